Background: an optimization exercise with open tools, aiming at small area and a short achievable clock period. Do not read the settings as production practice.
Only simulation tests tie the RTL to the original design; equivalence was not proved.
The runs stand in the order in which they began. Some may have run side by side, so a run need not build on the results above it, and the first need not be the original design.
The series may have gaps, and a smaller design here may also do less where the tests do not look.

===== flow/run.sh =====
#!/bin/bash
# synth_recipe.tcl (not shown) runs the flow's synth.tcl, then flattens the netlist and writes it again
# the make line also repeats each setting of config.mk as NAME=value (left out here)
make -C /OpenROAD-flow-scripts/flow DESIGN_CONFIG=/design/flow/config.mk WORK_HOME=/design/flow/orfs CLKGATE_MAP_FILE= SYNTH_SCRIPT=/design/flow/synth_recipe.tcl finish

===== flow/config.mk =====
export PLATFORM = sky130hd
export DESIGN_NAME = umps_disk
export DESIGN_NICKNAME = umps_disk
export VERILOG_FILES = /design/flow/design.v
export SDC_FILE = /design/flow/constraint.sdc
export NUM_CORES = 4
export LEC_CHECK = 0
export CAP_MARGIN = 20
export CORE_MARGIN = 2
export CORE_UTILIZATION = 40
export SLEW_MARGIN = 20

===== flow/constraint.sdc =====
create_clock -name core_clock -period 260.0 [get_ports {clk}]
set_input_delay 52.0000 -clock core_clock [delete_from_list [all_inputs] [get_ports {clk}]]
set_output_delay 52.0000 -clock core_clock [all_outputs]
set_load 0.01 [all_outputs]

===== flow/design.v =====
module umps_disk (
    input  wire        clk,
    input  wire        rst,           
    input  wire [7:0]  clock_rate,    
    input  wire [15:0] cyls,          
    input  wire [7:0]  heads,         
    input  wire [7:0]  sects,         
    input  wire [15:0] rot_time,      
    input  wire [11:0] seek_time,     
    input  wire [6:0]  data_pct,      
    input  wire [3:0]  dma_ticks,     
    input  wire        tick,          
    input  wire [31:0] tod_lo,        
    input  wire        req_valid,
    input  wire        req_write,
    input  wire [2:0]  req_addr,      
    input  wire [31:0] req_wdata,
    output reg         rvalid,
    output reg  [31:0] rdata,
    input  wire        working,
    input  wire        dma_out_fail,  
    input  wire        dma_in_fail,   
    output reg         dma_out,       
    output reg         dma_in,        
    output reg  [31:0] dma_addr,      
    output reg         img_valid,     
    output reg         img_write,     
    output reg  [15:0] img_cyl,
    output reg  [7:0]  img_head,
    output reg  [7:0]  img_sect,
    output wire        ip             
);
    localparam [31:0] ST_READY    = 32'd1;
    localparam [31:0] ST_ILLEGAL  = 32'd2;
    localparam [31:0] ST_BUSY     = 32'd3;
    localparam [31:0] ST_SEEKERR  = 32'd4;
    localparam [31:0] ST_DREADERR = 32'd5;
    localparam [31:0] ST_DWRITERR = 32'd6;
    localparam [31:0] ST_DMAERR   = 32'd7;
    localparam [2:0] OP_NONE  = 3'd0;
    localparam [2:0] OP_RESET = 3'd1;
    localparam [2:0] OP_SEEK  = 3'd2;
    localparam [2:0] OP_READ  = 3'd3;
    localparam [2:0] OP_WRITE = 3'd4;
    localparam CW = 38;               
    reg [31:0]   status;
    reg [31:0]   command;
    reg [31:0]   data0;
    reg          pend;
    reg [2:0]    op;
    reg [CW-1:0] cnt;                 
    reg [15:0]   op_cyl;              
    reg [7:0]    op_head;             
    reg [7:0]    op_sect;
    reg          op_hit;              
    reg [15:0]   cur_cyl;
    reg          cache_valid;
    reg [15:0]   cache_cyl;
    reg [7:0]    cache_head;
    reg [7:0]    cache_sect;
    assign ip = pend;
    always @(posedge clk) begin
        if (rst) begin
            rvalid <= 1'b0;
            rdata  <= 32'd0;
        end else begin
            rvalid <= req_valid & ~req_write;
            if (req_valid & ~req_write) begin
                case (req_addr)
                    3'd0: rdata <= status;
                    3'd1: rdata <= command;
                    3'd2: rdata <= data0;
                    3'd3: rdata <= {cyls, heads, sects};
                    3'd4: rdata <= {31'd0, pend};
                    default: rdata <= 32'd0;
                endcase
            end
        end
    end
    wire [23:0] st = ({8'd0, rot_time} * {16'd0, clock_rate}) / {16'd0, sects};
    wire [7:0]  rot_sect = req_wdata[15:8];
    wire [31:0] q        = tod_lo / {8'd0, st};
    wire [7:0]  cur_sect = q % {24'd0, sects};
    wire [23:0] rem      = tod_lo % {8'd0, st};
    wire [8:0]  off      = ({1'b0, rot_sect} + {1'b0, sects} - {1'b0, cur_sect} - 9'd1) % {1'b0, sects};
    wire [31:0] data_t   = ({8'd0, st} * {25'd0, data_pct}) / 32'd100;
    wire [CW-1:0] rot_lat = {14'd0, rem} + ({14'd0, st} * {29'd0, off}) + {6'd0, data_t}
                          + {34'd0, dma_ticks};
    wire        due   = tick && op != OP_NONE && cnt == {{(CW-1){1'b0}}, 1'b1};
    wire [15:0] cyl_t = (due && op == OP_RESET)            ? 16'd0  :
                        (due && op == OP_SEEK && working)  ? op_cyl : cur_cyl;
    wire [15:0] seek_c    = req_wdata[31:16];
    wire [15:0] seek_dist = (seek_c >= cyl_t) ? seek_c - cyl_t : cyl_t - seek_c;
    wire [CW-1:0] seek_lat  = {26'd0, seek_time} * {22'd0, seek_dist} * {30'd0, clock_rate};
    wire [CW-1:0] reset_lat = ({26'd0, seek_time} * {22'd0, cyl_t} + 38'd400) * {30'd0, clock_rate};
    wire [CW-1:0] hit_lat = {34'd0, dma_ticks};
    reg [31:0]   n_status;
    reg [31:0]   n_command;
    reg [31:0]   n_data0;
    reg          n_pend;
    reg [2:0]    n_op;
    reg [CW-1:0] n_cnt;
    reg [15:0]   n_op_cyl;
    reg [7:0]    n_op_head;
    reg [7:0]    n_op_sect;
    reg          n_op_hit;
    reg [15:0]   n_cur_cyl;
    reg          n_cache_valid;
    reg [15:0]   n_cache_cyl;
    reg [7:0]    n_cache_head;
    reg [7:0]    n_cache_sect;
    reg          n_dma_out;
    reg          n_dma_in;
    reg          n_img_valid;
    reg          n_img_write;
    reg [15:0]   n_img_cyl;
    reg [7:0]    n_img_head;
    reg [7:0]    n_img_sect;
    reg [7:0]    w_head;
    reg [7:0]    w_sect;
    reg          w_hit;
    always @(*) begin
        n_status      = status;
        n_command     = command;
        n_data0       = data0;
        n_pend        = pend;
        n_op          = op;
        n_cnt         = cnt;
        n_op_cyl      = op_cyl;
        n_op_head     = op_head;
        n_op_sect     = op_sect;
        n_op_hit      = op_hit;
        n_cur_cyl     = cur_cyl;
        n_cache_valid = cache_valid;
        n_cache_cyl   = cache_cyl;
        n_cache_head  = cache_head;
        n_cache_sect  = cache_sect;
        n_dma_out     = 1'b0;
        n_dma_in      = 1'b0;
        n_img_valid   = 1'b0;
        n_img_write   = 1'b0;
        n_img_cyl     = cur_cyl;
        n_img_head    = op_head;
        n_img_sect    = op_sect;
        w_head        = req_wdata[23:16];
        w_sect        = req_wdata[15:8];
        w_hit         = 1'b0;
        if (tick && op != OP_NONE) begin
            if (cnt == {{(CW-1){1'b0}}, 1'b1}) begin
                n_op   = OP_NONE;
                n_pend = 1'b1;
                case (op)
                    OP_RESET: begin
                        n_cur_cyl = 16'd0;
                        n_status  = ST_READY;
                    end
                    OP_SEEK: begin
                        if (working) begin
                            n_cur_cyl = op_cyl;
                            n_status  = ST_READY;
                        end else begin
                            n_status  = ST_SEEKERR;
                        end
                    end
                    OP_READ: begin
                        if (!working) begin
                            n_cache_valid = 1'b0;
                            n_status      = ST_DREADERR;
                        end else begin
                            n_img_valid  = !op_hit;
                            n_img_write  = 1'b0;
                            n_dma_out    = 1'b1;
                            if (dma_out_fail) begin
                                n_cache_valid = 1'b0;
                                n_status      = ST_DMAERR;
                            end else begin
                                n_cache_valid = 1'b1;
                                n_cache_cyl   = cur_cyl;
                                n_cache_head  = op_head;
                                n_cache_sect  = op_sect;
                                n_status      = ST_READY;
                            end
                        end
                    end
                    default: begin  
                        if (working) begin
                            n_img_valid   = 1'b1;
                            n_img_write   = 1'b1;
                            n_cache_valid = 1'b1;
                            n_cache_cyl   = cur_cyl;
                            n_cache_head  = op_head;
                            n_cache_sect  = op_sect;
                            n_status      = ST_READY;
                        end else begin
                            n_cache_valid = 1'b0;
                            n_status      = ST_DWRITERR;
                        end
                    end
                endcase
            end else begin
                n_cnt = cnt - {{(CW-1){1'b0}}, 1'b1};
            end
        end
        if (req_valid && req_write && n_status[7:0] != 8'd3) begin
            if (req_addr == 3'd2) begin
                n_data0 = req_wdata;
            end else if (req_addr == 3'd1) begin
                n_command = req_wdata;
                case (req_wdata[7:0])
                    8'd0: begin  
                        n_cache_valid = 1'b0;
                        n_pend        = 1'b0;
                        n_status      = ST_BUSY;
                        n_op          = OP_RESET;
                        n_cnt         = reset_lat;
                    end
                    8'd1: begin  
                        n_pend   = 1'b0;
                        n_status = ST_READY;
                    end
                    8'd2: begin  
                        if (seek_c >= cyls) begin
                            n_status = ST_SEEKERR;
                            n_pend   = 1'b1;
                        end else if (seek_lat == {CW{1'b0}}) begin
                            n_pend = 1'b1;
                            if (working) begin
                                n_cur_cyl = seek_c;
                                n_status  = ST_READY;
                            end else begin
                                n_status  = ST_SEEKERR;
                            end
                        end else begin
                            n_pend   = 1'b0;
                            n_status = ST_BUSY;
                            n_op     = OP_SEEK;
                            n_op_cyl = seek_c;
                            n_cnt    = seek_lat;
                        end
                    end
                    8'd3: begin  
                        if (w_head >= heads || w_sect >= sects) begin
                            n_cache_valid = 1'b0;
                            n_status      = ST_DREADERR;
                            n_pend        = 1'b1;
                        end else begin
                            w_hit = n_cache_valid && n_cache_cyl == n_cur_cyl &&
                                    n_cache_head == w_head && n_cache_sect == w_sect;
                            n_pend    = 1'b0;
                            n_status  = ST_BUSY;
                            n_op      = OP_READ;
                            n_op_head = w_head;
                            n_op_sect = w_sect;
                            n_op_hit  = w_hit;
                            n_cnt     = w_hit ? hit_lat : rot_lat;
                        end
                    end
                    8'd4: begin  
                        n_cache_valid = 1'b0;
                        if (w_head >= heads || w_sect >= sects) begin
                            n_status = ST_DWRITERR;
                            n_pend   = 1'b1;
                        end else begin
                            n_dma_in     = 1'b1;
                            if (dma_in_fail) begin
                                n_status = ST_DMAERR;
                                n_pend   = 1'b1;
                            end else begin
                                n_pend    = 1'b0;
                                n_status  = ST_BUSY;
                                n_op      = OP_WRITE;
                                n_op_head = w_head;
                                n_op_sect = w_sect;
                                n_cnt     = rot_lat;
                            end
                        end
                    end
                    default: begin  
                        n_status = ST_ILLEGAL;
                        n_pend   = 1'b1;
                    end
                endcase
            end
        end
    end
    always @(posedge clk) begin
        if (rst) begin
            status      <= ST_READY;
            command     <= 32'd0;
            data0       <= 32'd0;
            pend        <= 1'b0;
            op          <= OP_NONE;
            cnt         <= {CW{1'b0}};
            op_cyl      <= 16'd0;
            op_head     <= 8'd0;
            op_sect     <= 8'd0;
            op_hit      <= 1'b0;
            cur_cyl     <= 16'd0;
            cache_valid <= 1'b0;
            cache_cyl   <= 16'd0;
            cache_head  <= 8'd0;
            cache_sect  <= 8'd0;
            dma_out     <= 1'b0;
            dma_in      <= 1'b0;
            dma_addr    <= 32'd0;
            img_valid   <= 1'b0;
            img_write   <= 1'b0;
            img_cyl     <= 16'd0;
            img_head    <= 8'd0;
            img_sect    <= 8'd0;
        end else begin
            status      <= n_status;
            command     <= n_command;
            data0       <= n_data0;
            pend        <= n_pend;
            op          <= n_op;
            cnt         <= n_cnt;
            op_cyl      <= n_op_cyl;
            op_head     <= n_op_head;
            op_sect     <= n_op_sect;
            op_hit      <= n_op_hit;
            cur_cyl     <= n_cur_cyl;
            cache_valid <= n_cache_valid;
            cache_cyl   <= n_cache_cyl;
            cache_head  <= n_cache_head;
            cache_sect  <= n_cache_sect;
            dma_out     <= n_dma_out;
            dma_in      <= n_dma_in;
            img_valid   <= n_img_valid;
            img_write   <= n_img_write;
            if (n_dma_out || n_dma_in)
                dma_addr <= data0;
            if (n_img_valid) begin
                img_cyl  <= n_img_cyl;
                img_head <= n_img_head;
                img_sect <= n_img_sect;
            end
        end
    end
endmodule

==> results.tsv, run 1 <==
metric	value	unit
status	timing/DRC/antenna clean	
H-tree Lvls	2	
Slew @ Worst Pin	1238	ps
TritonRoute pass-1 iters	5	
IO Count	256	
layout cell share with drive strength beyond 1	0.1055	
Core ar.	291600	um^2
Area growth syn-to-layout	11.81	%
Yosys cell types	154	
FP Rows	198	
flop2flop setup slack	237010	ps
GP Congestion	0.9548	
crit-path max FO	31	
WP data required	260420	ps
Most common cell on crit path	o21a_1	
crit path capture	cnt[33]	
max cap viols	0	
Die X	545.9	um
Nets	18653	
first-pass GRT wire length	627100	um
critical path endpoint category	flip-flop	
Inst Count DP	19690	
DR WL/cell	20.11	um
final WL	401600	um
Levels on crit path	1116	
CP Launch Type	input port	
CP Launch Point	rot_time[10]	
Iter 0 DRT Violations	9016	
Reg2Reg Depth	85	
Fill cells	29572	
Main synth FF type	dfxtp_1	
Post-DP HPWL	319700	um
DRC viols	0	
Seq/Total Area, Yosys	0.05472	
Clock Tree Buf Depth	3	
Via density	5.786	
number of global-route vias before repair	110460	
root buf cell	clkbuf_16	
count of flip-flops with a built-in enable after synthesis	0	
die height	545.9	um
main area contributors after synthesis	fa_1 (17%), ha_1 (15%), nand2_1 (6.1%), dfxtp_1 (5.5%), a21oi_1 (4.8%)	
Final Hold Viols	0	
reg2reg start	cnt[23]	
GRT overflow	0	
number of hold buffers added after CTS	0	
Max Slew Vio Count	0	
Synth async-reset ratio	0	
fin crit share	0.9566	
Tightest Hold Check Type	flip-flop to flip-flop	
All-Layer GR Usage	0.2588	
final cell count without fillers	19970	
clk slew on worst S/H paths	60	ps
IO Port Bufs	255	
largest area contributor in the netlist	fa_1	
reg2reg end	cnt[0]	
synth warn	1	
WHS Endpoint	img_sect[0]	
Synth top area share	0.1732	
syn avg cell area	7.503	um^2
Hold Startpoint	img_sect[0]	
clock period minus worst slack	248710	ps
routed vias	115545	
Final ANT Viol Nets	0	
hold path cells	2	
initial antenna violation count	33	
Worst-Skew Late Latency	580	ps
top-count cell post-synth	nand2_1	
max incr delay on CP	660	ps
Crit path buffers/inverters	72	
CTS tree	built	
CP top delay family	compound AO/OA/AOI/OAI gates	
Worst Path Arrival	249130	ps
synthesized cell area	117400	um^2
clock skew	36.14	ps
total CTS buffers	36	
#FFs+latches synth	321	
Fmax	4.021	MHz
largest net degree at the start of global routing	156	
starting density of the core	0.4028	
Syn Inst Count	15652	
clock net sink count	321	
CP Class	input port to flip-flop	
count of final setup violators	0	
slowest cell on the critical path	or4b_2	
Post-synth top cells	nand2_1 (1905), ha_1 (1448), inv_1 (1433)	
Rel. slew slack	0.1690	
Die Area	298000	um^2
==> cells by family (layout without fill, tap and decap cells) <==
family,count (synthesis),count (layout),share of synthesized area
AO/OA/AOI/OAI,4103,4110,0.2369
XOR/XNOR,653,653,0.04888
adder cells (fa/ha/maj),2476,2476,0.3285
buffers and inverters,2093,2492,0.06890
flip-flops,321,321,0.05472
multiplexers,340,340,0.03158
other,0,10,0
AND/OR/NAND/NOR,5666,5668,0.2306
==> timing repair <==
item,CTS,global route
endpoints found under the setup margin,33,35
resized for setup,34,465
pin swaps,6,205
setup buffers,14,168
gates cloned,2,21
==> layer usage <==
metal  track usage  part of all wire  vias up
met5      0.001122           0.00073        -
met4       0.05419             0.021       24
met3       0.02973             0.068      480
met2        0.4203              0.45     3329
met1        0.3668              0.46    56050
li1              -                 -    55662
==> flip-flops by register name, summed over array words and instances, names as in the netlist, 3 cells and up <==
register and flops:
data0 32, img_head 8, op_cyl 16, command 32, img_sect 8, dma_addr 32, cache_sect 8, op_head 8
cnt 38, op 3, status 32, cache_head 8, cur_cyl 16, img_cyl 16, rdata 32, cache_cyl 16
op_sect 8
==> through the flow <==
| stage | hold WS [ps] | setup WS (ps) | utilization | setup TNS [ps] | instance area [um^2] |
|---|---|---|---|---|---|
| after detailed placement | 444.6 | -6323 | 0.4340 | -124600 | 126600 |
| final | 452.4 | 11290 | 0.4503 | 0 | 131300 |
| after floorplan | 428.8 | 45.50 | - | 0 | 117800 |
| after CTS | 454.2 | 30.52 | 0.4389 | 0 | 128000 |
| after global placement | 438.0 | -2364 | 0.4340 | -20450 | 126500 |
| after global routing | 468.9 | -1571 | 0.4503 | -11820 | 131300 |
==> layout make-up <==
type	instances	area, um^2	area share
diodes	10	25.02	0.0001906
clock buffers	51	1017	0.007747
clock inverters	12	116.4	0.0008862
inverters	1474	5595	0.04261
multi-input cells	13247	105200	0.8009
flip-flops and latches	321	6426	0.04894
well taps	3900	4880	0.03716
repair buffers	955	8089	0.06160
==> layout by cell type (no fill, tap or decap), types with 177 or more instances in the layout <==
master and instances:
nand2_1 1891, ha_1 1432, inv_1 1415, nor2_1 1142
fa_1 1013, a21oi_1 1008, nor3_1 775, o21a_1 696
buf_4 655, and2_1 606, xnor2_1 462, o21ai_0 396
o31ai_1 344, dfxtp_1 321, clkdlybuf4s50_1 238, nand3_1 221
mux2_2 216, a21o_1 214, xor2_1 177
Power of run 1 is not shown: the default activity estimate is doubtful for this run.
==> run 2: changes to the inputs <==
==> flow/design.v (replaced) <==
module umps_disk (
    input  wire        clk,
    input  wire        rst,           
    input  wire [7:0]  clock_rate,    
    input  wire [15:0] cyls,          
    input  wire [7:0]  heads,         
    input  wire [7:0]  sects,         
    input  wire [15:0] rot_time,      
    input  wire [11:0] seek_time,     
    input  wire [6:0]  data_pct,      
    input  wire [3:0]  dma_ticks,     
    input  wire        tick,          
    input  wire [31:0] tod_lo,        
    input  wire        req_valid,
    input  wire        req_write,
    input  wire [2:0]  req_addr,      
    input  wire [31:0] req_wdata,
    output reg         rvalid,
    output reg  [31:0] rdata,
    input  wire        working,
    input  wire        dma_out_fail,  
    input  wire        dma_in_fail,   
    output reg         dma_out,       
    output reg         dma_in,        
    output reg  [31:0] dma_addr,      
    output reg         img_valid,     
    output reg         img_write,     
    output wire [15:0] img_cyl,
    output wire [7:0]  img_head,
    output wire [7:0]  img_sect,
    output wire        ip             
);
    function [32:0] f_sub;
        input [31:0] a;
        input [31:0] b;
        integer i;
        reg br;
        reg [31:0] d;
        begin
            br = 1'b0;
            for (i = 0; i < 32; i = i + 1) begin
                d[i] = a[i] ^ b[i] ^ br;
                br   = (~a[i] & b[i]) | (~(a[i] ^ b[i]) & br);
            end
            f_sub = {br, d};
        end
    endfunction
    function [32:0] f_add;
        input [31:0] a;
        input [31:0] b;
        input        ci;
        integer i;
        reg c;
        reg [31:0] s;
        begin
            c = ci;
            for (i = 0; i < 32; i = i + 1) begin
                s[i] = a[i] ^ b[i] ^ c;
                c    = (a[i] & b[i]) | ((a[i] ^ b[i]) & c);
            end
            f_add = {c, s};
        end
    endfunction
    function [31:0] f_dec;
        input [31:0] a;
        integer i;
        reg z;
        begin
            z = 1'b1;
            for (i = 0; i < 32; i = i + 1) begin
                f_dec[i] = a[i] ^ z;
                z = z & ~a[i];
            end
        end
    endfunction
    function [31:0] f_inc;
        input [31:0] a;
        integer i;
        reg c;
        begin
            c = 1'b1;
            for (i = 0; i < 32; i = i + 1) begin
                f_inc[i] = a[i] ^ c;
                c = c & a[i];
            end
        end
    endfunction
    localparam [2:0] ST_READY    = 3'd1;
    localparam [2:0] ST_ILLEGAL  = 3'd2;
    localparam [2:0] ST_BUSY     = 3'd3;
    localparam [2:0] ST_SEEKERR  = 3'd4;
    localparam [2:0] ST_DREADERR = 3'd5;
    localparam [2:0] ST_DWRITERR = 3'd6;
    localparam [2:0] ST_DMAERR   = 3'd7;
    localparam [2:0] PH_RST  = 3'd0;   
    localparam [2:0] PH_SEEK = 3'd1;   
    localparam [2:0] PH_REM  = 3'd2;   
    localparam [2:0] PH_SECT = 3'd3;   
    localparam [2:0] PH_DATA = 3'd4;   
    localparam [2:0] PH_DMA  = 3'd5;   
    reg [2:0]    status;
    reg [31:0]   command;
    reg [31:0]   data0;
    reg          pend;
    reg          fresh;               
    reg [2:0]    phase;
    reg [30:0]   c1;
    reg [7:0]    c2;
    reg [15:0]   cur_cyl;
    reg          cache_valid;
    reg [15:0]   cache_cyl;
    reg [7:0]    cache_head;
    reg [7:0]    cache_sect;
    reg [1:0]    init;                
    reg [23:0]   st;                  
    reg [23:0]   trem;                
    reg [7:0]    tcur;                
    assign ip       = pend;
    assign img_cyl  = cache_cyl;
    assign img_head = cache_head;
    assign img_sect = cache_sect;
    wire busy = status == ST_BUSY;
    wire i1   = init == 2'd1;
    wire i2   = init == 2'd2;
    wire [31:0] dv_n = i1 ? {8'd0, trem} : {c2[0], c1};
    wire [23:0] dv_d = i1 ? {16'd0, tcur} : st;
    wire [31:0] dv_q;
    genvar gi;
    generate
        for (gi = 0; gi < 32; gi = gi + 1) begin : g_row
            localparam integer W  = (gi < 24) ? gi : 24;          
            localparam integer WO = (gi + 1 < 24) ? gi + 1 : 24;   
            wire [24:0] t;
            wire [32:0] df;
            wire        ge;
            wire [23:0] rout;
            wire [8:0]  m2;
            wire [32:0] mdf;
            wire [7:0]  m;
            if (gi == 0) begin : g_first
                assign t  = {24'd0, dv_n[31]};
                assign m2 = {8'd0, ge};
            end else begin : g_next
                assign t  = {g_row[gi-1].rout, dv_n[31-gi]};
                assign m2 = {g_row[gi-1].m, ge};
            end
            assign df = {8'd0, t} - {9'd0, dv_d};
            assign ge = ~df[32];
            if (WO < 24) begin : g_narrow
                assign rout = {{(24-WO){1'b0}}, (ge ? df[WO-1:0] : t[WO-1:0])};
            end else begin : g_wide
                assign rout = ge ? df[23:0] : t[23:0];
            end
            assign dv_q[31-gi] = ge;
            assign mdf = {24'd0, m2} - {25'd0, tcur};
            assign m   = mdf[32] ? m2[7:0] : mdf[7:0];
        end
    endgenerate
    wire [23:0] rem = i2 ? g_row[31].rout : trem;
    wire [7:0]  cur = i2 ? g_row[31].m : tcur;
    wire [23:0] mu_a = rst ? {8'd0, rot_time} : st;
    wire [7:0]  mu_b = rst ? clock_rate : {1'b0, data_pct};
    wire [31:0] mu_p;
    generate
        for (gi = 0; gi < 8; gi = gi + 1) begin : g_mul
            wire [31:0] acc;
            if (gi == 0) begin : g_first
                assign acc = mu_b[0] ? {8'd0, mu_a} : 32'd0;
            end else begin : g_next
                wire [32:0] s = f_add(g_mul[gi-1].acc, mu_b[gi] ? ({8'd0, mu_a} << gi) : 32'd0, 1'b0);
                assign acc = s[31:0];
            end
        end
    endgenerate
    assign mu_p = g_mul[7].acc;
    wire [30:0] xd    = mu_p[30:0];                                    
    wire        xd_ge = (xd[30:7] != 24'd0) | (xd[6] & xd[5] & (xd[4] | xd[3] | xd[2]));   
    wire [7:0]  op_head = command[23:16];
    wire [7:0]  op_sect = command[15:8];
    wire [15:0] op_cyl  = command[31:16];
    wire        hit     = cache_valid && cache_cyl == cur_cyl &&
                          cache_head == op_head && cache_sect == op_sect;
    wire [32:0] off_a = f_add({24'd0, op_sect}, {24'd0, ~cur}, 1'b0);    
    wire [32:0] off_b = f_add({24'd0, off_a[7:0]}, {24'd0, sects}, 1'b0);
    wire [7:0]  off   = off_a[8] ? off_a[7:0] : off_b[7:0];
    wire [7:0]  off_m1 = f_dec({24'd0, off});
    wire [32:0] sd    = f_sub({16'd0, op_cyl}, {16'd0, cur_cyl});
    wire [15:0] sd_m1 = sd[32] ? ~sd[15:0] : f_dec({16'd0, sd[15:0]});
    wire [11:0] stm1  = f_dec({20'd0, seek_time});
    wire [15:0] ccm1  = f_dec({16'd0, cur_cyl});
    reg [2:0]  e_ph;
    reg [30:0] e_c1;
    reg [7:0]  e_c2;
    always @(*) begin
        e_ph = phase;
        e_c1 = c1;
        e_c2 = c2;
        if (fresh) begin
            case (command[2:0])
                3'd0: begin
                    e_ph = PH_RST;
                    e_c2 = clock_rate;
                    e_c1 = 31'd399;
                end
                3'd2: begin
                    e_ph = PH_SEEK;
                    e_c2 = clock_rate;
                    e_c1 = {3'd0, sd_m1, stm1};
                end
                default: begin
                    if (command[2:0] == 3'd3 && hit) begin
                        e_ph = PH_DMA;
                        e_c1 = {27'd0, dma_ticks};
                    end else if (rem != 24'd0) begin
                        e_ph = PH_REM;
                        e_c1 = {7'd0, rem};
                        e_c2 = off;
                    end else if (off != 8'd0) begin
                        e_ph = PH_SECT;
                        e_c1 = {7'd0, st};
                        e_c2 = off_m1;
                    end else if (xd_ge) begin
                        e_ph = PH_DATA;
                        e_c1 = xd;
                    end else begin
                        e_ph = PH_DMA;
                        e_c1 = {27'd0, dma_ticks};
                    end
                end
            endcase
        end
    end
    wire is_cr   = (e_ph == PH_RST) || (e_ph == PH_SEEK);
    wire is_data = (e_ph == PH_DATA);
    wire c1_one  = (e_c1 == 31'd1);
    wire c1_lt2h = (e_c1[30:8] == 23'd0) & ~(e_c1[7] & e_c1[6] & (e_c1[5] | e_c1[4] | e_c1[3]));   
    wire run_end = is_cr ? (e_c2 == 8'd1) : is_data ? c1_lt2h : c1_one;
    wire [32:0] c1_dn = f_add({1'b0, e_c1}, {1'b0, 23'h7fffff, 1'b1, ~is_data, ~is_data, 3'b111, ~is_data, ~is_data}, 1'b0);
    wire [7:0]  c2_dn = f_dec({24'd0, e_c2});
    wire        us_z  = (e_c1[11:0] == 12'd0);
    wire        cy_z  = (e_c1[27:12] == 16'd0);
    reg [2:0]  t_ph;
    reg [30:0] t_c1;
    reg [7:0]  t_c2;
    reg        done;
    always @(*) begin
        t_ph = e_ph;
        t_c1 = e_c1;
        t_c2 = e_c2;
        done = 1'b0;
        if (is_cr) begin
            if (!run_end) begin
                t_c2 = c2_dn;
            end else begin
                t_c2 = clock_rate;
                if (!us_z) begin
                    t_c1 = c1_dn[30:0];
                end else if (!cy_z) begin
                    t_c1 = {c1_dn[30:12], stm1};
                end else if (e_ph == PH_RST && seek_time != 12'd0 && cur_cyl != 16'd0) begin
                    t_ph = PH_SEEK;
                    t_c1 = {3'd0, ccm1, stm1};
                end else begin
                    done = 1'b1;
                end
            end
        end else if (!run_end) begin
            t_c1 = c1_dn[30:0];
        end else begin
            case (e_ph)
                PH_REM, PH_SECT: begin
                    if (e_c2 != 8'd0) begin
                        t_ph = PH_SECT;
                        t_c2 = c2_dn;
                        t_c1 = {7'd0, st};
                    end else if (xd_ge) begin
                        t_ph = PH_DATA;
                        t_c1 = xd;
                    end else begin
                        t_ph = PH_DMA;
                        t_c1 = {27'd0, dma_ticks};
                    end
                end
                PH_DATA: begin
                    t_ph = PH_DMA;
                    t_c1 = {27'd0, dma_ticks};
                end
                default: begin
                    done = 1'b1;
                end
            endcase
        end
    end
    reg [2:0]    n_status;
    reg [31:0]   n_command;
    reg [31:0]   n_data0;
    reg          n_pend;
    reg          n_fresh;
    reg [15:0]   n_cur_cyl;
    reg          n_cache_valid;
    reg          n_cache_set;
    reg          n_dma_out;
    reg          n_dma_in;
    reg          n_img_valid;
    reg          n_img_write;
    wire [15:0] seek_c = req_wdata[31:16];
    wire [7:0]  w_head = req_wdata[23:16];
    wire [7:0]  w_sect = req_wdata[15:8];
    wire [32:0] cmp_c  = f_sub({16'd0, seek_c}, {16'd0, cyls});
    wire [32:0] cmp_h  = f_sub({24'd0, w_head}, {24'd0, heads});
    wire [32:0] cmp_s  = f_sub({24'd0, w_sect}, {24'd0, sects});
    wire        c_oob  = ~cmp_c[32];                   
    wire        hs_oob = ~cmp_h[32] | ~cmp_s[32];      
    always @(*) begin
        n_status      = status;
        n_command     = command;
        n_data0       = data0;
        n_pend        = pend;
        n_fresh       = 1'b0;
        n_cur_cyl     = cur_cyl;
        n_cache_valid = cache_valid;
        n_cache_set   = 1'b0;
        n_dma_out     = 1'b0;
        n_dma_in      = 1'b0;
        n_img_valid   = 1'b0;
        n_img_write   = 1'b0;
        if (tick && busy && done) begin
            n_pend = 1'b1;
            case (command[2:0])
                3'd0: begin
                    n_cur_cyl = 16'd0;
                    n_status  = ST_READY;
                end
                3'd2: begin
                    if (working) begin
                        n_cur_cyl = op_cyl;
                        n_status  = ST_READY;
                    end else begin
                        n_status  = ST_SEEKERR;
                    end
                end
                3'd3: begin
                    if (!working) begin
                        n_cache_valid = 1'b0;
                        n_status      = ST_DREADERR;
                    end else begin
                        n_img_valid = !hit;
                        n_dma_out   = 1'b1;
                        n_cache_set = 1'b1;
                        if (dma_out_fail) begin
                            n_cache_valid = 1'b0;
                            n_status      = ST_DMAERR;
                        end else begin
                            n_cache_valid = 1'b1;
                            n_status      = ST_READY;
                        end
                    end
                end
                default: begin
                    if (working) begin
                        n_img_valid   = 1'b1;
                        n_img_write   = 1'b1;
                        n_cache_set   = 1'b1;
                        n_cache_valid = 1'b1;
                        n_status      = ST_READY;
                    end else begin
                        n_cache_valid = 1'b0;
                        n_status      = ST_DWRITERR;
                    end
                end
            endcase
        end
        if (req_valid && req_write && n_status != ST_BUSY) begin
            if (req_addr == 3'd2) begin
                n_data0 = req_wdata;
            end else if (req_addr == 3'd1) begin
                n_command = req_wdata;
                case (req_wdata[7:0])
                    8'd0: begin  
                        n_cache_valid = 1'b0;
                        n_pend        = 1'b0;
                        n_status      = ST_BUSY;
                        n_fresh       = 1'b1;
                    end
                    8'd1: begin  
                        n_pend   = 1'b0;
                        n_status = ST_READY;
                    end
                    8'd2: begin  
                        if (c_oob) begin
                            n_status = ST_SEEKERR;
                            n_pend   = 1'b1;
                        end else if (seek_time == 12'd0 || seek_c == n_cur_cyl) begin
                            n_pend = 1'b1;
                            if (working) begin
                                n_cur_cyl = seek_c;
                                n_status  = ST_READY;
                            end else begin
                                n_status  = ST_SEEKERR;
                            end
                        end else begin
                            n_pend   = 1'b0;
                            n_status = ST_BUSY;
                            n_fresh  = 1'b1;
                        end
                    end
                    8'd3: begin  
                        if (hs_oob) begin
                            n_cache_valid = 1'b0;
                            n_status      = ST_DREADERR;
                            n_pend        = 1'b1;
                        end else begin
                            n_pend   = 1'b0;
                            n_status = ST_BUSY;
                            n_fresh  = 1'b1;
                        end
                    end
                    8'd4: begin  
                        n_cache_valid = 1'b0;
                        if (hs_oob) begin
                            n_status = ST_DWRITERR;
                            n_pend   = 1'b1;
                        end else begin
                            n_dma_in = 1'b1;
                            if (dma_in_fail) begin
                                n_status = ST_DMAERR;
                                n_pend   = 1'b1;
                            end else begin
                                n_pend   = 1'b0;
                                n_status = ST_BUSY;
                                n_fresh  = 1'b1;
                            end
                        end
                    end
                    default: begin  
                        n_status = ST_ILLEGAL;
                        n_pend   = 1'b1;
                    end
                endcase
            end
        end
    end
    wire [23:0] rem_1  = f_inc({8'd0, rem});
    wire [7:0]  cur_1  = f_inc({24'd0, cur});
    wire        rem_w  = (rem_1 == st);
    wire        cur_w  = (cur_1 == sects);
    wire        tod_z  = (tod_lo == 32'd0);
    always @(posedge clk) begin
        if (rst) begin
            rvalid <= 1'b0;
            rdata  <= 32'd0;
        end else begin
            rvalid <= req_valid & ~req_write;
            if (req_valid & ~req_write) begin
                case (req_addr)
                    3'd0: rdata <= {29'd0, status};
                    3'd1: rdata <= command;
                    3'd2: rdata <= data0;
                    3'd3: rdata <= {cyls, heads, sects};
                    3'd4: rdata <= {31'd0, pend};
                    default: rdata <= 32'd0;
                endcase
            end
        end
    end
    always @(posedge clk) begin
        if (rst) begin
            status      <= ST_READY;
            command     <= 32'd0;
            data0       <= 32'd0;
            pend        <= 1'b0;
            fresh       <= 1'b0;
            cur_cyl     <= 16'd0;
            cache_valid <= 1'b0;
            dma_out     <= 1'b0;
            dma_in      <= 1'b0;
            img_valid   <= 1'b0;
            img_write   <= 1'b0;
            init        <= 2'd1;
        end else begin
            status      <= n_status;
            command     <= n_command;
            data0       <= n_data0;
            pend        <= n_pend;
            fresh       <= n_fresh;
            cur_cyl     <= n_cur_cyl;
            cache_valid <= n_cache_valid;
            dma_out     <= n_dma_out;
            dma_in      <= n_dma_in;
            img_valid   <= n_img_valid;
            img_write   <= n_img_write;
            init        <= {i1, 1'b0};
        end
        if (i1 && !rst)
            st <= dv_q[23:0];
        if (i1) begin
            {c2[0], c1} <= tod_lo;
        end else if (tick && busy) begin
            phase <= t_ph;
            c1    <= t_c1;
            c2    <= t_c2;
        end else begin
            phase <= e_ph;
            c1    <= e_c1;
            c2    <= e_c2;
        end
        if (rst) begin
            trem <= mu_p[23:0];
            tcur <= sects;
        end else if (!i1) begin
            if (tick && tod_z) begin
                trem <= 24'd0;
                tcur <= 8'd0;
            end else if (tick && rem_w) begin
                trem <= 24'd0;
                tcur <= cur_w ? 8'd0 : cur_1;
            end else if (tick) begin
                trem <= rem_1;
                tcur <= cur;
            end else begin
                trem <= rem;
                tcur <= cur;
            end
        end
        if (n_cache_set) begin
            cache_cyl  <= cur_cyl;
            cache_head <= op_head;
            cache_sect <= op_sect;
        end
        if (!rst && (n_dma_out || n_dma_in))
            dma_addr <= data0;
    end
endmodule
==> run 2 against run 1 <==
Effect of this change:
- still clean
- worst hold slack worse by 15 ps
- worst setup slack better by 120000 ps
- flip-flop and latch count down 34
- critical endpoint is now c1[30]
==> results.tsv, run 2 <==
metric	value	unit	change
CTS tree	built		unchanged
Post-CTS Setup Repair Bufs	0		was 14
synth warn	1		unchanged
hold path cells	0		was 2
Fmax	8.029	MHz	was 4.021 MHz
root buf cell	clkbuf_16		unchanged
DR WL/cell	25.07	um	was 20.11 um
top-count cell post-synth	nand2_1		unchanged
critical path endpoint category	flip-flop		unchanged
H-tree Lvls	2		unchanged
first-pass GRT wire length	413200	um	was 627100 um
Fill cells	16828		was 29572
crit path capture	c1[30]		was cnt[33]
footprint of the multi-input gates	56330	um^2	was 105200 um^2
Nets	10220		was 18653
GP Congestion	1.005		was 0.9548
routed vias	69069		was 115545
Worst-Skew Late Latency	640	ps	was 580 ps
Crit path buffers/inverters	49		was 72
Max Slew Vio Count	0		unchanged
flop2flop setup slack	135450	ps	was 237010 ps
setup TNS	0	ps	unchanged
max incr delay on CP	880	ps	was 660 ps
total CTS buffers	38		was 36
die height	413.5	um	was 545.9 um
Main synth FF type	dfxtp_1		unchanged
largest net degree at the start of global routing	136		was 156
Post-synth top cells	nand2_1 (908), ha_1 (886), nor2_1 (850)		was nand2_1 (1905), ha_1 (1448), inv_1 (1433)
status	timing/DRC/antenna clean		unchanged
Die X	413.5	um	was 545.9 um
Reg2Reg Depth	535		was 85
GRT overflow	0		unchanged
reg2reg start	st[20]		was cnt[23]
max cap viols	0		unchanged
Levels on crit path	535		was 1116
Hold Startpoint	data0[5]		was img_sect[0]
DRC viols	0		unchanged
WP data required	260570	ps	was 260420 ps
Most common cell on crit path	o21ai_0		was o21a_1
Yosys cell types	135		was 154
count of final setup violators	0		unchanged
Clock Tree Buf Depth	3		unchanged
number of global-route vias before repair	65754		was 110460
Worst Path Arrival	125120	ps	was 249130 ps
clock net sink count	287		was 321
Syn Inst Count	8818		was 15652
CP Class	flip-flop to flip-flop		was input port to flip-flop
Die Area	171000	um^2	was 298000 um^2
Final Hold Viols	0		unchanged
reg2reg end	c1[30]		was cnt[0]
final WL	280100	um	was 401600 um
starting density of the core	0.4020		was 0.4028
CP Launch Point	st[20]		was rot_time[10]
number of hold buffers added after CTS	0		unchanged
FP Rows	150		was 198
initial antenna violation count	19		was 33
clk slew on worst S/H paths	80	ps	was 60 ps
synthesized cell area	67080	um^2	was 117400 um^2
Synth top area share	0.1653		was 0.1732
storage element area	7048	um^2	was 6426 um^2
All-Layer GR Usage	0.3156		was 0.2588
CP Launch Type	flip-flop		was input port
slowest cell on the critical path	nor4_2		was or4b_2
Post-DP HPWL	220800	um	was 319700 um
Slew @ Worst Pin	1219	ps	was 1238 ps
layout cell share with drive strength beyond 1	0.07257		was 0.1055
largest area contributor in the netlist	ha_1		was fa_1
clock period minus worst slack	124550	ps	was 248710 ps
WHS Endpoint	dma_addr[5]		was img_sect[0]
Via density	6.181		was 5.786
RSZ-0062 raised after global routing	no		
Final ANT Viol Nets	0		unchanged
IO Port Bufs	255		unchanged
CP top delay family	compound AO/OA/AOI/OAI gates		unchanged
Synth async-reset ratio	0		unchanged
Area growth syn-to-layout	9.735	%	was 11.81%
crit-path max FO	63		was 31
post-CTS resize count	0		was 34
Core ar.	166800	um^2	was 291600 um^2
TritonRoute pass-1 iters	8		was 5
main area contributors after synthesis	ha_1 (17%), fa_1 (7.5%), edfxtp_1 (5.8%), nand2_1 (5.1%), nor2_1 (4.8%)		was fa_1 (17%), ha_1 (15%), nand2_1 (6.1%), dfxtp_1 (5.5%), a21oi_1 (4.8%)
commonest non-fill, non-tap cells in the layout	nand2_1 (908), ha_1 (886), nor2_1 (844)		was nand2_1 (1891), ha_1 (1432), inv_1 (1415)
most common cell after layout, fill and taps aside	nand2_1		unchanged
#FFs+latches synth	287		was 321
IO Count	256		unchanged
fin crit share	0.4790		was 0.9566
Tightest Hold Check Type	flip-flop to flip-flop		unchanged
Rel. slew slack	0.1809		was 0.1690
Iter 0 DRT Violations	6944		was 9016
syn avg cell area	7.607	um^2	was 7.503 um^2
count of flip-flops with a built-in enable after synthesis	130		was 0
Seq/Total Area, Yosys	0.1051		was 0.05472
clock skew	57.27	ps	was 36.14 ps
## run 2: through the flow
step / cells / hold slack, ps / utilization / worst slack, ps / area, um^2
2_1_floorplan: 8826 / 406.4 / - / 152330 / 67110
3_3_place_gp: 11092 / 430.3 / 0.4333 / 142090 / 72290
3_5_place_dp: 11092 / 446.8 / 0.4333 / 138460 / 72300
4_1_cts: 11161 / 439.0 / 0.4409 / 137770 / 73570
5_1_grt: 11169 / 466.0 / 0.4411 / 123480 / 73600
6_report: 11174 / 437.2 / 0.4412 / 135450 / 73610
## run 2: area by class of cell
type	count	area share
multi-input cells	7527	0.7652
repair buffers	397	0.04921
diodes	13	0.0004420
flip-flops and latches	287	0.09575
clock buffers	54	0.01526
clock inverters	15	0.001972
well taps	2204	0.03746
inverters	677	0.03469
## run 2: layer usage
layer | GRT usage | share of wire | vias to the layer above
met1 | 0.4149 | 0.42 | 33329
li1 | - | - | 31949
met5 | 0 | 0.00019 | -
met3 | 0.04557 | 0.081 | 679
met4 | 0.1505 | 0.055 | 8
met2 | 0.5063 | 0.44 | 3104
## run 2: worst max path at each step
stage	startpoint	endpoint	cells after the start
global placement	st[20]	c1[30]	535
floorplan	init[0]	c1[30]	569
## run 2: kinds of logic after synthesis
group | after synthesis | synth area share
adders and majority gates | 1138 | 0.2405
and+or+nand+nor | 2707 | 0.1868
other | 2 | 0.0001120
xor gates and xnor gates | 487 | 0.06381
buffers and inverters | 1012 | 0.05872
AOI/OAI and AO/OA | 2672 | 0.2626
DFF | 287 | 0.1051
muxes | 513 | 0.08245
Power of run 2 is not shown: the default activity estimate is doubtful for this run.
==> run 3: changes to the inputs <==
--- a/flow/design.v
+++ b/flow/design.v
@@ -87,2 +87,23 @@
     endfunction
+    function [26:0] psub;
+        input [25:0] a; input [25:0] b;
+        reg [25:0] g, p, G, P, G2, P2; integer i, l, k;
+        reg [26:0] br;
+        begin
+            for (i=0;i<26;i=i+1) begin g[i] = ~a[i] & b[i]; p[i] = ~(a[i] ^ b[i]); end
+            G = g; P = p;
+            for (l=0;l<5;l=l+1) begin
+                G2 = G; P2 = P;
+                for (i=0;i<26;i=i+1) if ((i >> l) & 1) begin
+                    k = ((i >> l) << l) - 1;
+                    G2[i] = G[i] | (P[i] & G[k]); P2[i] = P[i] & P[k];
+                end
+                G = G2; P = P2;
+            end
+            br[0] = 1'b0;
+            for (i=0;i<26;i=i+1) br[i+1] = G[i];
+            for (i=0;i<26;i=i+1) psub[i] = a[i] ^ b[i] ^ br[i];
+            psub[26] = br[26];
+        end
+    endfunction
     localparam [2:0] ST_READY    = 3'd1;
@@ -100,2 +121,3 @@
     localparam [2:0] PH_DMA  = 3'd5;   
+    localparam [2:0] PH_ENT  = 3'd6;   
     reg [2:0]    status;
@@ -124,7 +146,21 @@
     wire i2   = init == 2'd2;
-    wire [31:0] dv_n = i1 ? {8'd0, trem} : {c2[0], c1};
-    wire [23:0] dv_d = i1 ? {16'd0, tcur} : st;
-    wire [31:0] dv_q;
+    localparam integer DK = 9;
+    wire [23:0] st_q;
     genvar gi;
     generate
+        for (gi = 0; gi < 24; gi = gi + 1) begin : g_st
+            wire [8:0] t;
+            wire [9:0] df;
+            wire       ge;
+            wire [7:0] rout;
+            if (gi == 0) begin : g_first
+                assign t = {8'd0, trem[23]};
+            end else begin : g_next
+                assign t = {g_st[gi-1].rout, trem[23-gi]};
+            end
+            assign df   = {1'b0, t} - {2'b0, tcur};
+            assign ge   = ~df[9];
+            assign rout = ge ? df[7:0] : t[7:0];
+            assign st_q[23-gi] = ge;
+        end
         for (gi = 0; gi < 32; gi = gi + 1) begin : g_row
@@ -133,3 +169,3 @@
             wire [24:0] t;
-            wire [32:0] df;
+            wire [26:0] df;
             wire        ge;
@@ -137,13 +173,17 @@
             wire [8:0]  m2;
-            wire [32:0] mdf;
+            wire [9:0]  mdf;
             wire [7:0]  m;
+            wire [23:0] dd = (gi < DK) ? st_q : st;
             if (gi == 0) begin : g_first
-                assign t  = {24'd0, dv_n[31]};
+                assign t  = {24'd0, tod_lo[31]};
                 assign m2 = {8'd0, ge};
+            end else if (gi == DK) begin : g_resume
+                assign t  = {trem, c1[31-DK]};
+                assign m2 = {c2, ge};
             end else begin : g_next
-                assign t  = {g_row[gi-1].rout, dv_n[31-gi]};
+                assign t  = {g_row[gi-1].rout, (gi < DK) ? tod_lo[31-gi] : c1[31-gi]};
                 assign m2 = {g_row[gi-1].m, ge};
             end
-            assign df = {8'd0, t} - {9'd0, dv_d};
-            assign ge = ~df[32];
+            assign df = psub({1'b0, t}, {2'b0, dd});
+            assign ge = ~df[26];
             if (WO < 24) begin : g_narrow
@@ -153,5 +193,4 @@
             end
-            assign dv_q[31-gi] = ge;
-            assign mdf = {24'd0, m2} - {25'd0, tcur};
-            assign m   = mdf[32] ? m2[7:0] : mdf[7:0];
+            assign mdf = {1'b0, m2} - {2'b0, tcur};
+            assign m   = mdf[9] ? m2[7:0] : mdf[7:0];
         end
@@ -185,3 +224,3 @@
     wire [7:0]  off   = off_a[8] ? off_a[7:0] : off_b[7:0];
-    wire [7:0]  off_m1 = f_dec({24'd0, off});
+    wire [7:0]  off_dn = f_dec({24'd0, c2});
     wire [32:0] sd    = f_sub({16'd0, op_cyl}, {16'd0, cur_cyl});
@@ -190,2 +229,4 @@
     wire [15:0] ccm1  = f_dec({16'd0, cur_cyl});
+    wire [7:0]  sp     = (op_sect == 8'd0) ? f_dec({24'd0, sects}) : f_dec({24'd0, op_sect});
+    wire        rd_hit = (command[2:0] == 3'd3) && hit;
     reg [2:0]  e_ph;
@@ -193,2 +234,3 @@
     reg [7:0]  e_c2;
+    reg        e_last;                 
     always @(*) begin
@@ -197,2 +239,3 @@
         e_c2 = c2;
+        e_last = rd_hit || (c1[27:4] == 24'd0 && c2 == 8'd0 && !xd_ge);
         if (fresh) begin
@@ -210,22 +253,20 @@
                 default: begin
-                    if (command[2:0] == 3'd3 && hit) begin
-                        e_ph = PH_DMA;
-                        e_c1 = {27'd0, dma_ticks};
-                    end else if (rem != 24'd0) begin
-                        e_ph = PH_REM;
-                        e_c1 = {7'd0, rem};
-                        e_c2 = off;
-                    end else if (off != 8'd0) begin
-                        e_ph = PH_SECT;
-                        e_c1 = {7'd0, st};
-                        e_c2 = off_m1;
-                    end else if (xd_ge) begin
-                        e_ph = PH_DATA;
-                        e_c1 = xd;
-                    end else begin
-                        e_ph = PH_DMA;
-                        e_c1 = {27'd0, dma_ticks};
-                    end
+                    e_ph = PH_DMA;
+                    e_c1 = {3'd0, rem, dma_ticks};
+                    e_c2 = off;
+                    e_last = rd_hit || (rem == 24'd0 && cur == sp && !xd_ge);
                 end
             endcase
+        end else if (phase == PH_ENT) begin
+            if (c1[27:4] != 24'd0) begin
+                e_ph = PH_REM;
+                e_c1 = {7'd0, c1[27:4]};
+            end else if (c2 != 8'd0) begin
+                e_ph = PH_SECT;
+                e_c1 = {7'd0, st};
+                e_c2 = off_dn;
+            end else begin
+                e_ph = PH_DATA;
+                e_c1 = xd;
+            end
         end
@@ -234,5 +275,7 @@
     wire is_data = (e_ph == PH_DATA);
-    wire c1_one  = (e_c1 == 31'd1);
+    wire is_dma  = (e_ph == PH_DMA);
+    wire c1_one  = (e_c1[30:4] == 27'd0) & (e_c1[3:0] == 4'd1);
     wire c1_lt2h = (e_c1[30:8] == 23'd0) & ~(e_c1[7] & e_c1[6] & (e_c1[5] | e_c1[4] | e_c1[3]));   
-    wire run_end = is_cr ? (e_c2 == 8'd1) : is_data ? c1_lt2h : c1_one;
+    wire run_end = is_cr ? (e_c2 == 8'd1) : is_data ? c1_lt2h :
+                   is_dma ? (e_c1[3:0] == 4'd1) : c1_one;
     wire [32:0] c1_dn = f_add({1'b0, e_c1}, {1'b0, 23'h7fffff, 1'b1, ~is_data, ~is_data, 3'b111, ~is_data, ~is_data}, 1'b0);
@@ -270,2 +313,8 @@
             case (e_ph)
+                PH_DMA: begin
+                    if (e_last)
+                        done = 1'b1;
+                    else
+                        t_ph = PH_ENT;
+                end
                 PH_REM, PH_SECT: begin
@@ -279,10 +328,5 @@
                     end else begin
-                        t_ph = PH_DMA;
-                        t_c1 = {27'd0, dma_ticks};
+                        done = 1'b1;
                     end
                 end
-                PH_DATA: begin
-                    t_ph = PH_DMA;
-                    t_c1 = {27'd0, dma_ticks};
-                end
                 default: begin
@@ -494,5 +538,6 @@
         if (i1 && !rst)
-            st <= dv_q[23:0];
+            st <= st_q;
         if (i1) begin
-            {c2[0], c1} <= tod_lo;
+            c1 <= {{DK{1'b0}}, tod_lo[31-DK:0]};
+            c2 <= g_row[DK-1].m;
         end else if (tick && busy) begin
@@ -509,3 +554,5 @@
             tcur <= sects;
-        end else if (!i1) begin
+        end else if (i1) begin
+            trem <= g_row[DK-1].rout;
+        end else begin
             if (tick && tod_z) begin
==> run 3 against run 2 <==
Effect of this change:
- worst setup slack gained 31000 ps
- register-to-register slack improved by 31000 ps
- flip-flop and latch count is the same
- worst hold slack better by 5.2 ps
- via count rose by 7.4%
- still clean on timing, DRC and antenna
- highest routed layer unchanged
==> results.tsv, run 3 <==
metric	value	unit	change
syn avg cell area	7.955	um^2	was 7.607 um^2
main area contributors after synthesis	ha_1 (18%), fa_1 (9.9%), dfxtp_1 (5.1%), a21oi_1 (4.1%), edfxtp_1 (4.0%)		was ha_1 (17%), fa_1 (7.5%), edfxtp_1 (5.8%), nand2_1 (5.1%), nor2_1 (4.8%)
Core ar.	185000	um^2	was 166800 um^2
GP Congestion	1.017		was 1.005
final WL	304400	um	was 280100 um
clock net sink count	287		unchanged
most common cell after layout, fill and taps aside	ha_1		was nand2_1
routed vias	74168		was 69069
count of final setup violators	0		unchanged
Seq/Total Area, Yosys	0.09058		was 0.1051
Yosys cell types	141		was 135
critical path endpoint category	flip-flop		unchanged
Area growth syn-to-layout	9.009	%	was 9.735%
fin crit share	0.3582		was 0.4790
commonest non-fill, non-tap cells in the layout	ha_1 (1068), nor2_1 (770), nand2_1 (765)		was nand2_1 (908), ha_1 (886), nor2_1 (844)
Iter 0 DRT Violations	6857		was 6944
Syn Inst Count	9349		was 8818
max cap viols	0		unchanged
IO Count	256		unchanged
DR WL/cell	25.37	um	was 25.07 um
flop2flop setup slack	166860	ps	was 135450 ps
Post-CTS Setup Repair Bufs	0		unchanged
count of flip-flops with a built-in enable after synthesis	99		was 130
clock period minus worst slack	93140	ps	was 124550 ps
setup TNS	0	ps	unchanged
max incr delay on CP	950	ps	was 880 ps
Fill cells	18752		was 16828
Main synth FF type	dfxtp_1		unchanged
H-tree Lvls	2		unchanged
Die X	435.2	um	was 413.5 um
Tightest Hold Check Type	flip-flop to flip-flop		unchanged
top-count cell post-synth	ha_1		was nand2_1
Final Hold Viols	0		unchanged
Slew @ Worst Pin	1144	ps	was 1219 ps
IO Port Bufs	255		unchanged
CTS tree	built		unchanged
Clock Tree Buf Depth	3		unchanged
synth warn	1		unchanged
largest area contributor in the netlist	ha_1		unchanged
RSZ-0062 raised after global routing	no		unchanged
Final ANT Viol Nets	0		unchanged
Die Area	189400	um^2	was 171000 um^2
Post-synth top cells	ha_1 (1068), nor2_1 (776), nand2_1 (765)		was nand2_1 (908), ha_1 (886), nor2_1 (850)
post-CTS resize count	0		unchanged
Via density	6.180		was 6.181
root buf cell	clkbuf_16		unchanged
Setup WS pre-CTS	168180	ps	was 138460 ps
GRT overflow	0		unchanged
layout cell share with drive strength beyond 1	0.07463		was 0.07257
number of hold buffers added after CTS	0		unchanged
first-pass GRT wire length	454600	um	was 413200 um
Worst Slack Setup Final	166860	ps	was 135450 ps
status	timing/DRC/antenna clean		unchanged
#FFs+latches synth	287		unchanged
Most common cell on crit path	o21ai_0		unchanged
Nets	11077		was 10220
TritonRoute pass-1 iters	6		was 8
FP Rows	158		was 150
Max Slew Vio Count	0		unchanged
DRC viols	0		unchanged
initial antenna violation count	24		was 19
largest net degree at the start of global routing	180		was 136
Fmax	10.74	MHz	was 8.029 MHz
slowest cell on the critical path	o211a_1		was nor4_2
total CTS buffers	35		was 38
number of global-route vias before repair	72183		was 65754
CP Class	flip-flop to flip-flop		unchanged
starting density of the core	0.4019		was 0.4020
clk slew on worst S/H paths	70	ps	was 80 ps
Synth top area share	0.1797		was 0.1653
synthesized cell area	74370	um^2	was 67080 um^2
Worst Path Arrival	93620	ps	was 125120 ps
Post-DP HPWL	242700	um	was 220800 um
clock skew	39.05	ps	was 57.27 ps
Synth async-reset ratio	0		unchanged
Rel. slew slack	0.2152		was 0.1809
CP Launch Type	flip-flop		unchanged
die height	435.2	um	was 413.5 um
Worst-Skew Late Latency	590	ps	was 640 ps
All-Layer GR Usage	0.3090		was 0.3156
crit-path max FO	36		was 63
WP data required	260480	ps	was 260570 ps
## run 3: changes by cell type in the layout (fill, tap and decap cells not counted), sizes merged, moves of 32 or more
cell,change
xor2,+89
nor2,-70
a21boi,-116
nand2,-142
nor2b,-32
a21o,+122
fa,+116
and3,+54
o21ai,-187
ha,+182
a211oi,+50
a31oi,+47
nor4,+37
nor3,+57
## run 3: cell type report
cell class,instances,area (um^2),area share
sequential,287,6738,0.08311
clock inverter,18,150.1,0.001852
timing repair buffer,428,3885,0.04792
clock buffer,46,948.4,0.01170
inverter,679,2561,0.03159
tap,2480,3103,0.03827
antenna,7,17.52,0.0002161
multi-input combinational,8056,63670,0.7853
## run 3: worst paths after layout
path | start | endpoint | depth (start not counted)
setup / recovery | c1[22] | cur_cyl[5] | 356
hold / removal | data0[29] | dma_addr[29] | 0
setup reg to reg | c1[22] | cur_cyl[5] | 356
hold reg to reg | data0[29] | dma_addr[29] | 0
## run 3: cells by family after synthesis
| group | count (synthesis) | share of synthesized area |
|---|---|---|
| AOI/OAI and AO/OA | 2774 | 0.2538 |
| xor gates and xnor gates | 601 | 0.07078 |
| adders and majority gates | 1436 | 0.2787 |
| buffers and inverters | 1018 | 0.05611 |
| DFF | 287 | 0.09058 |
| muxes | 511 | 0.07365 |
| other | 1 | 0.00005042 |
| and+or+nand+nor | 2721 | 0.1763 |
## run 3: worst max-delay path: cells and delay by family, from the launching register on
| family | cells | cell delay (ps) |
|---|---|---|
| buffers and inverters | 43 | 12940 |
| AO/OA/AOI/OAI | 201 | 48360 |
| adder cells (fa/ha/maj) | 32 | 9890 |
| flip-flops | 1 | 530 |
| AND/OR/NAND/NOR | 67 | 16330 |
| multiplexers | 13 | 4560 |
## run 3: through the flow
stage	utilization	instances	hold slack, ps	instance area [um^2]
3_3_place_gp	0.4317	11927	437.1	79870
2_1_floorplan	-	9361	424.1	74420
5_1_grt	0.4381	11996	466.8	81060
6_report	0.4381	12001	442.4	81070
4_1_cts	0.4376	11991	453.6	80980
3_5_place_dp	0.4317	11927	442.0	79880
## run 3: routing by layer
metal / GRT usage / share of wire / wire, um
met1: 0.3862 / 0.41 / 124100
met3: 0.04881 / 0.073 / 22260
met2: 0.4994 / 0.45 / 135800
met4: 0.1873 / 0.072 / 22050
met5: 0 / 0.00049 / 149
Power of run 3 is not shown: default switching activity piles up to over one toggle a cycle in this logic, so the estimate is an artifact.
==> run 4: changes to the inputs <==
--- a/flow/config.mk
+++ b/flow/config.mk
@@ -9,3 +9,3 @@
 export CORE_MARGIN = 2
-export CORE_UTILIZATION = 40
+export CORE_UTILIZATION = 65
 export SLEW_MARGIN = 20
==> run 4 against run 3 <==
Effect of this change:
- still clean
- sequential share of layout area increased by 0.13 points
- area after synthesis unchanged
- utilization increased by 26 points
- via count increased by 5.9%
- register-to-register slack got worse by 2900 ps
- critical path depth increased by 1
- synthesized cell count unchanged
- first-iteration DRC count increased by 43%
- die area decreased by 38%
- worst setup slack got worse by 2900 ps
- clock skew increased by 33 ps
- cell count decreased by 8.0%
- critical endpoint is now cur_cyl[10]
==> results.tsv, run 4 <==
metric	value	unit	change
Crit path buffers/inverters	39		was 43
Worst-Skew Late Latency	640	ps	was 590 ps
Hold Startpoint	data0[31]		was data0[29]
post-route cell area	79790	um^2	was 81070 um^2
number of global-route vias before repair	74815		was 72183
Tightest Hold Check Type	flip-flop to flip-flop		unchanged
Area growth syn-to-layout	7.288	%	was 9.009%
CP top delay family	compound AO/OA/AOI/OAI gates		unchanged
CP Launch Type	flip-flop		unchanged
top-count cell post-synth	ha_1		unchanged
WP data required	260480	ps	about the same
Post-DP HPWL	238900	um	was 242700 um
routed vias	78559		was 74168
Iter 0 DRT Violations	9835		was 6857
Post-CTS Setup Repair Bufs	0		unchanged
layout cell share with drive strength beyond 1	0.07426		was 0.07463
Die Area	117100	um^2	was 189400 um^2
Yosys cell types	141		unchanged
max cap viols	0		unchanged
setup TNS	0	ps	unchanged
H-tree Lvls	1		was 2
fin crit share	0.3696		was 0.3582
reg2reg start	st[1]		was c1[22]
reg2reg end	cur_cyl[10]		was cur_cyl[5]
RSZ-0062 raised after global routing	no		unchanged
Die X	342.3	um	was 435.2 um
Min Hold Slack	460.5	ps	was 442.4 ps
IO Count	256		unchanged
clock period minus worst slack	96090	ps	was 93140 ps
Synth top area share	0.1797		unchanged
DR WL/cell	27.38	um	was 25.37 um
total CTS buffers	30		was 35
FP Rows	124		was 158
WHS Endpoint	dma_addr[31]		was dma_addr[29]
placed cell area	78660	um^2	was 79880 um^2
GRT overflow	0		unchanged
die height	342.3	um	was 435.2 um
clk slew on worst S/H paths	70	ps	about the same
flop2flop setup slack	163910	ps	was 166860 ps
max incr delay on CP	920	ps	was 950 ps
Final ANT Viol Nets	0		unchanged
Core ar.	113900	um^2	was 185000 um^2
met2 wire length	121100	um	was 135800 um
Most common cell on crit path	o21ai_0		unchanged
Main synth FF type	dfxtp_1		unchanged
clock net sink count	287		unchanged
max layer used	met5		unchanged
Clock Tree Buf Depth	3		unchanged
#FFs+latches synth	287		unchanged
Worst Path Arrival	96570	ps	was 93620 ps
first-pass GRT wire length	447100	um	was 454600 um
IO Port Bufs	255		unchanged
Fmax	10.41	MHz	was 10.74 MHz
Slew @ Worst Pin	1307	ps	was 1144 ps
crit-path max FO	36		unchanged
synth warn	1		unchanged
Reg2Reg Depth	357		was 356
GP Congestion	1.128		was 1.017
critical path endpoint category	flip-flop		unchanged
Inst Count DP	10963		was 11927
final WL	302200	um	was 304400 um
starting density of the core	0.6531		was 0.4019
All-Layer GR Usage	0.4941		was 0.3090
synthesized cell area	74370	um^2	unchanged
DRC viols	0		unchanged
largest net degree at the start of global routing	86		was 180
Rel. slew slack	0.1149		was 0.2152
count of flip-flops with a built-in enable after synthesis	99		unchanged
status	timing/DRC/antenna clean		unchanged
main area contributors after synthesis	ha_1 (18%), fa_1 (9.9%), dfxtp_1 (5.1%), a21oi_1 (4.1%), edfxtp_1 (4.0%)		unchanged
initial antenna violation count	18		was 24
Via density	7.116		was 6.180
syn avg cell area	7.955	um^2	unchanged
commonest non-fill, non-tap cells in the layout	ha_1 (1068), nor2_1 (768), nand2_1 (765)		was ha_1 (1068), nor2_1 (770), nand2_1 (765)
hold path cells	0		unchanged
Synth async-reset ratio	0		unchanged
largest area contributor in the netlist	ha_1		unchanged
Max Slew Vio Count	0		unchanged
number of hold buffers added after CTS	0		unchanged
TritonRoute pass-1 iters	17		was 6
WL met1	111500	um	was 124100 um
clock skew	72.01	ps	was 39.05 ps
Seq/Total Area, Yosys	0.09058		unchanged
most common cell after layout, fill and taps aside	ha_1		unchanged
CP Class	flip-flop to flip-flop		unchanged
post-CTS resize count	0		unchanged
root buf cell	clkbuf_16		unchanged
Syn Inst Count	9349		unchanged
Fill cells	9160		was 18752
Final Hold Viols	0		unchanged
slowest cell on the critical path	o211a_1		unchanged
count of final setup violators	0		unchanged
Post-synth top cells	ha_1 (1068), nor2_1 (776), nand2_1 (765)		unchanged
final cell count without fillers	11040		was 12001
Nets	11073		was 11077
CTS tree	built		unchanged
wire length on met3	46670	um	was 22260 um
## run 4: cell count changes in the layout (fill, tap and decap cells not counted), moves of 3 or more
cell	before	now
clkbuf_8	2	8
buf_4	170	174
o21ai_0	442	446
clkbuf_1	9	3
o31ai_2	6	3
nor2_2	8	11
clkinv_1	9	6
inv_6	3	0
diode_2	7	21
clkbuf_16	36	31
o31ai_1	64	67
o21ai_2	9	6
## run 4: stage by stage
stage	setup WS, ps	utilization
floorplan	182570	-
global placement	170520	0.6907
detailed placement	166940	0.6907
CTS	166730	0.7000
global route	156910	0.7002
finish	163910	0.7007
## run 4: final cells by class
cell class | instances | area [um^2] | share of cell area
clock inverter | 15 | 173.9 | 0.002180
antenna | 21 | 52.55 | 0.0006586
multi-input combinational | 8056 | 63640 | 0.7976
inverter | 679 | 2561 | 0.03210
timing repair buffer | 429 | 3852 | 0.04828
tap | 1512 | 1892 | 0.02371
sequential | 287 | 6738 | 0.08444
clock buffer | 41 | 883.3 | 0.01107
## run 4: worst max-delay path by stage
stage | startpoint | end | slack (ps) | depth (start not counted)
2_1_floorplan | st[2] | dma_addr[0] | 182570 | 377
5_1_grt | st[1] | cur_cyl[10] | 156910 | 357
6_report | st[1] | cur_cyl[10] | 163910 | 357
3_5_place_dp | st[1] | cur_cyl[0] | 166940 | 356
4_1_cts | st[1] | cur_cyl[14] | 166730 | 359
3_3_place_gp | st[1] | cur_cyl[14] | 170520 | 355
## run 4: worst reg2reg max path, delay by kind of cell (launching register included)
kind / cells / cell delay, ps
adders and majority gates: 31 / 10090
and+or+nand+nor: 77 / 20570
muxes: 11 / 4110
buffers and inverters: 39 / 13350
DFF: 1 / 660
AOI/OAI and AO/OA: 199 / 47190
## run 4: metal layers
metal  GRT usage  vias up
met5    0.006536        -
met4      0.2900       28
met3      0.1895     1419
met2      0.7161     5526
met1      0.6208    37155
li1            -    34431
## run 4: logic make-up after synthesis
group                      count (synthesis)  synth area share
adders and majority gates               1436            0.2787
and+or+nand+nor                         2721            0.1763
other                                      1        0.00005042
AOI/OAI and AO/OA                       2774            0.2538
buffers and inverters                   1018           0.05611
muxes                                    511           0.07365
xor gates and xnor gates                 601           0.07078
DFF                                      287           0.09058
Power of run 4 is left out for the same reason.
==> run 5: changes to the inputs <==
--- a/flow/design.v
+++ b/flow/design.v
@@ -146,5 +146,24 @@
     wire i2   = init == 2'd2;
-    localparam integer DK = 9;
-    wire [23:0] st_q;
     genvar gi;
+    wire [23:0] mu_a = rst ? {8'd0, rot_time} : st;
+    wire [7:0]  mu_b = rst ? clock_rate : {1'b0, data_pct};
+    wire [31:0] mu_p;
+    generate
+        for (gi = 0; gi < 8; gi = gi + 1) begin : g_mul
+            wire [31:0] acc;
+            if (gi == 0) begin : g_first
+                assign acc = mu_b[0] ? {8'd0, mu_a} : 32'd0;
+            end else begin : g_next
+                wire [32:0] s = f_add(g_mul[gi-1].acc, mu_b[gi] ? ({8'd0, mu_a} << gi) : 32'd0, 1'b0);
+                assign acc = s[31:0];
+            end
+        end
+    endgenerate
+    assign mu_p = g_mul[7].acc;
+    wire [30:0] xd    = mu_p[30:0];                                    
+    wire        xd_ge = (xd[30:7] != 24'd0) | (xd[6] & xd[5] & (xd[4] | xd[3] | xd[2]));   
+    localparam integer DK = 12;
+    localparam integer SK = 5;
+    wire [SK-1:0] st_hi;
+    wire [23:0] st_q;
     generate
@@ -155,4 +174,9 @@
             wire [7:0] rout;
+            wire [7:0] dsr = (gi < SK) ? sects : tcur;
             if (gi == 0) begin : g_first
-                assign t = {8'd0, trem[23]};
+                assign t = {8'd0, mu_p[23]};
+            end else if (gi < SK) begin : g_rst
+                assign t = {g_st[gi-1].rout, mu_p[23-gi]};
+            end else if (gi == SK) begin : g_resume
+                assign t = {trem[23:16], trem[23-gi]};
             end else begin : g_next
@@ -160,7 +184,12 @@
             end
-            assign df   = {1'b0, t} - {2'b0, tcur};
+            assign df   = {1'b0, t} - {2'b0, dsr};
             assign ge   = ~df[9];
             assign rout = ge ? df[7:0] : t[7:0];
-            assign st_q[23-gi] = ge;
+            if (gi >= SK) begin : g_q
+                assign st_q[23-gi] = ge;
+            end else begin : g_h
+                assign st_hi[SK-1-gi] = ge;
+            end
         end
+        assign st_q[23:24-SK] = st[23:24-SK];
         for (gi = 0; gi < 32; gi = gi + 1) begin : g_row
@@ -199,19 +228,2 @@
     wire [7:0]  cur = i2 ? g_row[31].m : tcur;
-    wire [23:0] mu_a = rst ? {8'd0, rot_time} : st;
-    wire [7:0]  mu_b = rst ? clock_rate : {1'b0, data_pct};
-    wire [31:0] mu_p;
-    generate
-        for (gi = 0; gi < 8; gi = gi + 1) begin : g_mul
-            wire [31:0] acc;
-            if (gi == 0) begin : g_first
-                assign acc = mu_b[0] ? {8'd0, mu_a} : 32'd0;
-            end else begin : g_next
-                wire [32:0] s = f_add(g_mul[gi-1].acc, mu_b[gi] ? ({8'd0, mu_a} << gi) : 32'd0, 1'b0);
-                assign acc = s[31:0];
-            end
-        end
-    endgenerate
-    assign mu_p = g_mul[7].acc;
-    wire [30:0] xd    = mu_p[30:0];                                    
-    wire        xd_ge = (xd[30:7] != 24'd0) | (xd[6] & xd[5] & (xd[4] | xd[3] | xd[2]));   
     wire [7:0]  op_head = command[23:16];
@@ -537,3 +549,5 @@
         end
-        if (i1 && !rst)
+        if (rst)
+            st[23:24-SK] <= st_hi;
+        else if (i1)
             st <= st_q;
@@ -552,3 +566,3 @@
         if (rst) begin
-            trem <= mu_p[23:0];
+            trem <= {g_st[SK-1].rout, 1'b0, mu_p[23-SK:0]};
             tcur <= sects;
--- a/flow/config.mk
+++ b/flow/config.mk
@@ -9,3 +9,3 @@
 export CORE_MARGIN = 2
-export CORE_UTILIZATION = 65
+export CORE_UTILIZATION = 40
 export SLEW_MARGIN = 20
==> run 5 against run 4 <==
Effect of this change:
- still clean
- global-route usage decreased by 19 points
- first-iteration DRC count decreased by 32%
- wire length decreased by 3.8%
- worst hold slack got worse by 4.8 ps
- synthesized cell count decreased by 4.2%
- worst setup slack improved by 14000 ps
- largest cell class unchanged
==> results.tsv, run 5 <==
metric	value	unit	change
number of hold buffers added after CTS	0		unchanged
clk slew on worst S/H paths	60	ps	was 70 ps
initial antenna violation count	20		was 18
post-CTS resize count	0		unchanged
clock net sink count	287		unchanged
CP Launch Type	flip-flop		unchanged
CP top delay family	compound AO/OA/AOI/OAI gates		unchanged
Final ANT Viol Nets	0		unchanged
crit-path max FO	30		was 36
Post-CTS Setup Repair Bufs	0		unchanged
All-Layer GR Usage	0.3045		was 0.4941
status	timing/DRC/antenna clean		unchanged
Post-synth top cells	ha_1 (1066), nand2_1 (752), nor2_1 (693)		was ha_1 (1068), nor2_1 (776), nand2_1 (765)
Clock Tree Buf Depth	3		unchanged
IO Port Bufs	255		unchanged
Yosys cell types	148		was 141
Syn Inst Count	8954		was 9349
Area growth syn-to-layout	9.659	%	was 7.288%
max cap viols	0		unchanged
Fill cells	17780		was 9160
root buf cell	clkbuf_16		unchanged
Worst Path Arrival	82680	ps	was 96570 ps
starting density of the core	0.4030		was 0.6531
Synth async-reset ratio	0		unchanged
total CTS buffers	41		was 30
Max Slew Vio Count	0		unchanged
GRT overflow	0		unchanged
top-count cell post-synth	ha_1		unchanged
Post-DP HPWL	234900	um	was 238900 um
RSZ-0062 raised after global routing	no		unchanged
Fmax	12.16	MHz	was 10.41 MHz
Die X	428.4	um	was 342.3 um
final WL	290700	um	was 302200 um
clock skew	82.60	ps	was 72.01 ps
synth warn	1		unchanged
most common cell after layout, fill and taps aside	ha_1		unchanged
Rel. slew slack	0.2342		was 0.1149
Iter 0 DRT Violations	6709		was 9835
slowest cell on the critical path	nor2_1		was o211a_1
count of final setup violators	0		unchanged
DRC viols	0		unchanged
Via density	6.149		was 7.116
Synth top area share	0.1851		was 0.1797
Slew @ Worst Pin	1133	ps	was 1307 ps
Final Hold Viols	0		unchanged
Seq/Total Area, Yosys	0.09348		was 0.09058
TritonRoute pass-1 iters	9		was 17
Core ar.	178800	um^2	was 113900 um^2
max incr delay on CP	810	ps	was 920 ps
Worst-Skew Late Latency	650	ps	was 640 ps
synthesized cell area	72060	um^2	was 74370 um^2
CTS tree	built		unchanged
GP Congestion	1.035		was 1.128
critical path endpoint category	flip-flop		unchanged
Tightest Hold Check Type	flip-flop to flip-flop		unchanged
commonest non-fill, non-tap cells in the layout	ha_1 (1066), nand2_1 (751), nor2_1 (689)		was ha_1 (1068), nor2_1 (768), nand2_1 (765)
largest area contributor in the netlist	ha_1		unchanged
Die Area	183600	um^2	was 117100 um^2
DR WL/cell	25.19	um	was 27.38 um
setup TNS	0	ps	unchanged
#FFs+latches synth	287		unchanged
H-tree Lvls	2		was 1
syn avg cell area	8.048	um^2	was 7.955 um^2
routed vias	70944		was 78559
CP Class	flip-flop to flip-flop		unchanged
Crit path buffers/inverters	33		was 39
number of global-route vias before repair	68316		was 74815
die height	428.4	um	was 342.3 um
clock period minus worst slack	82250	ps	was 96090 ps
layout cell share with drive strength beyond 1	0.08120		was 0.07426
IO Count	256		unchanged
main area contributors after synthesis	ha_1 (19%), fa_1 (10%), dfxtp_1 (5.2%), a21oi_1 (4.3%), xnor2_1 (4.2%)		was ha_1 (18%), fa_1 (9.9%), dfxtp_1 (5.1%), a21oi_1 (4.1%), edfxtp_1 (4.0%)
count of flip-flops with a built-in enable after synthesis	99		unchanged
WP data required	260420	ps	was 260480 ps
FP Rows	155		was 124
Main synth FF type	dfxtp_1		unchanged
Most common cell on crit path	a21o_1		was o21ai_0
largest net degree at the start of global routing	85		was 86
fin crit share	0.3164		was 0.3696
Nets	10730		was 11073
first-pass GRT wire length	432300	um	was 447100 um
[run 5: worst register-to-register path: cells and delay by family (launching register included)]
| family | cells | cell delay [ps] |
|---|---|---|
| adders and majority gates | 33 | 9180 |
| and+or+nand+nor | 70 | 12280 |
| AOI/OAI and AO/OA | 231 | 48680 |
| muxes | 12 | 4730 |
| buffers and inverters | 33 | 6560 |
| DFF | 1 | 570 |
[run 5: logic make-up after synthesis]
logic type / after synthesis / share of synthesized area
XOR/XNOR: 630 / 0.07657
other: 1 / 0.00005204
flip-flops: 287 / 0.09348
multiplexers: 539 / 0.07999
adder cells (fa/ha/maj): 1434 / 0.2873
AND/OR/NAND/NOR: 2524 / 0.1675
AO/OA/AOI/OAI: 2584 / 0.2405
buffers and inverters: 955 / 0.05450
[run 5: final cells by class]
class | count | area [um^2] | share of cell area
multi-input cells | 7724 | 61570 | 0.7792
flip-flops and latches | 287 | 6738 | 0.08527
repair buffers | 437 | 3925 | 0.04967
well taps | 2355 | 2947 | 0.03729
inverters | 651 | 2455 | 0.03107
clock buffers | 63 | 1200 | 0.01518
clock inverters | 13 | 165.2 | 0.002090
diodes | 7 | 17.52 | 0.0002217
[run 5: final timing paths]
check / depth (start not counted) / from / to / slack [ps]
worst max register to register: 379 / tcur[1] / c2[7] / 177750
worst min register to register: 0 / data0[13] / dma_addr[13] / 460
worst max-delay path: 379 / tcur[1] / c2[7] / 177750
worst min-delay path: 0 / data0[13] / dma_addr[13] / 460
[run 5: per-stage QoR]
stage	cell area, um^2	setup slack, ps	utilization	hold WS [ps]	std cells
after CTS	78990	177520	0.4417	456.0	11529
after detailed placement	77620	177070	0.4341	440.6	11453
after global routing	79010	170670	0.4419	465.3	11534
after floorplan	72110	181660	-	424.1	8966
after global placement	77520	177680	0.4335	436.8	11446
final	79020	177750	0.4419	455.7	11537
[run 5: per-layer routing]
layer | track usage | wire, um | vias to the layer above | part of all wire
li1 | - | - | 32758 | -
met1 | 0.3976 | 121800 | 34390 | 0.42
met2 | 0.4639 | 122400 | 3076 | 0.42
met3 | 0.07499 | 28480 | 700 | 0.098
met4 | 0.1566 | 17900 | 20 | 0.062
met5 | 0 | 139 | - | 0.00048
Power of run 5 is left out for the same reason.
==> run 6: changes to the inputs <==
--- a/flow/design.v
+++ b/flow/design.v
@@ -498,24 +498,19 @@
     end
-    wire [23:0] rem_1  = f_inc({8'd0, rem});
-    wire [7:0]  cur_1  = f_inc({24'd0, cur});
-    wire        rem_w  = (rem_1 == st);
-    wire        cur_w  = (cur_1 == sects);
+    wire [23:0] rem_1  = rem + 24'd1;
+    wire [7:0]  cur_1  = cur + 8'd1;
+    wire [23:0] st_m1  = f_dec({8'd0, st});
+    wire [7:0]  sc_m1  = f_dec({24'd0, sects});
+    wire        rem_w  = (rem == st_m1);
+    wire        cur_w  = (cur == sc_m1);
     wire        tod_z  = (tod_lo == 32'd0);
     always @(posedge clk) begin
-        if (rst) begin
-            rvalid <= 1'b0;
-            rdata  <= 32'd0;
-        end else begin
-            rvalid <= req_valid & ~req_write;
-            if (req_valid & ~req_write) begin
-                case (req_addr)
-                    3'd0: rdata <= {29'd0, status};
-                    3'd1: rdata <= command;
-                    3'd2: rdata <= data0;
-                    3'd3: rdata <= {cyls, heads, sects};
-                    3'd4: rdata <= {31'd0, pend};
-                    default: rdata <= 32'd0;
-                endcase
-            end
-        end
+        rvalid <= !rst && req_valid && !req_write;
+        case (req_addr)
+            3'd0: rdata <= {29'd0, status};
+            3'd1: rdata <= command;
+            3'd2: rdata <= data0;
+            3'd3: rdata <= {cyls, heads, sects};
+            3'd4: rdata <= {31'd0, pend};
+            default: rdata <= 32'd0;
+        endcase
     end
@@ -590,4 +585,3 @@
         end
-        if (!rst && (n_dma_out || n_dma_in))
-            dma_addr <= data0;
+        dma_addr <= data0;
     end
==> run 6 against run 5 <==
Effect of this change:
- wire length fell by 6.1%
- area after synthesis is 0.81% lower
- clock skew decreased by 64 ps
- critical path type unchanged
- critical endpoint is now fresh
==> results.tsv, run 6 <==
metric	value	unit	change
Clock Tree Buf Depth	3		unchanged
reg2reg end	fresh		was c2[7]
CP Launch Point	st[9]		was tcur[1]
IO Port Bufs	255		unchanged
top-count cell post-synth	ha_1		unchanged
Crit path buffers/inverters	37		was 33
Main synth FF type	dfxtp_1		unchanged
Worst Path Arrival	81590	ps	was 82680 ps
Post-synth top cells	ha_1 (1062), nor2_1 (783), nand2_1 (739)		was ha_1 (1066), nand2_1 (752), nor2_1 (693)
met3 Use GR	0.04252		was 0.07499
Adder-Cell Fraction of Synth Area	0.2890		was 0.2873
GP Congestion	0.9835		was 1.035
CP Class	flip-flop to flip-flop		unchanged
CTS tree	built		unchanged
first-pass GRT wire length	412800	um	was 432300 um
starting density of the core	0.4015		was 0.4030
post-CTS resize count	0		unchanged
Die X	426.7	um	was 428.4 um
IO Count	256		unchanged
total CTS buffers	35		was 41
simple-gate share of the synthesized area	0.1661		was 0.1675
Synth top area share	0.1859		was 0.1851
FP Rows	155		unchanged
CP Launch Type	flip-flop		unchanged
count of final setup violators	0		unchanged
root buf cell	clkbuf_16		unchanged
flop2flop setup slack	178880	ps	was 177750 ps
Compound-Gate Fraction of Synth Area	0.2426		was 0.2405
WP data required	260460	ps	was 260420 ps
global routing usage on met2	0.4747		was 0.4639
syn avg cell area	7.958	um^2	was 8.048 um^2
Seq/Total Area, Yosys	0.08977		was 0.09348
main area contributors after synthesis	ha_1 (19%), fa_1 (10%), dfxtp_1 (6.2%), xnor2_1 (4.9%), a21oi_1 (4.2%)		was ha_1 (19%), fa_1 (10%), dfxtp_1 (5.2%), a21oi_1 (4.3%), xnor2_1 (4.2%)
RSZ-0062 raised after global routing	no		unchanged
layout cell share with drive strength beyond 1	0.07011		was 0.08120
Post-CTS Setup Repair Bufs	0		unchanged
Levels on crit path	305		was 379
fin crit share	0.3120		was 0.3164
number of hold buffers added after CTS	0		unchanged
Worst-Skew Late Latency	580	ps	was 650 ps
commonest non-fill, non-tap cells in the layout	ha_1 (1062), nor2_1 (779), nand2_1 (739)		was ha_1 (1066), nand2_1 (751), nor2_1 (689)
largest net degree at the start of global routing	72		was 85
clock net sink count	287		unchanged
max cap viols	0		unchanged
Most common cell on crit path	o21ai_0		was a21o_1
Tightest Hold Check Type	flip-flop to flip-flop		unchanged
Synth async-reset ratio	0		unchanged
largest area contributor in the netlist	ha_1		unchanged
critical path endpoint category	flip-flop		unchanged
met1 usage	0.3731		was 0.3976
Rel. slew slack	0.1885		was 0.2342
Final ANT Viol Nets	0		unchanged
synth warn	1		unchanged
GRT Max-Usage Layer	met2		unchanged
largest family of logic cells by synthesized area	adder cells		unchanged
TritonRoute pass-1 iters	8		was 9
reg2reg start	st[9]		was tcur[1]
max incr delay on CP	1060	ps	was 810 ps
Fill cells	17771		was 17780
final WL	272800	um	was 290700 um
fin util	0.4393		was 0.4419
Iter 0 DRT Violations	5792		was 6709
mux contribution to synthesized area	0.07659		was 0.07999
Max Slew Vio Count	0		unchanged
DR WL/cell	23.66	um	was 25.19 um
setup TNS	0	ps	unchanged
Yosys cell types	131		was 148
crit-path max FO	35		was 30
status	timing/DRC/antenna clean		unchanged
Final Hold Viols	0		unchanged
die height	426.7	um	was 428.4 um
clock period minus worst slack	81120	ps	was 82250 ps
Nets	10728		was 10730
Area growth syn-to-layout	9.436	%	was 9.659%
number of global-route vias before repair	67888		was 68316
count of flip-flops with a built-in enable after synthesis	67		was 99
Fmax	12.33	MHz	was 12.16 MHz
Core ar.	178000	um^2	was 178800 um^2
Syn Inst Count	8981		was 8954
CP top delay family	compound AO/OA/AOI/OAI gates		unchanged
GRT overflow	0		unchanged
Die Area	182100	um^2	was 183600 um^2
Reg2Reg Depth	305		was 379
Post-DP HPWL	217100	um	was 234900 um
footprint of the multi-input gates	61410	um^2	was 61570 um^2
clk slew on worst S/H paths	70	ps	was 60 ps
initial antenna violation count	17		was 20
DRC viols	0		unchanged
storage element area	6417	um^2	was 6738 um^2
slowest cell on the critical path	a2111oi_4		was nor2_1
Slew @ Worst Pin	1217	ps	was 1133 ps
#FFs+latches synth	287		unchanged
post-synthesis xor/xnor area fraction	0.08247		was 0.07657
All-Layer GR Usage	0.2915		was 0.3045
Hold Startpoint	data0[15]		was data0[13]
H-tree Lvls	2		unchanged
routed vias	69582		was 70944
clock skew	18.39	ps	was 82.60 ps
Via density	6.035		was 6.149
crit path capture	fresh		was c2[7]
most common cell after layout, fill and taps aside	ha_1		unchanged
synthesized cell area	71470	um^2	was 72060 um^2
==> run 6: cell types whose count changed in the layout (fill, tap and decap cells not counted), moves of 19 or more <==
cell / delta
buf_4: -31
a21o_1: -20
nor2b_1: -29
a21boi_0: +21
xnor2_1: +55
edfxtp_1: -32
o22ai_1: +19
a31oi_1: +28
dfxtp_1: +32
mux2_2: -25
inv_1: +45
nor2_1: +90
nor3_1: -40
a22oi_1: +19
==> run 6: cell families after synthesis <==
kind of cell	count (synthesis)
DFF	287
buffers and inverters	987
muxes	514
adders and majority gates	1430
other	1
xor gates and xnor gates	673
AOI/OAI and AO/OA	2574
and+or+nand+nor	2515
==> run 6: worst min-delay path by stage <==
stage	end	slack (ps)	cells after the start
after floorplan	dma_addr[1]	350	0
after global placement	dma_addr[15]	350	0
after detailed placement	dma_addr[29]	360	0
after CTS	dma_addr[12]	370	0
after global routing	dma_addr[15]	370	0
final	dma_addr[15]	360	0
==> run 6: layout make-up <==
| type | count | share of cell area |
|---|---|---|
| Multi-Input combinational cell | 7719 | 0.7851 |
| Antenna cell | 3 | 0.00009598 |
| Sequential cell | 287 | 0.08205 |
| Tap cell | 2355 | 0.03767 |
| Timing Repair Buffer | 403 | 0.04689 |
| Clock inverter | 21 | 0.002719 |
| Inverter | 698 | 0.03354 |
| Clock buffer | 43 | 0.01198 |
==> run 6: worst register-to-register path: cells and delay by family, from the launching register on <==
family	cells	cell delay [ps]
fa+ha+maj	29	9720
xor+xnor	2	430
mux	8	2590
buf+inv	37	10100
compound gates	179	47030
simple gates	50	10810
flops	1	320
==> run 6: layer usage <==
metal | routed length (um) | vias to the layer above
met5 | 100 | -
met2 | 122000 | 2644
met1 | 114800 | 33543
li1 | - | 32703
met4 | 17110 | 14
met3 | 18860 | 678
==> run 6: metrics by stage <==
stage | setup slack, ps | hold WS (ps) | area (um^2) | cells
after floorplan | 182910 | 345.4 | 71520 | 8993
after global routing | 172380 | 373.6 | 78210 | 11526
final | 178880 | 364.2 | 78220 | 11529
after detailed placement | 179710 | 357.5 | 77040 | 11461
after global placement | 180280 | 354.4 | 77030 | 11461
after CTS | 179690 | 367.5 | 78190 | 11525
Power of run 6 is left out for the same reason.
==> run 7: changes to the inputs <==
--- a/flow/design.v
+++ b/flow/design.v
@@ -165,4 +165,6 @@
     localparam integer DK = 12;
+    localparam integer QK = 3;    
     localparam integer SK = 5;
     wire [SK-1:0] st_hi;
+    wire [QK-1:0] g_q1;                  
     wire [23:0] st_q;
@@ -194,2 +196,14 @@
         assign st_q[23:24-SK] = st[23:24-SK];
+        for (gi = 0; gi < QK; gi = gi + 1) begin : g_cu
+            wire [8:0] m2;
+            wire [9:0] mdf;
+            wire [7:0] m;
+            if (gi == 0) begin : g_first
+                assign m2 = {c2, c1[30]};
+            end else begin : g_next
+                assign m2 = {g_cu[gi-1].m, c1[30-gi]};
+            end
+            assign mdf = {1'b0, m2} - {2'b0, tcur};
+            assign m   = mdf[9] ? m2[7:0] : mdf[7:0];
+        end
         for (gi = 0; gi < 32; gi = gi + 1) begin : g_row
@@ -210,3 +224,3 @@
                 assign t  = {trem, c1[31-DK]};
-                assign m2 = {c2, ge};
+                assign m2 = {g_cu[QK-1].m, ge};
             end else begin : g_next
@@ -224,2 +238,5 @@
             assign m   = mdf[9] ? m2[7:0] : mdf[7:0];
+            if (gi >= DK - QK && gi < DK) begin : g_qs
+                assign g_q1[DK-1-gi] = ge;
+            end
         end
@@ -549,4 +566,4 @@
         if (i1) begin
-            c1 <= {{DK{1'b0}}, tod_lo[31-DK:0]};
-            c2 <= g_row[DK-1].m;
+            c1 <= {g_q1, {(DK-QK-1){1'b0}}, tod_lo[31-DK:0]};
+            c2 <= g_row[DK-QK-1].m;
         end else if (tick && busy) begin
==> run 7 against run 6 <==
Effect of this change:
- area after synthesis decreased by 2.0%
- wire length decreased by 0.42%
- count of clock-buffer cells in the layout increased by 2
- critical path depth increased by 55
- cell area decreased by 1.8%
- cell count decreased by 2.0%
- critical endpoint is now cur_cyl[3]
==> results.tsv, run 7 <==
metric	value	unit	change
status	timing/DRC/antenna clean		unchanged
RSZ-0062 raised after global routing	no		unchanged
FP Rows	153		was 155
Via density	5.963		was 6.035
hold path cells	0		unchanged
flop2flop setup slack	171780	ps	was 178880 ps
largest net degree at the start of global routing	125		was 72
initial antenna violation count	11		was 17
WP data required	260470	ps	was 260460 ps
CP Launch Type	flip-flop		unchanged
count of final setup violators	0		unchanged
syn avg cell area	7.982	um^2	was 7.958 um^2
first-pass GRT wire length	408900	um	was 412800 um
CTS tree	built		unchanged
largest area contributor in the netlist	ha_1		unchanged
DR WL/cell	24.04	um	was 23.66 um
Max Slew Vio Count	0		unchanged
Slew @ Worst Pin	1202	ps	was 1217 ps
Worst-Skew Late Latency	610	ps	was 580 ps
synthesized cell area	70070	um^2	was 71470 um^2
max cap viols	0		unchanged
reg2reg start	c1[19]		was st[9]
Final Hold Viols	0		unchanged
Iter 0 DRT Violations	5576		was 5792
Die Area	178500	um^2	was 182100 um^2
max incr delay on CP	800	ps	was 1060 ps
root buf cell	clkbuf_16		unchanged
Clock Tree Buf Depth	3		unchanged
total CTS buffers	35		unchanged
starting density of the core	0.4027		was 0.4015
Synth async-reset ratio	0		unchanged
crit-path max FO	40		was 35
Post-DP HPWL	217000	um	was 217100 um
count of flip-flops with a built-in enable after synthesis	67		unchanged
commonest non-fill, non-tap cells in the layout	ha_1 (1062), nand2_1 (784), nor2_1 (722)		was ha_1 (1062), nor2_1 (779), nand2_1 (739)
All-Layer GR Usage	0.2942		was 0.2915
Yosys cell types	131		unchanged
crit path capture	cur_cyl[3]		was fresh
Die X	422.6	um	was 426.7 um
layout cell share with drive strength beyond 1	0.07933		was 0.07011
slowest cell on the critical path	o21a_1		was a2111oi_4
top-count cell post-synth	ha_1		unchanged
number of global-route vias before repair	67061		was 67888
critical path endpoint category	flip-flop		unchanged
routed vias	67390		was 69582
IO Count	256		unchanged
#FFs+latches synth	287		unchanged
clock net sink count	287		unchanged
Post-CTS Setup Repair Bufs	0		unchanged
Fmax	11.33	MHz	was 12.33 MHz
reg2reg end	cur_cyl[3]		was fresh
Hold Startpoint	data0[8]		was data0[15]
die height	422.6	um	was 426.7 um
Nets	10532		was 10728
CP Launch Point	c1[19]		was st[9]
IO Port Bufs	255		unchanged
clock skew	43.99	ps	was 18.39 ps
most common cell after layout, fill and taps aside	ha_1		unchanged
Area growth syn-to-layout	9.596	%	was 9.436%
Reg2Reg Depth	360		was 305
DRC viols	0		unchanged
Post-synth top cells	ha_1 (1062), nand2_1 (784), nor2_1 (728)		was ha_1 (1062), nor2_1 (783), nand2_1 (739)
CP Class	flip-flop to flip-flop		unchanged
Main synth FF type	dfxtp_1		unchanged
clock period minus worst slack	88230	ps	was 81120 ps
fin crit share	0.3393		was 0.3120
GRT overflow	0		unchanged
setup TNS	0	ps	unchanged
Core ar.	174000	um^2	was 178000 um^2
Final ANT Viol Nets	0		unchanged
Rel. slew slack	0.1900		was 0.1885
number of hold buffers added after CTS	0		unchanged
Tightest Hold Check Type	flip-flop to flip-flop		unchanged
Seq/Total Area, Yosys	0.09156		was 0.08977
post-CTS resize count	0		unchanged
main area contributors after synthesis	ha_1 (19%), fa_1 (11%), dfxtp_1 (6.3%), mux2_2 (5.1%), a21oi_1 (4.4%)		was ha_1 (19%), fa_1 (10%), dfxtp_1 (6.2%), xnor2_1 (4.9%), a21oi_1 (4.2%)
H-tree Lvls	2		unchanged
clk slew on worst S/H paths	70	ps	about the same
Syn Inst Count	8779		was 8981
synth warn	1		unchanged
final WL	271700	um	was 272800 um
Most common cell on crit path	o21ai_0		unchanged
Synth top area share	0.1896		was 0.1859
Worst Path Arrival	88700	ps	was 81590 ps
TritonRoute pass-1 iters	6		was 8
GP Congestion	1.007		was 0.9835
[run 7: changes by cell type in the layout (fill, tap and decap cells not counted), moves of 39 or more]
cell     before  now
a21o_1      330  288
o21ai_0     470  517
nand2_1     739  784
nor2_1      779  722
mux2i_1     269  230
and2_1      114   72
mux2_2      236  318
xnor2_1     403  347
[run 7: worst max-delay path, delay by kind of cell, from the launching register on]
| family | cells | cell delay (ps) |
|---|---|---|
| compound gates | 231 | 52780 |
| flops | 1 | 340 |
| fa+ha+maj | 29 | 9470 |
| mux | 16 | 5790 |
| buf+inv | 33 | 9580 |
| xor+xnor | 1 | 140 |
| simple gates | 50 | 9810 |
[run 7: worst min path at each step]
stage                         to
detailed placement  dma_addr[12]
CTS                  dma_addr[7]
floorplan            dma_addr[0]
finish               dma_addr[8]
global placement     dma_addr[8]
global route         dma_addr[7]
[run 7: final cells by class]
class | instances | area, um^2
Fill cell | 17448 | 97220
Multi-Input combinational cell | 7500 | 59760
Sequential cell | 287 | 6417
Timing Repair Buffer | 414 | 3767
Tap cell | 2325 | 2909
Inverter | 710 | 2673
Clock buffer | 45 | 1007
Clock inverter | 19 | 254.0
Antenna cell | 2 | 5.005
[run 7: logic make-up (layout without fill, tap and decap cells)]
kind of cell | count (synthesis) | count (layout) | synth area share
other | 1 | 15 | 0.00005352
adder cells (fa/ha/maj) | 1430 | 1430 | 0.2948
flip-flops | 287 | 287 | 0.09156
multiplexers | 573 | 573 | 0.08908
XOR/XNOR | 636 | 636 | 0.07949
buffers and inverters | 1004 | 1188 | 0.05787
AND/OR/NAND/NOR | 2472 | 2472 | 0.1656
AO/OA/AOI/OAI | 2376 | 2376 | 0.2216
[run 7: metal layers]
metal / GRT usage / wire length, um / part of all wire
met4: 0.1741 / 19130 / 0.070
met1: 0.3556 / 109300 / 0.40
met2: 0.4985 / 126000 / 0.46
met3: 0.03780 / 17180 / 0.063
met5: 0 / 80 / 0.00029
[run 7: stage by stage]
stage	instances	hold WS, ps	worst slack (ps)	utilization	area (um^2)
finish	11302	363.4	171780	0.4413	76800
global route	11301	360.8	163040	0.4413	76790
CTS	11300	365.0	172860	0.4413	76790
detailed placement	11236	357.7	173260	0.4340	75530
global placement	11236	354.2	176000	0.4340	75520
floorplan	8791	345.4	184330	-	70120
Power of run 7 is left out for the same reason.
==> run 8: changes to the inputs <==
--- a/flow/design.v
+++ b/flow/design.v
@@ -164,3 +164,3 @@
     wire        xd_ge = (xd[30:7] != 24'd0) | (xd[6] & xd[5] & (xd[4] | xd[3] | xd[2]));   
-    localparam integer DK = 12;
+    localparam integer DK = 13;
     localparam integer QK = 3;    
==> run 8 against run 7 <==
Effect of this change:
- utilization is 0.20 points higher
- sequential share of layout area hardly changed
- critical endpoint is now cur_cyl[14]
- cell area is 0.24% higher
- area after synthesis is 0.34% lower
- flip-flop and latch count stayed put
- die area is 0.34% lower
- first-iteration DRC count is 17% higher
==> results.tsv, run 8 <==
metric	value	unit	change
top-count cell post-synth	ha_1		unchanged
IO Count	256		unchanged
Final Hold Viols	0		unchanged
DRC viols	0		unchanged
fin crit share	0.3250		was 0.3393
starting density of the core	0.4022		was 0.4027
CP Class	flip-flop to flip-flop		unchanged
count of final setup violators	0		unchanged
syn avg cell area	7.959	um^2	was 7.982 um^2
Tightest Hold Check Type	flip-flop to flip-flop		unchanged
largest area contributor in the netlist	ha_1		unchanged
Hold Startpoint	data0[4]		was data0[8]
Seq/Total Area, Yosys	0.09187		was 0.09156
Final ANT Viol Nets	0		unchanged
DR WL/cell	26.20	um	was 24.04 um
All-Layer GR Usage	0.3225		was 0.2942
Max Slew Vio Count	0		unchanged
placed cell area	75670	um^2	was 75530 um^2
Reg2Reg Depth	337		was 360
clock period minus worst slack	84490	ps	was 88230 ps
critical path endpoint category	flip-flop		unchanged
reg2reg end	cur_cyl[14]		was cur_cyl[3]
number of global-route vias before repair	67685		was 67061
layout cell share with drive strength beyond 1	0.07878		was 0.07933
synth warn	1		unchanged
footprint of the multi-input gates	59760	um^2	about the same
WHS Endpoint	dma_addr[4]		was dma_addr[8]
H-tree Lvls	2		unchanged
Yosys cell types	125		was 131
#FFs+latches synth	287		unchanged
Fmax	11.84	MHz	was 11.33 MHz
max cap viols	0		unchanged
post-CTS resize count	0		unchanged
Nets	10555		was 10532
Syn Inst Count	8774		was 8779
Area growth syn-to-layout	10.23	%	was 9.596%
main area contributors after synthesis	ha_1 (19%), fa_1 (11%), dfxtp_1 (6.3%), a21oi_1 (4.8%), mux2_2 (4.7%)		was ha_1 (19%), fa_1 (11%), dfxtp_1 (6.3%), mux2_2 (5.1%), a21oi_1 (4.4%)
status	timing/DRC/antenna clean		unchanged
Die X	421.8	um	was 422.6 um
slowest cell on the critical path	o31ai_4		was o21a_1
synthesized cell area	69840	um^2	was 70070 um^2
die height	421.8	um	was 422.6 um
reg2reg start	trem[15]		was c1[19]
GP Congestion	1.079		was 1.007
Die Area	177900	um^2	was 178500 um^2
Inst Count DP	11257		was 11236
flop2flop setup slack	175510	ps	was 171780 ps
FP Rows	153		unchanged
Clock Tree Buf Depth	3		unchanged
largest net degree at the start of global routing	65		was 125
Post-DP HPWL	241400	um	was 217000 um
max incr delay on CP	910	ps	was 800 ps
Synth async-reset ratio	0		unchanged
first-pass GRT wire length	438800	um	was 408900 um
clock skew	32.53	ps	was 43.99 ps
Worst Path Arrival	84990	ps	was 88700 ps
routed vias	69328		was 67390
Worst-Skew Late Latency	620	ps	was 610 ps
post-route cell area	76980	um^2	was 76800 um^2
Fill cells	17336		was 17448
Iter 0 DRT Violations	6531		was 5576
total CTS buffers	38		was 35
fin util	0.4433		was 0.4413
Most common cell on crit path	o21ai_0		unchanged
CP Launch Type	flip-flop		unchanged
Core ar.	173600	um^2	was 174000 um^2
Via density	6.118		was 5.963
final WL	296900	um	was 271700 um
Post-synth top cells	ha_1 (1061), nand2_1 (807), inv_1 (679)		was ha_1 (1062), nand2_1 (784), nor2_1 (728)
Synth top area share	0.1901		was 0.1896
hold path cells	0		unchanged
IO Port Bufs	255		unchanged
clk slew on worst S/H paths	70	ps	about the same
GRT overflow	0		unchanged
clock net sink count	287		unchanged
TritonRoute pass-1 iters	7		was 6
commonest non-fill, non-tap cells in the layout	ha_1 (1061), nand2_1 (807), inv_1 (672)		was ha_1 (1062), nand2_1 (784), nor2_1 (722)
count of flip-flops with a built-in enable after synthesis	67		unchanged
number of hold buffers added after CTS	0		unchanged
most common cell after layout, fill and taps aside	ha_1		unchanged
RSZ-0062 raised after global routing	no		unchanged
storage element area	6417	um^2	unchanged
Rel. slew slack	0.1536		was 0.1900
initial antenna violation count	14		was 11
crit-path max FO	32		was 40
CTS tree	built		unchanged
Post-CTS Setup Repair Bufs	0		unchanged
root buf cell	clkbuf_16		unchanged
WP data required	260500	ps	was 260470 ps
setup TNS	0	ps	unchanged
final cell count without fillers	11331		was 11302
Slew @ Worst Pin	1256	ps	was 1202 ps
Main synth FF type	dfxtp_1		unchanged
run 8: changes by cell type in the layout (fill, tap and decap cells not counted), sizes merged, moves of 26 or more:
cell | previous run | this run
mux2 | 336 | 300
a21o | 289 | 325
nor2 | 733 | 630
o21a | 113 | 87
a21oi | 622 | 674
and3 | 98 | 68
and2 | 72 | 108
buf | 161 | 188
o21ai | 549 | 517
run 8: kinds of logic (layout without fill, tap and decap cells):
logic type	count (synthesis)	in the layout	synth area share
buffers and inverters	995	1209	0.05493
xor gates and xnor gates	627	627	0.07863
DFF	287	287	0.09187
AOI/OAI and AO/OA	2466	2466	0.2323
and+or+nand+nor	2452	2452	0.1666
other	1	19	0.00005370
adders and majority gates	1429	1429	0.2956
muxes	517	517	0.08010
run 8: routing by layer:
layer | vias up | GRT usage | wire, um
li1 | 31893 | - | -
met1 | 33551 | 0.4128 | 122300
met2 | 3061 | 0.5078 | 128700
met3 | 807 | 0.06216 | 25500
met4 | 16 | 0.1789 | 20270
met5 | - | 0 | 116
run 8: cell type report:
type,count,share of cell area
multi-input cells,7504,0.7764
flip-flops and latches,287,0.08337
repair buffers,441,0.05141
well taps,2325,0.03779
inverters,700,0.03417
clock buffers,48,0.01325
clock inverters,20,0.003462
diodes,6,0.0001950
run 8: per-stage QoR:
stage                     worst slack [ps]  hold WS [ps]
after detailed placement            177300         359.5
after floorplan                     183520         345.9
final                               175510         370.5
after CTS                           176930         356.4
after global placement              178000         355.0
after global routing                168580         370.7
run 8: worst max-delay path: cells and delay by family, from the launching register on:
kind	cells	cell delay [ps]
AO/OA/AOI/OAI	194	43640
AND/OR/NAND/NOR	59	13570
buffers and inverters	40	10710
adder cells (fa/ha/maj)	27	9170
multiplexers	16	6260
flip-flops	1	540
XOR/XNOR	1	150
run 8: worst max path at each step:
stage	from	endpoint	slack, ps	depth (start not counted)
final	trem[15]	cur_cyl[14]	175510	337
after global routing	st[0]	cur_cyl[15]	168580	341
after CTS	st[17]	cur_cyl[15]	176930	339
after detailed placement	st[0]	cur_cyl[15]	177300	341
after global placement	tod_lo[31]	trem[12]	178000	130
after floorplan	tod_lo[31]	trem[1]	183520	133
Power of run 8 is left out for the same reason.
==> run 9: changes to the inputs <==
--- a/flow/design.v
+++ b/flow/design.v
@@ -164,7 +164,5 @@
     wire        xd_ge = (xd[30:7] != 24'd0) | (xd[6] & xd[5] & (xd[4] | xd[3] | xd[2]));   
-    localparam integer DK = 13;
-    localparam integer QK = 3;    
+    localparam integer DK = 12;
     localparam integer SK = 5;
     wire [SK-1:0] st_hi;
-    wire [QK-1:0] g_q1;                  
     wire [23:0] st_q;
@@ -196,14 +194,2 @@
         assign st_q[23:24-SK] = st[23:24-SK];
-        for (gi = 0; gi < QK; gi = gi + 1) begin : g_cu
-            wire [8:0] m2;
-            wire [9:0] mdf;
-            wire [7:0] m;
-            if (gi == 0) begin : g_first
-                assign m2 = {c2, c1[30]};
-            end else begin : g_next
-                assign m2 = {g_cu[gi-1].m, c1[30-gi]};
-            end
-            assign mdf = {1'b0, m2} - {2'b0, tcur};
-            assign m   = mdf[9] ? m2[7:0] : mdf[7:0];
-        end
         for (gi = 0; gi < 32; gi = gi + 1) begin : g_row
@@ -224,3 +210,3 @@
                 assign t  = {trem, c1[31-DK]};
-                assign m2 = {g_cu[QK-1].m, ge};
+                assign m2 = {c2, ge};
             end else begin : g_next
@@ -238,5 +224,2 @@
             assign m   = mdf[9] ? m2[7:0] : mdf[7:0];
-            if (gi >= DK - QK && gi < DK) begin : g_qs
-                assign g_q1[DK-1-gi] = ge;
-            end
         end
@@ -566,4 +549,4 @@
         if (i1) begin
-            c1 <= {g_q1, {(DK-QK-1){1'b0}}, tod_lo[31-DK:0]};
-            c2 <= g_row[DK-QK-1].m;
+            c1 <= {{DK{1'b0}}, tod_lo[31-DK:0]};
+            c2 <= g_row[DK-1].m;
         end else if (tick && busy) begin
--- a/flow/config.mk
+++ b/flow/config.mk
@@ -9,3 +9,3 @@
 export CORE_MARGIN = 2
-export CORE_UTILIZATION = 40
+export CORE_UTILIZATION = 60
 export SLEW_MARGIN = 20
==> run 9 against run 8 <==
Effect of this change:
- flip-flop and latch count did not move
- register-to-register slack improved by 2200 ps
- critical path type unchanged
- cell count fell by 5.6%
- still clean on timing, DRC and antenna
- clock skew rose by 14 ps
==> results.tsv, run 9 <==
metric	value	unit	change
Seq/Total Area, Yosys	0.08977		was 0.09187
Syn Inst Count	8981		was 8774
Nets	10715		was 10555
CP Class	flip-flop to flip-flop		unchanged
count of final setup violators	0		unchanged
Die X	349.1	um	was 421.8 um
top-count cell post-synth	ha_1		unchanged
post-CTS resize count	0		unchanged
Core ar.	118100	um^2	was 173600 um^2
global routing usage on met2	0.6769		was 0.5078
flop2flop setup slack	177670	ps	was 175510 ps
WP data required	260520	ps	was 260500 ps
commonest non-fill, non-tap cells in the layout	ha_1 (1062), nor2_1 (779), nand2_1 (739)		was ha_1 (1061), nand2_1 (807), inv_1 (672)
status	timing/DRC/antenna clean		unchanged
final WL	264100	um	was 296900 um
fin crit share	0.3167		was 0.3250
largest net degree at the start of global routing	76		was 65
Main synth FF type	dfxtp_1		unchanged
CTS tree	built		unchanged
GP Congestion	1.043		was 1.079
met3 Use GR	0.07531		was 0.06216
main area contributors after synthesis	ha_1 (19%), fa_1 (10%), dfxtp_1 (6.2%), xnor2_1 (4.9%), a21oi_1 (4.2%)		was ha_1 (19%), fa_1 (11%), dfxtp_1 (6.3%), a21oi_1 (4.8%), mux2_2 (4.7%)
Hold Startpoint	data0[9]		was data0[4]
Adder-Cell Fraction of Synth Area	0.2890		was 0.2956
routed vias	71300		was 69328
Compound-Gate Fraction of Synth Area	0.2426		was 0.2323
setup TNS	0	ps	unchanged
Worst-Skew Late Latency	600	ps	was 620 ps
max incr delay on CP	870	ps	was 910 ps
critical path endpoint category	flip-flop		unchanged
number of hold buffers added after CTS	0		unchanged
IO Count	256		unchanged
first-pass GRT wire length	403200	um	was 438800 um
Die Area	121900	um^2	was 177900 um^2
GRT overflow	0		unchanged
Final ANT Viol Nets	0		unchanged
Synth async-reset ratio	0		unchanged
hold path cells	0		unchanged
initial antenna violation count	9		was 14
Slew @ Worst Pin	1196	ps	was 1256 ps
die height	349.1	um	was 421.8 um
clock net sink count	287		unchanged
clock skew	46.50	ps	was 32.53 ps
layout cell share with drive strength beyond 1	0.06869		was 0.07878
GRT Max-Usage Layer	met2		unchanged
most common cell after layout, fill and taps aside	ha_1		unchanged
WHS Endpoint	dma_addr[9]		was dma_addr[4]
Fill cells	10262		was 17336
post-synthesis xor/xnor area fraction	0.08247		was 0.07863
Most common cell on crit path	a21o_1		was o21ai_0
starting density of the core	0.6053		was 0.4022
Via density	6.666		was 6.118
Post-CTS Setup Repair Bufs	0		unchanged
reg2reg start	tcur[1]		was trem[15]
Clock Tree Buf Depth	3		unchanged
Yosys cell types	131		was 125
#FFs+latches synth	287		unchanged
FP Rows	126		was 153
reg2reg end	c2[0]		was cur_cyl[14]
count of flip-flops with a built-in enable after synthesis	67		unchanged
largest family of logic cells by synthesized area	adder cells		unchanged
Min Hold Slack	337.6	ps	was 370.5 ps
CP Launch Type	flip-flop		unchanged
Iter 0 DRT Violations	6974		was 6531
slowest cell on the critical path	mux2i_1		was o31ai_4
Max Slew Vio Count	0		unchanged
simple-gate share of the synthesized area	0.1661		was 0.1666
mux contribution to synthesized area	0.07659		was 0.08010
total CTS buffers	34		was 38
syn avg cell area	7.958	um^2	was 7.959 um^2
clock period minus worst slack	82330	ps	was 84490 ps
met1 usage	0.5227		was 0.4128
max cap viols	0		unchanged
DRC viols	0		unchanged
RSZ-0062 raised after global routing	no		unchanged
number of global-route vias before repair	69384		was 67685
Final Hold Viols	0		unchanged
synthesized cell area	71470	um^2	was 69840 um^2
TritonRoute pass-1 iters	9		was 7
Post-synth top cells	ha_1 (1062), nor2_1 (783), nand2_1 (739)		was ha_1 (1061), nand2_1 (807), inv_1 (679)
Rel. slew slack	0.1952		was 0.1536
largest area contributor in the netlist	ha_1		unchanged
DR WL/cell	24.69	um	was 26.20 um
IO Port Bufs	255		unchanged
synth warn	1		unchanged
Tightest Hold Check Type	flip-flop to flip-flop		unchanged
All-Layer GR Usage	0.4219		was 0.3225
Reg2Reg Depth	374		was 337
Worst Path Arrival	82850	ps	was 84990 ps
Area growth syn-to-layout	8.012	%	was 10.23%
Post-DP HPWL	208000	um	was 241400 um
root buf cell	clkbuf_16		unchanged
Synth top area share	0.1859		was 0.1901
clk slew on worst S/H paths	60	ps	was 70 ps
crit-path max FO	40		was 32
Fmax	12.15	MHz	was 11.84 MHz
H-tree Lvls	2		unchanged
## run 9: cell types whose count changed after synthesis, moves of 45 or more
cell | before | now
a21oi_1 | 668 | 602
mux2_2 | 293 | 236
mux2i_1 | 212 | 269
xnor2_1 | 358 | 403
nor2_1 | 627 | 783
nand2_1 | 807 | 739
## run 9: routing by layer
metal,part of all wire,up-vias
li1,-,32682
met1,0.39,34026
met2,0.44,3601
met3,0.093,979
met4,0.076,12
met5,0.00030,-
## run 9: final cells by class
cell class                      count  area, um^2  area share
Antenna cell                        3       7.507  0.00009724
Clock buffer                       46       988.4     0.01280
Clock inverter                     16       286.5    0.003711
Inverter                          698        2624     0.03399
Multi-Input combinational cell   7719       61390      0.7951
Sequential cell                   287        6417     0.08313
Tap cell                         1536        1922     0.02489
Timing Repair Buffer              391        3570     0.04624
## run 9: critical path: cells and delay by family (launching register included)
kind | cells | cell delay [ps]
AOI/OAI and AO/OA | 220 | 44980
adders and majority gates | 33 | 9580
and+or+nand+nor | 74 | 13120
muxes | 17 | 6930
DFF | 1 | 430
buffers and inverters | 30 | 6920
## run 9: worst max-delay path by stage
stage	start	endpoint	slack (ps)	depth (start not counted)
after CTS	tcur[1]	c2[0]	178660	374
after floorplan	tod_lo[31]	c2[1]	182910	144
after detailed placement	tcur[1]	c2[0]	178970	374
final	tcur[1]	c2[0]	177670	374
after global placement	tcur[1]	c2[0]	180450	374
after global routing	tcur[1]	c2[0]	171370	374
## run 9: cell families after synthesis
kind of cell,count (synthesis)
buf+inv,987
xor+xnor,673
simple gates,2515
compound gates,2574
mux,514
fa+ha+maj,1430
flops,287
other cells,1
## run 9: through the flow
step	utilization	instances	worst slack, ps	cell area, um^2
5_1_grt	0.6538	10695	171370	77200
3_3_place_gp	0.6429	10631	180450	75910
2_1_floorplan	-	8993	182910	71520
6_report	0.6538	10696	177670	77200
4_1_cts	0.6537	10693	178660	77190
3_5_place_dp	0.6429	10631	178970	75920
Power of run 9 is left out for the same reason.
==> run 10: changes to the inputs <==
--- a/flow/design.v
+++ b/flow/design.v
@@ -222,3 +222,4 @@
             end
-            assign mdf = {1'b0, m2} - {2'b0, tcur};
+            wire [26:0] pqm = psub({17'd0, m2}, {18'd0, tcur});
+            assign mdf = {pqm[26], pqm[8:0]};
             assign m   = mdf[9] ? m2[7:0] : mdf[7:0];
--- a/flow/config.mk
+++ b/flow/config.mk
@@ -9,3 +9,3 @@
 export CORE_MARGIN = 2
-export CORE_UTILIZATION = 60
+export CORE_UTILIZATION = 40
 export SLEW_MARGIN = 20
==> run 10 against run 9 <==
Effect of this change:
- count of clock-buffer cells in the layout did not move
- first-iteration DRC count shrank 7.7%
- worst hold slack improved by 30 ps
- worst setup slack worse by 5900 ps
- die area increased by 49%
- fmax is 6.6% lower
- cell count increased by 7.3%
- clock skew is 8.1 ps lower
- wire length rose by 7.9%
- critical path type unchanged
==> results.tsv, run 10 <==
metric	value	unit	change
status	timing/DRC/antenna clean		unchanged
critical path endpoint category	flip-flop		unchanged
All-Layer GR Usage	0.3043		was 0.4219
IO Port Bufs	255		unchanged
CP Launch Point	trem[20]		was tcur[1]
largest area contributor in the netlist	ha_1		unchanged
post-route cell area	78130	um^2	was 77200 um^2
Die Area	182100	um^2	was 121900 um^2
H-tree Lvls	2		unchanged
max incr delay on CP	900	ps	was 870 ps
GRT Max-Usage Layer	met2		unchanged
main area contributors after synthesis	ha_1 (18%), fa_1 (12%), dfxtp_1 (6.2%), nor2_1 (4.5%), mux2i_1 (4.0%)		was ha_1 (19%), fa_1 (10%), dfxtp_1 (6.2%), xnor2_1 (4.9%), a21oi_1 (4.2%)
#FFs+latches synth	287		unchanged
Most common cell on crit path	o21ai_0		was a21o_1
initial antenna violation count	5		was 9
Iter 0 DRT Violations	6435		was 6974
Yosys cell types	130		was 131
most common cell after layout, fill and taps aside	ha_1		unchanged
Synth async-reset ratio	0		unchanged
first-pass GRT wire length	426000	um	was 403200 um
slowest cell on the critical path	a2111oi_1		was mux2i_1
met1 usage	0.3864		was 0.5227
CP Class	flip-flop to flip-flop		unchanged
CTS tree	built		unchanged
fin crit share	0.3392		was 0.3167
final WL	284800	um	was 264100 um
met3 Use GR	0.04804		was 0.07531
WP data required	260450	ps	was 260520 ps
Die X	426.7	um	was 349.1 um
placed cell area	77000	um^2	was 75920 um^2
Worst Path Arrival	88640	ps	was 82850 ps
IO Count	256		unchanged
count of flip-flops with a built-in enable after synthesis	67		unchanged
Nets	10707		was 10715
die height	426.7	um	was 349.1 um
Area growth syn-to-layout	9.334	%	was 8.012%
count of final setup violators	0		unchanged
clock skew	38.41	ps	was 46.50 ps
Inst Count DP	11408		was 10631
FP Rows	155		was 126
reg2reg start	trem[20]		was tcur[1]
crit-path max FO	35		was 40
max cap viols	0		unchanged
Core ar.	178000	um^2	was 118100 um^2
Fmax	11.34	MHz	was 12.15 MHz
commonest non-fill, non-tap cells in the layout	ha_1 (1033), nor2_1 (845), inv_1 (719)		was ha_1 (1062), nor2_1 (779), nand2_1 (739)
Tightest Hold Check Type	flip-flop to flip-flop		unchanged
Post-synth top cells	ha_1 (1033), nor2_1 (848), inv_1 (723)		was ha_1 (1062), nor2_1 (783), nand2_1 (739)
synth warn	1		unchanged
Worst-Skew Late Latency	590	ps	was 600 ps
Min Hold Slack	367.4	ps	was 337.6 ps
Max Slew Vio Count	0		unchanged
clock period minus worst slack	88190	ps	was 82330 ps
Seq/Total Area, Yosys	0.08979		was 0.08977
starting density of the core	0.4014		was 0.6053
Rel. slew slack	0.1770		was 0.1952
total CTS buffers	35		was 34
synthesized cell area	71460	um^2	was 71470 um^2
TritonRoute pass-1 iters	6		was 9
GP Congestion	1.058		was 1.043
clock net sink count	287		unchanged
Clock Tree Buf Depth	3		unchanged
post-CTS resize count	0		unchanged
Post-DP HPWL	227400	um	was 208000 um
top-count cell post-synth	ha_1		unchanged
number of global-route vias before repair	67594		was 69384
routed vias	69441		was 71300
DRC viols	0		unchanged
layout cell share with drive strength beyond 1	0.06954		was 0.06869
Final ANT Viol Nets	0		unchanged
clk slew on worst S/H paths	60	ps	about the same
Post-CTS Setup Repair Bufs	0		unchanged
largest net degree at the start of global routing	80		was 76
setup TNS	0	ps	unchanged
Syn Inst Count	8931		was 8981
root buf cell	clkbuf_16		unchanged
CP Launch Type	flip-flop		unchanged
Fill cells	17887		was 10262
Hold Startpoint	data0[11]		was data0[9]
global routing usage on met2	0.4898		was 0.6769
syn avg cell area	8.001	um^2	was 7.958 um^2
Via density	6.052		was 6.666
RSZ-0062 raised after global routing	no		unchanged
Final Hold Viols	0		unchanged
final cell count without fillers	11474		was 10696
Slew @ Worst Pin	1219	ps	was 1196 ps
GRT overflow	0		unchanged
Synth top area share	0.1809		was 0.1859
Main synth FF type	dfxtp_1		unchanged
DR WL/cell	24.82	um	was 24.69 um
number of hold buffers added after CTS	0		unchanged
[run 10: cell types whose count changed after synthesis, moves of 27 or more]
cell / change
a21o_1: -44
xnor2_1: -93
ha_1: -29
inv_1: +52
o21ai_0: +46
nand2_1: -83
nor3_1: +27
fa_1: +62
a21oi_1: -64
nor2_1: +65
[run 10: path summary, 6_finish.rpt]
kind,end,slack (ps),cells after the start
setup / recovery,cur_cyl[0],171810,325
hold / removal,dma_addr[11],370,0
setup reg to reg,cur_cyl[0],171810,325
hold reg to reg,dma_addr[11],370,0
[run 10: area by class of cell]
type                       count  area [um^2]  area share
antenna                        2        5.005  0.00006406
clock inverter                18        178.9    0.002290
inverter                     744         2795     0.03578
multi-input combinational   7610        61110      0.7822
sequential                   287         6417     0.08214
tap                         2355         2947     0.03771
clock buffer                  46        937.1     0.01199
timing repair buffer         412         3740     0.04787
[run 10: worst max-delay path, delay by kind of cell, from the launching register on]
kind | cells | cell delay (ps)
adder cells (fa/ha/maj) | 30 | 9560
multiplexers | 12 | 5010
flip-flops | 1 | 610
buffers and inverters | 36 | 11430
AND/OR/NAND/NOR | 63 | 14090
XOR/XNOR | 1 | 140
AO/OA/AOI/OAI | 183 | 46900
[run 10: per-stage QoR]
step                      setup slack, ps  utilization
after floorplan                    181930            -
after global placement             173470       0.4324
after detailed placement           173080       0.4325
after CTS                          172630       0.4388
after global routing               164920       0.4388
final                              171810       0.4389
[run 10: logic make-up (layout without fill, tap and decap cells)]
kind of cell    count (synthesis)  after routing  share of synthesized area
compound gates               2444           2444                     0.2287
other cells                     2             13                  0.0001051
mux                           535            535                    0.08047
fa+ha+maj                    1463           1463                     0.3013
buf+inv                      1043           1220                    0.05673
xor+xnor                      575            575                    0.07047
simple gates                 2582           2582                     0.1724
flops                         287            287                    0.08979
[run 10: layer usage]
layer | part of all wire | wire length [um]
met5 | 0.00013 | 38
met4 | 0.069 | 19610
met3 | 0.074 | 21100
met2 | 0.44 | 125900
met1 | 0.41 | 118200
Power of run 10 is left out for the same reason.

separate check: timing with driven ports:
In the flow no input, the clock included, has a driving cell. The finished layouts below were timed again as built, in two steps.
Step 1, drivers: a clkbuf_16 drives clk and a buf_2 each remaining input, both assumed.
Step 2 also shifts input and output timing later by t, the mid clock arrival at the registers, as if the neighbouring blocks saw the same clock.
Slacks: no drivers / after step 1 / after step 2; pairs: no drivers / after step 1.
| run | t, ns | slack for setup (ns) | slew at the worst register clock pin (ns) |
|---|---|---|---|
| run 1 | 0.610 | 11.294 / 11.315 / 10.705 | 0.07 / 0.07 |
| run 2 | 0.679 | 135.450 / 135.450 / 135.450 | 0.08 / 0.08 |
| run 3 | 0.637 | 166.859 / 166.859 / 166.859 | 0.07 / 0.07 |
| run 4 | 0.672 | 163.911 / 163.911 / 163.911 | 0.07 / 0.07 |
| run 5 | 0.695 | 177.749 / 177.749 / 177.290 | 0.07 / 0.07 |
| run 6 | 0.631 | 178.876 / 178.876 / 178.876 | 0.07 / 0.07 |
| run 7 | 0.646 | 171.775 / 171.775 / 171.775 | 0.07 / 0.07 |
| run 8 | 0.666 | 175.507 / 175.507 / 175.507 | 0.08 / 0.08 |
| run 9 | 0.647 | 177.667 / 177.667 / 177.667 | 0.07 / 0.07 |
| run 10 | 0.627 | 171.809 / 171.809 / 171.809 | 0.07 / 0.07 |
After both steps setup and hold are still met in every run listed. For run 1, which loses most, drivers alone change the setup slack by +0.021 ns; drivers and shift together by -0.589 ns.
